This is an optimization exercise on Yosys and OpenROAD, whose aim is a short achievable clock period and few clock cycles, not a production implementation. In this exercise RTL edits were held to simulation tests only and were not proved equivalent to the original. Order is by start time. A run may have started before the one above it ended, and the first run may already hold edits. The series may have gaps, and a smaller design here may also do less where the tests do not look. Power figures rest on the tool's default switching activity, not on a simulated workload.

`flow/config.mk`:
```
export PLATFORM = sky130hd
export DESIGN_NAME = wzwave_fbs
export DESIGN_NICKNAME = wzwave_fbs
export VERILOG_FILES = /design/flow/design.v
export SDC_FILE = /design/flow/constraint.sdc
export NUM_CORES = 4
export LEC_CHECK = 0
export CAP_MARGIN = 20
export CORE_MARGIN = 2
export CORE_UTILIZATION = 40
export SLEW_MARGIN = 20
```
`flow/constraint.sdc`:
```
create_clock -name core_clock -period 10.0 [get_ports {clk}]
set_input_delay 2.0000 -clock core_clock [delete_from_list [all_inputs] [get_ports {clk}]]
set_output_delay 2.0000 -clock core_clock [all_outputs]
set_load 0.01 [all_outputs]
```
`flow/design.v`:
```
module wzwave_fbs (
    input  wire        clk,
    input  wire        rst,
    input  wire        in_valid,
    input  wire [7:0]  in_data,
    output wire        in_ready,
    output wire        out_valid,
    input  wire        out_ready,
    output wire        out_hdr,
    output wire        out_last,
    output wire [3:0]  out_type,
    output wire [71:0] out_data
);
    localparam [7:0] B_SOF = 8'h01;
    localparam [7:0] B_ACK = 8'h06;
    localparam [7:0] B_NAK = 8'h15;
    localparam [7:0] B_CAN = 8'h18;
    localparam [3:0] T_CTL      = 4'd0;
    localparam [3:0] T_DIAG_CKS = 4'd1;
    localparam [3:0] T_DIAG_LEN = 4'd2;
    localparam [3:0] T_DIAG_MAL = 4'd3;
    localparam [3:0] T_VERSION  = 4'd4;
    localparam [3:0] T_MEMID    = 4'd5;
    localparam [3:0] T_SUC      = 4'd6;
    localparam [3:0] T_INIT     = 4'd7;
    localparam [3:0] T_NPI      = 4'd8;
    localparam [3:0] T_SEND     = 4'd9;
    localparam [3:0] T_RNI      = 4'd10;
    localparam [3:0] T_APPUPD   = 4'd11;
    localparam [3:0] T_ROUTING  = 4'd12;
    localparam [3:0] T_APPCMD   = 4'd13;
    localparam [3:0] T_OPAQUE   = 4'd14;
    localparam [1:0] S_HUNT   = 2'd0;
    localparam [1:0] S_GOTSOF = 2'd1;
    localparam [1:0] S_BODY   = 2'd2;
    localparam integer DAW = 8;              
    localparam integer DDEPTH = 1 << DAW;
    localparam integer IAW = 4;              
    localparam integer IDEPTH = 1 << IAW;
    localparam integer MARGIN = 4;           
    reg         in_rdy;
    reg         r_valid;
    reg  [7:0]  r_data;
    assign in_ready = in_rdy;
    always @(posedge clk) begin
        r_data <= in_data;
        if (rst)
            r_valid <= 1'b0;
        else
            r_valid <= in_valid && in_rdy;
    end
    reg  [12:0]    dmem [0:DDEPTH-1];
    reg  [DAW:0]   wr_ptr;       
    reg  [DAW:0]   cm_ptr;       
    reg  [DAW:0]   ra_ptr;       
    localparam integer IW = 4 + 72 + 1 + 1 + DAW;
    reg  [IW-1:0]  imem [0:IDEPTH-1];
    reg  [IAW:0]   iw_ptr;
    reg  [IAW:0]   ir_ptr;
    reg  [1:0]  state;
    reg  [7:0]  len;
    reg  [7:0]  rem;           
    reg  [7:0]  n;             
    reg  [7:0]  acc;           
    reg  [7:0]  dir;
    reg  [7:0]  fc;
    reg  [1:0]  bpos;          
    reg  [7:0]  pidx;          
    reg  [7:0]  p0, p1, p2, p3, p4;
    reg  [7:0]  t0, t1, t2;    
    reg  [3:0]  k_type;
    reg  [7:0]  k_nmin;
    reg         k_short;       
    reg         k_bytes;       
    reg  [1:0]  k_first;
    reg         k_mask;        
    reg         k_mbase3;
    reg  [4:0]  mj;            
    reg         k_ver;         
    reg  [3:0]  d_type;
    reg  [7:0]  d_nmin;
    always @(*) begin
        d_type = T_OPAQUE;
        d_nmin = 8'd0;
        if (dir == 8'h01) begin
            case (r_data)
                8'h15: begin d_type = T_VERSION; d_nmin = 8'd1;  end
                8'h20: begin d_type = T_MEMID;   d_nmin = 8'd5;  end
                8'h56: begin d_type = T_SUC;     d_nmin = 8'd1;  end
                8'h02: begin d_type = T_INIT;    d_nmin = 8'd32; end
                8'h41: begin d_type = T_NPI;     d_nmin = 8'd5;  end
                8'h13: begin d_type = T_SEND;    d_nmin = 8'd1;  end
                8'h60: begin d_type = T_RNI;     d_nmin = 8'd1;  end
                8'h80: begin d_type = T_ROUTING; d_nmin = 8'd29; end
                default: ;
            endcase
        end else if (dir == 8'h00) begin
            case (r_data)
                8'h13: begin d_type = T_SEND;    d_nmin = 8'd2;  end
                8'h49: begin d_type = T_APPUPD;  d_nmin = 8'd2;  end
                8'h04: begin d_type = T_APPCMD;  d_nmin = 8'd3;  end
                default: ;
            endcase
        end
    end
    wire [1:0]  tier = p0[5:4];
    reg  [71:0] hdr_data;
    always @(*) begin
        hdr_data = 72'd0;
        case (k_type)
            T_VERSION: hdr_data[7:0] = t0;
            T_MEMID: begin
                hdr_data[31:0]  = {p0, p1, p2, p3};
                hdr_data[39:32] = p4;
            end
            T_SUC: begin
                hdr_data[7:0] = p0;
                hdr_data[8]   = (p0 != 8'h00);
            end
            T_INIT: hdr_data[23:0] = {p2, p1, p0};
            T_NPI: begin
                hdr_data[7:0]   = p0;
                hdr_data[15:8]  = p1;
                hdr_data[16]    = p0[7];
                hdr_data[18:17] = tier;
                hdr_data[21:19] = p0[2:0];
                hdr_data[22]    = p1[3];
                hdr_data[23]    = p1[4];
                hdr_data[24]    = p1[0];
                hdr_data[25]    = (tier == 2'd0) || (tier == 2'd1);
                hdr_data[41:26] = (tier == 2'd0) ? 16'd9600 :
                                  (tier == 2'd1) ? 16'd40000 : 16'd0;
                hdr_data[49:42] = t2;
                hdr_data[57:50] = t1;
                hdr_data[65:58] = t0;
            end
            T_SEND: begin
                if (dir == 8'h01) begin
                    hdr_data[7:0] = p0;
                    hdr_data[24]  = 1'b1;
                end else begin
                    hdr_data[15:8]  = p0;
                    hdr_data[23:16] = p1;
                    hdr_data[25]    = 1'b1;
                end
            end
            T_RNI: begin
                hdr_data[7:0] = p0;
                hdr_data[8]   = (p0 == 8'h01);
            end
            T_APPUPD: hdr_data[15:0] = {p1, p0};
            T_APPCMD: hdr_data[23:0] = {p2, p1, p0};
            T_OPAQUE: hdr_data[15:0] = {fc, dir};
            default: ;
        endcase
    end
    wire        is_ctl   = (r_data == B_ACK) || (r_data == B_NAK) || (r_data == B_CAN);
    wire        is_sof   = (r_data == B_SOF);
    wire        b_body   = r_valid && (state == S_BODY);
    wire        b_last   = (rem == 8'd1);
    wire        b_pay    = b_body && !b_last && (bpos == 2'd2);
    wire        st_byte  = k_bytes && (pidx[7:2] != 6'd0 || pidx[1:0] >= k_first);
    wire        st_mask  = k_mask && (!k_mbase3 || pidx >= 8'd3) && (mj != 5'd29);
    wire        st_adv   = st_byte || (st_mask && (r_data != 8'd0));
    wire        cks_ok   = (acc == r_data);
    wire [DAW:0] end_ptr  = k_ver ? wr_ptr - 1'b1 : wr_ptr;
    wire         has_data = (end_ptr != cm_ptr);
    wire [DAW-1:0] last_addr = end_ptr[DAW-1:0] - 1'b1;
    reg          it_push;
    reg  [3:0]   it_type;
    reg  [71:0]  it_hdr;
    reg          it_has;
    always @(*) begin
        it_push = 1'b0;
        it_type = T_CTL;
        it_hdr  = {64'd0, r_data};
        it_has  = 1'b0;
        if (r_valid) begin
            case (state)
                S_HUNT: begin
                    if (is_ctl) it_push = 1'b1;
                end
                S_GOTSOF: begin
                    if (r_data < 8'd3) begin
                        it_push = 1'b1;
                        it_type = T_DIAG_LEN;
                    end
                end
                default: begin
                    if (b_last) begin
                        it_push = 1'b1;
                        if (!cks_ok) begin
                            it_type = T_DIAG_CKS;
                            it_hdr  = {48'd0, acc, r_data, len};
                        end else if (k_short) begin
                            it_type = T_DIAG_MAL;
                            it_hdr  = {40'd0, k_nmin, n, fc, dir};
                        end else begin
                            it_type = k_type;
                            it_hdr  = hdr_data;
                            it_has  = has_data;
                        end
                    end
                end
            endcase
        end
    end
    always @(posedge clk) begin
        if (b_body)
            dmem[wr_ptr[DAW-1:0]] <= {mj, r_data};
        if (it_push)
            imem[iw_ptr[IAW-1:0]] <= {it_type, it_hdr, it_has, k_mask, last_addr};
    end
    always @(posedge clk) begin
        if (rst) begin
            state  <= S_HUNT;
            wr_ptr <= {(DAW+1){1'b0}};
            cm_ptr <= {(DAW+1){1'b0}};
            iw_ptr <= {(IAW+1){1'b0}};
        end else begin
            if (it_push)
                iw_ptr <= iw_ptr + 1'b1;
            if (r_valid) begin
                case (state)
                    S_HUNT: begin
                        if (is_sof) state <= S_GOTSOF;
                    end
                    S_GOTSOF: begin
                        if (r_data < 8'd3) begin
                            state <= is_sof ? S_GOTSOF : S_HUNT;
                        end else begin
                            state <= S_BODY;
                        end
                    end
                    default: begin
                        if (b_last) begin
                            state <= S_HUNT;
                            if (cks_ok && !k_short) begin
                                wr_ptr <= end_ptr;
                                cm_ptr <= end_ptr;
                            end else begin
                                wr_ptr <= cm_ptr;
                            end
                        end else if (b_pay && st_adv) begin
                            wr_ptr <= wr_ptr + 1'b1;
                        end
                    end
                endcase
            end
        end
    end
    always @(posedge clk) begin
        if (r_valid) begin
            if (state == S_GOTSOF) begin
                len     <= r_data;
                rem     <= r_data;
                n       <= r_data - 8'd3;
                acc     <= 8'hFF ^ r_data;
                bpos    <= 2'd0;
                pidx    <= 8'd0;
                mj      <= 5'd0;
                k_bytes <= 1'b0;
                k_mask  <= 1'b0;
                k_ver   <= 1'b0;
            end
            if (b_body) begin
                rem <= rem - 8'd1;
                acc <= acc ^ r_data;
                if (bpos == 2'd0) begin
                    dir  <= r_data;
                    bpos <= 2'd1;
                end else if (bpos == 2'd1) begin
                    fc       <= r_data;
                    bpos     <= 2'd2;
                    k_type   <= d_type;
                    k_nmin   <= d_nmin;
                    k_short  <= (n < d_nmin);
                    k_bytes  <= (d_type == T_VERSION) || (d_type == T_APPUPD) ||
                                (d_type == T_APPCMD)  || (d_type == T_OPAQUE);
                    k_first  <= (d_type == T_APPUPD) ? 2'd2 :
                                (d_type == T_APPCMD) ? 2'd3 : 2'd0;
                    k_mask   <= (d_type == T_INIT) || (d_type == T_ROUTING);
                    k_mbase3 <= (d_type == T_INIT);
                    k_ver    <= (d_type == T_VERSION);
                end else if (!b_last) begin
                    pidx <= pidx + 8'd1;
                    if (pidx == 8'd0) p0 <= r_data;
                    if (pidx == 8'd1) p1 <= r_data;
                    if (pidx == 8'd2) p2 <= r_data;
                    if (pidx == 8'd3) p3 <= r_data;
                    if (pidx == 8'd4) p4 <= r_data;
                    t2 <= t1;
                    t1 <= t0;
                    t0 <= r_data;
                    if (st_mask) mj <= mj + 5'd1;
                end
            end
        end
    end
    reg  [20:0] pf0, pf1;          
    reg         pf0_v, pf1_v;
    wire        pf_issue = (ra_ptr != cm_ptr) && !(pf0_v && pf1_v);
    wire [20:0] pf_new   = {ra_ptr[DAW-1:0], dmem[ra_ptr[DAW-1:0]]};
    reg         busy;              
    reg         c_mask;
    reg  [3:0]  c_type;
    reg  [DAW-1:0] c_last;
    reg  [7:0]  wm;                
    reg         wm_v;
    reg         o_valid, s_valid;
    reg  [77:0] o_beat, s_beat;    
    wire        o_pop   = o_valid && out_ready;
    wire [DAW:0] d_occ  = wr_ptr - ra_ptr;
    wire [IAW:0] i_occ  = iw_ptr - ir_ptr;
    wire        can_push = !(o_valid && s_valid);
    wire [IW-1:0] ihead  = imem[ir_ptr[IAW-1:0]];
    wire          i_nempty = (ir_ptr != iw_ptr);
    wire [3:0]    ih_type = ihead[IW-1 -: 4];
    wire [71:0]   ih_hdr  = ihead[IW-5 -: 72];
    wire          ih_has  = ihead[DAW+1];
    wire          ih_mask = ihead[DAW];
    wire [DAW-1:0] ih_last = ihead[DAW-1:0];
    wire [7:0]  e_byte  = pf0[7:0];
    wire [4:0]  e_j     = pf0[12:8];
    wire [DAW-1:0] e_addr = pf0[20:13];
    wire        e_lastent = (e_addr == c_last);
    wire [7:0]  m_cur   = wm_v ? wm : e_byte;
    wire [7:0]  m_rest  = m_cur & (m_cur - 8'd1);
    reg  [2:0]  m_bit;
    always @(*) begin
        casez (m_cur)
            8'b???????1: m_bit = 3'd0;
            8'b??????10: m_bit = 3'd1;
            8'b?????100: m_bit = 3'd2;
            8'b????1000: m_bit = 3'd3;
            8'b???10000: m_bit = 3'd4;
            8'b??100000: m_bit = 3'd5;
            8'b?1000000: m_bit = 3'd6;
            default:     m_bit = 3'd7;
        endcase
    end
    wire [7:0]  m_id    = {e_j, m_bit} + 8'd1;
    reg         e_push;
    reg  [77:0] e_beat;
    reg         e_ipop;
    reg         e_dpop;
    always @(*) begin
        e_push = 1'b0;
        e_ipop = 1'b0;
        e_dpop = 1'b0;
        e_beat = {1'b1, !ih_has, ih_type, ih_hdr};
        if (can_push) begin
            if (!busy) begin
                if (i_nempty) begin
                    e_push = 1'b1;
                    e_ipop = 1'b1;
                end
            end else if (pf0_v) begin
                e_push = 1'b1;
                if (c_mask) begin
                    e_beat = {1'b0, e_lastent && (m_rest == 8'd0), c_type, 64'd0, m_id};
                    e_dpop = (m_rest == 8'd0);
                end else begin
                    e_beat = {1'b0, e_lastent, c_type, 64'd0, e_byte};
                    e_dpop = 1'b1;
                end
            end
        end
    end
    always @(posedge clk) begin
        if (rst) begin
            ra_ptr  <= {(DAW+1){1'b0}};
            ir_ptr  <= {(IAW+1){1'b0}};
            pf0_v   <= 1'b0;
            pf1_v   <= 1'b0;
            busy    <= 1'b0;
            wm_v    <= 1'b0;
            o_valid <= 1'b0;
            s_valid <= 1'b0;
            in_rdy  <= 1'b0;
        end else begin
            if (pf_issue)
                ra_ptr <= ra_ptr + 1'b1;
            if (e_dpop) begin
                if (pf1_v) begin
                    pf0   <= pf1;
                    pf1_v <= pf_issue;
                    if (pf_issue) pf1 <= pf_new;
                end else begin
                    pf0_v <= pf_issue;
                    if (pf_issue) pf0 <= pf_new;
                end
            end else if (pf_issue) begin
                if (pf0_v) begin
                    pf1   <= pf_new;
                    pf1_v <= 1'b1;
                end else begin
                    pf0   <= pf_new;
                    pf0_v <= 1'b1;
                end
            end
            if (e_ipop) begin
                ir_ptr <= ir_ptr + 1'b1;
                busy   <= ih_has;
                c_mask <= ih_mask;
                c_type <= ih_type;
                c_last <= ih_last;
            end
            if (e_push && busy) begin
                if (c_mask) begin
                    wm   <= m_rest;
                    wm_v <= (m_rest != 8'd0);
                end
                if (e_dpop && (c_mask ? (e_lastent && (m_rest == 8'd0)) : e_lastent))
                    busy <= 1'b0;
            end
            if (!o_valid || o_pop) begin
                o_valid <= s_valid || e_push;
                o_beat  <= s_valid ? s_beat : e_beat;
                s_valid <= 1'b0;
            end else if (e_push) begin
                s_valid <= 1'b1;
                s_beat  <= e_beat;
            end
            in_rdy <= (d_occ <= DDEPTH - MARGIN) && (i_occ <= IDEPTH - MARGIN);
        end
    end
    assign out_valid = o_valid;
    assign out_hdr   = o_beat[77];
    assign out_last  = o_beat[76];
    assign out_type  = o_beat[75:72];
    assign out_data  = o_beat[71:0];
endmodule
```
`flow/run.sh`:
```
#!/bin/bash
# synth_recipe.tcl (not shown) runs the flow's synth.tcl, then flattens the netlist and writes it again
# the make line also repeats each setting of config.mk as NAME=value (left out here)
make -C /OpenROAD-flow-scripts/flow DESIGN_CONFIG=/design/flow/config.mk WORK_HOME=/design/flow/orfs CLKGATE_MAP_FILE= SYNTH_SCRIPT=/design/flow/synth_recipe.tcl finish
```
==> results.py, run 1 <==
metrics = {
    "floorplan": {
        "die_y_um": 702,
        "core_mm2": 0.486,
        "dieArea_mm2": 0.493,
        "die_w_um": 702,
        "rows": 256,
        "start_util_pct": 40.1,
        "io_pins": 92,
    },
    "worst_setup_path": {
        "crit_family": "buffers and inverters",
        "cp_common_cell": "buf_4",
        "path_max_fanout": 36,
        "crit_arrival_ns": 6.57,
        "cp_slowest_stage_delay_ns": 0.84,
        "cp_num_buf_inv": 3,
        "crit_required_ns": 10.80,
        "crit_path_top_delay_cell": "a211oi_1",
        "path_cells": "buf_4 -> buf_4 -> and2_1 -> buf_4 -> nand2_1 -> a211oi_1 -> a31oi_1 -> nand3_1 -> nand2_1 -> o311a_1 -> mux2_2",
        "rrSetupSlack_ns": 4.23,
        "critPathKind": "reg -> reg",
        "crit_path_start_kind": "flip-flop",
        "crit_path_end_kind": "flip-flop",
    },
    "timing": {
        "maxSlewViolCount": 0,
        "skew_ns": 0.105,
        "timing.setup.tns_ns": 0,
        "rsz0062_at_grt": "false",
        "min_period_ns": 5.77,
        "relSlewSlack_pct": 6.59,
        "timing.final.crit_share_pct": 57.7,
        "fin_ws_ns": 4.23,
        "max_clock_freq_ghz": 0.173,
        "hold_viol": 0,
        "tightest_slew_ns": 1.40,
        "finalSetupViolCount": 0,
    },
    "cts": {
        "post_cts_buffers": 0,
        "cts_sinks": 5006,
        "cts-root-buf": "clkbuf_16",
        "clk_path_buf_depth": 4,
        "htreeDepth": 5,
        "clkSlewWorstSetupHoldPaths_ns": 0.06,
        "clock_latency_ns": 1.07,
        "cts_resized": 0,
        "cts_buffers": 476,
        "ctsHoldBuffers": 0,
        "cts_tree": "built",
    },
    "drt": {
        "drc": 0,
        "ant_nets": 0,
        "wirelength_um": 566000,
        "post_drt_wl_per_cell_um": 33.9,
        "dr_total_vias": 101000,
        "drtPass1Iterations": 7,
        "drtIter0Drc": 15500,
        "drt-vias-per-instance": 6.04,
    },
    "final_layout": {
        "synthToLayoutAreaGrowth_pct": 13.3,
        "nets": 9894,
        "final_layout_size_suffix_gt1_share_pct": 24.5,
    },
    "synthesis": {
        "synth_area_mm2": 0.195,
        "synth_area_per_cell_um2": 20.8,
        "yosysTopAreaCell": "edfxtp_1",
        "yosys_warnings": 1,
        "synth.most_common_cell": "edfxtp_1",
        "synth-seq-cells": 5006,
        "synthArstFlopShare_pct": 0,
        "synth_top_area_share_pct": 76.1,
        "ys_types": 88,
        "synth_edf_count": 4939,
        "ys_seq_area_share_pct": 76.7,
        "synth_ff_type": "edfxtp_1",
        "synthTopCellsByCount": "edfxtp_1, mux4_2, nor2_1, mux2i_1, nand2_1",
        "synth.area.top_cells": "edfxtp_1, mux4_2, mux2i_1",
        "netlist_instances": 9365,
    },
    "grt": {
        "grt-ovfl-total": 0,
        "grt_max_degree": 208,
        "grt_pass1_vias": 99100,
        "antenna_found_initial": 35,
        "grt_usage_pct": 22.6,
        "grt_pass1_wl_um": 787000,
    },
    "placement": {
        "numPortBuffers": 84,
        "gp_congestion": 0.922,
        "dp_hpwl_um": 344000,
        "preCtsSetupSlack_ns": 4.41,
    },
    "job": {
        "maxCapViolCount": 0,
    },
    "worst_hold_path": {
        "hp-class": "reg -> reg",
    },
    "power": {
        "power_density_mw_per_mm2": 198,
        "worst_ir_drop_vdd_v": 0.000172,
        "p_leak_uw": 0.0678,
    },
    "run_status": {
        "outcome": "complete, no violations",
    },
}
==> through the flow <==
| stage | std cells | util, % | hold slack (ns) | power [uW] | area [um2] |
|---|---|---|---|---|---|
| 2_1_floorplan | 9371 | - | 0.417 | 25800 | 195000 |
| 3_3_place_gp | 15800 | 42.3 | 0.430 | 26600 | 205000 |
| 3_5_place_dp | 15800 | 42.3 | 0.428 | 26600 | 206000 |
| 4_1_cts | 16700 | 45.4 | 0.445 | 44000 | 221000 |
| 5_1_grt | 16700 | 45.5 | 0.460 | 45000 | 221000 |
| 6_report | 16700 | 45.5 | 0.445 | 43800 | 221000 |
==> final timing paths <==
kind / from / end / depth (start not counted)
min: t1[3]$_DFFE_PP_ / t2[3]$_DFFE_PP_ / 0
min reg2reg: t1[3]$_DFFE_PP_ / t2[3]$_DFFE_PP_ / 0
max reg2reg: flip-flop / pf0[6]$_DFFE_PP_ / 11
max: flip-flop / pf0[6]$_DFFE_PP_ / 11
==> registers in the layout, indices dropped and copies added, names as in the netlist, 9 cells and up, named ones only <==
register / count
pf0: 21
dmem: 3328
cm_ptr: 9
s_beat: 71
pf1: 21
imem: 1264
o_beat: 71
ra_ptr: 9
wr_ptr: 9
==> where the power goes <==
group	total, uW	switching [uW]	internal (uW)	leakage [uW]
Combinational	3010	1670	1340	0.0140
Clock	17700	7910	9750	0.00741
Sequential	23100	101	23000	0.0464
Total	43800	9680	34100	0.0678
==> area by class of cell <==
type	count	area, um2
fillers	40300	265000
flip-flops and latches	5006	150000
multi-input cells	3790	43200
clock buffers	586	12500
well taps	6450	8070
repair buffers	518	4560
clock inverters	294	2620
inverters	46	176
diodes	23	57.6
==> cell usage in the layout (no fill, tap or decap), types with 69 or more instances in the layout <==
cell,synthesis,final
clkinv_2,0,111
buf_4,49,393
a22oi_1,103,103
clkbuf_16,0,479
mux2i_1,315,314
nor3_1,86,78
clkinv_1,1,109
nand2_1,292,292
mux4_2,1121,1121
a22o_1,69,69
nor2_2,2,87
nor2_1,473,370
edfxtp_1,4939,4939
a21oi_1,139,133
and2_1,92,90
clkbuf_1,234,96
a211oi_1,80,69
o21ai_0,102,102
o22ai_1,111,111
clkdlybuf4s50_1,0,83
nand3_1,87,85
==> routing by layer <==
metal | share of wire, % | GRT usage, % | routed length (um)
met1 | 38 | 31.0 | 217000
met2 | 46 | 35.0 | 261000
met3 | 11 | 5.49 | 63700
met4 | 4.3 | 8.46 | 24500
met5 | 0.011 | 0 | 62
==> cell families (layout without fill, tap and decap cells) <==
family / after synthesis / after routing / share of synthesized area, %
buf+inv: 575 / 1444 / 1.48
simple gates: 1301 / 1301 / 3.13
mux: 1503 / 1503 / 15.0
fa+ha+maj: 44 / 44 / 0.282
other cells: 1 / 30 / 0.00192
compound gates: 837 / 837 / 2.97
xor+xnor: 98 / 98 / 0.440
flops: 5006 / 5006 / 76.7
Testbench counts, summed over its fixed seeds: cycles 30,904.
==> run 2: changes to the inputs <==
==> flow/design.v (replaced) <==
module wzwave_fbs (
    input  wire        clk,
    input  wire        rst,
    input  wire        in_valid,
    input  wire [7:0]  in_data,
    output wire        in_ready,
    output wire        out_valid,
    input  wire        out_ready,
    output wire        out_hdr,
    output wire        out_last,
    output wire [3:0]  out_type,
    output wire [71:0] out_data
);
    localparam [7:0] B_SOF = 8'h01;
    localparam [7:0] B_ACK = 8'h06;
    localparam [7:0] B_NAK = 8'h15;
    localparam [7:0] B_CAN = 8'h18;
    localparam [3:0] T_CTL      = 4'd0;
    localparam [3:0] T_DIAG_CKS = 4'd1;
    localparam [3:0] T_DIAG_LEN = 4'd2;
    localparam [3:0] T_DIAG_MAL = 4'd3;
    localparam [3:0] T_VERSION  = 4'd4;
    localparam [3:0] T_MEMID    = 4'd5;
    localparam [3:0] T_SUC      = 4'd6;
    localparam [3:0] T_INIT     = 4'd7;
    localparam [3:0] T_NPI      = 4'd8;
    localparam [3:0] T_SEND     = 4'd9;
    localparam [3:0] T_RNI      = 4'd10;
    localparam [3:0] T_APPUPD   = 4'd11;
    localparam [3:0] T_ROUTING  = 4'd12;
    localparam [3:0] T_APPCMD   = 4'd13;
    localparam [3:0] T_OPAQUE   = 4'd14;
    localparam [1:0] S_HUNT   = 2'd0;
    localparam [1:0] S_GOTSOF = 2'd1;
    localparam [1:0] S_BODY   = 2'd2;
    localparam integer DAW    = 8;           
    localparam integer DDEPTH = 1 << DAW;
    localparam integer IAW    = 5;           
    localparam integer IDEPTH = 1 << IAW;
    localparam integer MARGIN = 4;           
    localparam integer PFD    = 4;           
    localparam integer IW = 4 + 40 + 1 + 1 + DAW;
    reg         in_rdy;
    reg         r_valid;
    reg  [7:0]  r_data;
    assign in_ready = in_rdy;
    always @(posedge clk) begin
        r_data <= in_data;
        if (rst)
            r_valid <= 1'b0;
        else
            r_valid <= in_valid && in_rdy;
    end
    reg  [12:0]    dmem [0:DDEPTH-1];    
    reg  [DAW:0]   wr_ptr;               
    reg  [DAW:0]   cm_ptr;               
    reg  [DAW:0]   ra_ptr;               
    reg  [IW-1:0]  imem [0:IDEPTH-1];
    reg  [IAW:0]   iw_ptr;
    reg  [IAW:0]   ir_ptr;
    reg  [1:0]  state;
    reg  [7:0]  len;
    reg  [7:0]  rem;           
    reg         lastb;         
    reg  [7:0]  n;             
    reg  [7:0]  acc;           
    reg  [7:0]  dir;
    reg  [7:0]  fc;
    reg  [1:0]  bpos;          
    reg  [7:0]  pidx;          
    reg  [7:0]  p0, p1, p2, p3, p4;
    reg  [7:0]  t0, t1, t2;    
    reg  [3:0]  k_type;
    reg  [7:0]  k_nmin;
    reg         k_short;       
    reg         k_bytes;       
    reg  [1:0]  k_first;
    reg         k_mask;        
    reg         k_mbase3;
    reg         k_ver;         
    reg  [4:0]  mj;            
    reg         f_has;         
    reg  [DAW-1:0] wr_last;    
    reg  [3:0]  d_type;
    reg  [7:0]  d_nmin;
    always @(*) begin
        d_type = T_OPAQUE;
        d_nmin = 8'd0;
        if (dir == 8'h01) begin
            case (r_data)
                8'h15: begin d_type = T_VERSION; d_nmin = 8'd1;  end
                8'h20: begin d_type = T_MEMID;   d_nmin = 8'd5;  end
                8'h56: begin d_type = T_SUC;     d_nmin = 8'd1;  end
                8'h02: begin d_type = T_INIT;    d_nmin = 8'd32; end
                8'h41: begin d_type = T_NPI;     d_nmin = 8'd5;  end
                8'h13: begin d_type = T_SEND;    d_nmin = 8'd1;  end
                8'h60: begin d_type = T_RNI;     d_nmin = 8'd1;  end
                8'h80: begin d_type = T_ROUTING; d_nmin = 8'd29; end
                default: ;
            endcase
        end else if (dir == 8'h00) begin
            case (r_data)
                8'h13: begin d_type = T_SEND;    d_nmin = 8'd2;  end
                8'h49: begin d_type = T_APPUPD;  d_nmin = 8'd2;  end
                8'h04: begin d_type = T_APPCMD;  d_nmin = 8'd3;  end
                default: ;
            endcase
        end
    end
    reg  [39:0] msg_raw;
    always @(*) begin
        msg_raw = 40'd0;
        case (k_type)
            T_VERSION: msg_raw[7:0] = t0;
            T_MEMID:   msg_raw = {p4, p0, p1, p2, p3};
            T_SUC:     msg_raw[8:0] = {(p0 != 8'h00), p0};
            T_INIT:    msg_raw[23:0] = {p2, p1, p0};
            T_NPI:     msg_raw = {t0, t1, t2, p1, p0};
            T_SEND: begin
                if (dir == 8'h01)
                    msg_raw[24:0] = {1'b1, 16'd0, p0};
                else
                    msg_raw[25:0] = {2'b10, p1, p0, 8'd0};
            end
            T_RNI:     msg_raw[8:0] = {(p0 == 8'h01), p0};
            T_APPUPD:  msg_raw[15:0] = {p1, p0};
            T_APPCMD:  msg_raw[23:0] = {p2, p1, p0};
            T_OPAQUE:  msg_raw[15:0] = {fc, dir};
            default: ;
        endcase
    end
    wire        is_ctl  = (r_data == B_ACK) || (r_data == B_NAK) || (r_data == B_CAN);
    wire        is_sof  = (r_data == B_SOF);
    wire        is_bad  = (r_data[7:2] == 6'd0) && (r_data[1:0] != 2'd3);
    wire        b_body  = r_valid && (state == S_BODY);
    wire        b_pay   = b_body && !lastb && (bpos == 2'd2);
    wire        st_byte = k_bytes && (pidx[7:2] != 6'd0 || pidx[1:0] >= k_first);
    wire        st_mask = k_mask && (!k_mbase3 || pidx[7:2] != 6'd0 || pidx[1:0] == 2'd3) &&
                          (mj != 5'd29);
    wire        st_adv  = st_byte || (st_mask && (r_data != 8'd0));
    wire [7:0]  st_data = k_ver ? t0 : r_data;
    wire        cks_ok  = (acc == r_data);
    reg          it_push;
    reg  [3:0]   it_type;
    reg  [39:0]  it_raw;
    reg          it_has;
    always @(*) begin
        it_push = 1'b0;
        it_type = T_CTL;
        it_raw  = {32'd0, r_data};
        it_has  = 1'b0;
        if (r_valid) begin
            case (state)
                S_HUNT: begin
                    if (is_ctl) it_push = 1'b1;
                end
                S_GOTSOF: begin
                    if (is_bad) begin
                        it_push = 1'b1;
                        it_type = T_DIAG_LEN;
                    end
                end
                default: begin
                    if (lastb) begin
                        it_push = 1'b1;
                        if (!cks_ok) begin
                            it_type = T_DIAG_CKS;
                            it_raw  = {16'd0, acc, r_data, len};
                        end else if (k_short) begin
                            it_type = T_DIAG_MAL;
                            it_raw  = {8'd0, k_nmin, n, fc, dir};
                        end else begin
                            it_type = k_type;
                            it_raw  = msg_raw;
                            it_has  = f_has;
                        end
                    end
                end
            endcase
        end
    end
    reg          q_v;
    reg  [IW-1:0] q_item;
    always @(posedge clk) begin
        if (rst)
            q_v <= 1'b0;
        else
            q_v <= it_push;
        q_item <= {it_type, it_raw, it_has, k_mask, wr_last};
    end
    always @(posedge clk) begin
        dmem[wr_ptr[DAW-1:0]] <= {mj, st_data};
        if (q_v)
            imem[iw_ptr[IAW-1:0]] <= q_item;
    end
    always @(posedge clk) begin
        if (rst) begin
            state  <= S_HUNT;
            wr_ptr <= {(DAW+1){1'b0}};
            cm_ptr <= {(DAW+1){1'b0}};
            iw_ptr <= {(IAW+1){1'b0}};
        end else begin
            if (q_v)
                iw_ptr <= iw_ptr + 1'b1;
            if (r_valid) begin
                case (state)
                    S_HUNT: begin
                        if (is_sof) state <= S_GOTSOF;
                    end
                    S_GOTSOF: begin
                        if (is_bad)
                            state <= is_sof ? S_GOTSOF : S_HUNT;
                        else
                            state <= S_BODY;
                    end
                    default: begin
                        if (lastb) begin
                            state <= S_HUNT;
                            if (cks_ok && !k_short)
                                cm_ptr <= wr_ptr;
                            else
                                wr_ptr <= cm_ptr;
                        end else if (b_pay && st_adv) begin
                            wr_ptr <= wr_ptr + 1'b1;
                        end
                    end
                endcase
            end
        end
    end
    always @(posedge clk) begin
        if (r_valid) begin
            if (state == S_GOTSOF) begin
                len     <= r_data;
                rem     <= r_data;
                lastb   <= 1'b0;
                n       <= r_data - 8'd3;
                acc     <= 8'hFF ^ r_data;
                bpos    <= 2'd0;
                pidx    <= 8'd0;
                mj      <= 5'd0;
                f_has   <= 1'b0;
                k_bytes <= 1'b0;
                k_mask  <= 1'b0;
                k_ver   <= 1'b0;
            end
            if (b_body) begin
                rem   <= rem - 8'd1;
                lastb <= (rem == 8'd2);
                acc   <= acc ^ r_data;
                if (bpos == 2'd0) begin
                    dir  <= r_data;
                    bpos <= 2'd1;
                end else if (bpos == 2'd1) begin
                    fc       <= r_data;
                    bpos     <= 2'd2;
                    k_type   <= d_type;
                    k_nmin   <= d_nmin;
                    k_short  <= (n < d_nmin);
                    k_bytes  <= (d_type == T_VERSION) || (d_type == T_APPUPD) ||
                                (d_type == T_APPCMD)  || (d_type == T_OPAQUE);
                    k_first  <= (d_type == T_APPUPD)  ? 2'd2 :
                                (d_type == T_APPCMD)  ? 2'd3 :
                                (d_type == T_VERSION) ? 2'd1 : 2'd0;
                    k_mask   <= (d_type == T_INIT) || (d_type == T_ROUTING);
                    k_mbase3 <= (d_type == T_INIT);
                    k_ver    <= (d_type == T_VERSION);
                end else if (!lastb) begin
                    pidx <= pidx + 8'd1;
                    if (pidx == 8'd0) p0 <= r_data;
                    if (pidx == 8'd1) p1 <= r_data;
                    if (pidx == 8'd2) p2 <= r_data;
                    if (pidx == 8'd3) p3 <= r_data;
                    if (pidx == 8'd4) p4 <= r_data;
                    t2 <= t1;
                    t1 <= t0;
                    t0 <= r_data;
                    if (st_mask) mj <= mj + 5'd1;
                    if (st_adv) begin
                        f_has   <= 1'b1;
                        wr_last <= wr_ptr[DAW-1:0];
                    end
                end
            end
        end
    end
    wire [IW-1:0]  inext   = imem[ir_ptr[IAW-1:0]];
    wire           i_nemp  = (ir_ptr != iw_ptr);
    wire [3:0]     in_type = inext[IW-1 -: 4];
    wire [39:0]    in_raw  = inext[IW-5 -: 40];
    wire [1:0]     in_tier = in_raw[5:4];
    reg  [71:0]    in_hdr;
    always @(*) begin
        in_hdr = {32'd0, in_raw};
        if (in_type == T_NPI) begin
            in_hdr = 72'd0;
            in_hdr[15:0]  = in_raw[15:0];
            in_hdr[16]    = in_raw[7];
            in_hdr[18:17] = in_tier;
            in_hdr[21:19] = in_raw[2:0];
            in_hdr[22]    = in_raw[11];
            in_hdr[23]    = in_raw[12];
            in_hdr[24]    = in_raw[8];
            in_hdr[25]    = !in_tier[1];
            in_hdr[41:26] = (in_tier == 2'd0) ? 16'd9600 :
                            (in_tier == 2'd1) ? 16'd40000 : 16'd0;
            in_hdr[65:42] = in_raw[39:16];
        end
    end
    reg            ih_v;
    reg  [3:0]     ih_type;
    reg  [71:0]    ih_hdr;
    reg            ih_has;
    reg            ih_mask;
    reg  [DAW-1:0] ih_last;
    reg  [12:0]    ga [0:15];
    reg            a_v;
    reg  [DAW-1:0] a_addr;
    reg  [20:0]    pf [0:PFD-1];         
    reg  [2:0]     pf_cnt;
    wire           rd_issue = (ra_ptr != cm_ptr) && ({1'b0, pf_cnt} + a_v < PFD);
    wire [20:0]    pf_new   = {a_addr, ga[a_addr[7:4]]};
    integer gi;
    always @(posedge clk) begin
        for (gi = 0; gi < 16; gi = gi + 1)
            ga[gi] <= dmem[{gi[3:0], ra_ptr[3:0]}];
        a_addr <= ra_ptr[DAW-1:0];
    end
    reg            busy;             
    reg            c_mask;
    reg  [3:0]     c_type;
    reg  [DAW-1:0] c_last;
    reg  [7:0]     wm;               
    reg            wm_v;
    reg            o_valid, s_valid;
    reg  [77:0]    o_beat, s_beat;   
    wire           o_take   = !o_valid || out_ready;
    wire           can_push = !(o_valid && s_valid);
    wire [20:0]    e_ent    = pf[0];
    wire           e_v      = (pf_cnt != 3'd0);
    wire [7:0]     e_byte   = e_ent[7:0];
    wire [4:0]     e_j      = e_ent[12:8];
    wire           e_lastent = (e_ent[20:13] == c_last);
    wire [7:0]     m_cur    = wm_v ? wm : e_byte;
    wire [7:0]     m_rest   = m_cur & (m_cur - 8'd1);
    wire           m_done   = (m_rest == 8'd0);
    reg  [2:0]     m_bit;
    always @(*) begin
        casez (m_cur)
            8'b???????1: m_bit = 3'd0;
            8'b??????10: m_bit = 3'd1;
            8'b?????100: m_bit = 3'd2;
            8'b????1000: m_bit = 3'd3;
            8'b???10000: m_bit = 3'd4;
            8'b??100000: m_bit = 3'd5;
            8'b?1000000: m_bit = 3'd6;
            default:     m_bit = 3'd7;
        endcase
    end
    wire [7:0]     m_id     = {e_j, m_bit} + 8'd1;
    reg            e_push;
    reg  [77:0]    e_beat;
    reg            e_ipop;
    reg            e_dpop;
    reg            e_end;
    always @(*) begin
        e_push = 1'b0;
        e_ipop = 1'b0;
        e_dpop = 1'b0;
        e_end  = 1'b0;
        e_beat = {1'b1, !ih_has, ih_type, ih_hdr};
        if (can_push) begin
            if (!busy) begin
                if (ih_v) begin
                    e_push = 1'b1;
                    e_ipop = 1'b1;
                end
            end else if (e_v) begin
                e_push = 1'b1;
                if (c_mask) begin
                    e_beat = {1'b0, e_lastent && m_done, c_type, 64'd0, m_id};
                    e_dpop = m_done;
                    e_end  = e_lastent && m_done;
                end else begin
                    e_beat = {1'b0, e_lastent, c_type, 64'd0, e_byte};
                    e_dpop = 1'b1;
                    e_end  = e_lastent;
                end
            end
        end
    end
    wire [DAW:0]   d_occ = wr_ptr - ra_ptr;
    wire [IAW:0]   i_occ = iw_ptr - ir_ptr;
    integer pi;
    always @(posedge clk) begin
        if (rst) begin
            ra_ptr  <= {(DAW+1){1'b0}};
            ir_ptr  <= {(IAW+1){1'b0}};
            a_v     <= 1'b0;
            pf_cnt  <= 3'd0;
            ih_v    <= 1'b0;
            busy    <= 1'b0;
            wm_v    <= 1'b0;
            o_valid <= 1'b0;
            s_valid <= 1'b0;
            in_rdy  <= 1'b0;
        end else begin
            a_v <= rd_issue;
            if (rd_issue)
                ra_ptr <= ra_ptr + 1'b1;
            pf_cnt <= pf_cnt + a_v - e_dpop;
            if (!ih_v || e_ipop) begin
                ih_v <= i_nemp;
                if (i_nemp)
                    ir_ptr <= ir_ptr + 1'b1;
            end
            if (e_ipop) begin
                busy   <= ih_has;
                c_mask <= ih_mask;
                c_type <= ih_type;
                c_last <= ih_last;
            end
            if (e_push && busy) begin
                if (c_mask) begin
                    wm   <= m_rest;
                    wm_v <= !m_done;
                end
                if (e_end)
                    busy <= 1'b0;
            end
            if (o_take) begin
                o_valid <= s_valid || e_push;
                s_valid <= 1'b0;
            end else if (e_push) begin
                s_valid <= 1'b1;
            end
            in_rdy <= (d_occ <= DDEPTH - MARGIN) && (i_occ <= IDEPTH - MARGIN - 1);
        end
    end
    always @(posedge clk) begin
        if (!ih_v || e_ipop) begin
            ih_type <= in_type;
            ih_hdr  <= in_hdr;
            ih_has  <= inext[DAW+1];
            ih_mask <= inext[DAW];
            ih_last <= inext[DAW-1:0];
        end
        for (pi = 0; pi < PFD; pi = pi + 1) begin
            if (e_dpop) begin
                if (pi == PFD - 1)
                    pf[pi] <= pf_new;
                else
                    pf[pi] <= (a_v && pf_cnt == pi + 1) ? pf_new : pf[pi + 1];
            end else if (a_v && pf_cnt == pi) begin
                pf[pi] <= pf_new;
            end
        end
        if (o_take)
            o_beat <= s_valid ? s_beat : e_beat;
        else if (e_push)
            s_beat <= e_beat;
    end
    assign out_valid = o_valid;
    assign out_hdr   = o_beat[77];
    assign out_last  = o_beat[76];
    assign out_type  = o_beat[75:72];
    assign out_data  = o_beat[71:0];
endmodule
--- a/flow/config.mk
+++ b/flow/config.mk
@@ -6,6 +6,8 @@
 export NUM_CORES = 4
 export LEC_CHECK = 0
+export ABC_CLOCK_PERIOD_IN_PS = 2500
 export CAP_MARGIN = 20
 export CORE_MARGIN = 2
 export CORE_UTILIZATION = 40
+export SETUP_SLACK_MARGIN = 5
 export SLEW_MARGIN = 20
==> results.py, run 2 <==
metrics = {
    "cts": {
        "cts-root-buf": "clkbuf_16",
        "htreeDepth": 6,
        "clock_latency_ns": 1.09,
        "ctsHoldBuffers": 0,
        "cts_tree": "built",
        "post_cts_buffers": 0,
        "clkSlewWorstSetupHoldPaths_ns": 0.06,
        "cts_buffers": 591,
        "clk_path_buf_depth": 4,
        "cts_sinks": 5870,
        "cts_resized": 0,
    },
    "drt": {
        "drtIter0Drc": 14800,
        "drtPass1Iterations": 8,
        "dr_total_vias": 107000,
        "ant_nets": 0,
        "drt-vias-per-instance": 5.83,
        "post_drt_wl_per_cell_um": 31.7,
        "wirelength_um": 582000,
        "drc": 0,
    },
    "synthesis": {
        "synth_ff_type": "edfxtp_1",
        "muxShareOfSynthArea_pct": 16.7,
        "ys_types": 85,
        "synth_edf_count": 5471,
        "synth_area_mm2": 0.222,
        "synthSimpleGateAreaFrac_pct": 2.24,
        "synth_compound_area_share_pct": 1.88,
        "ys_seq_area_share_pct": 77.5,
        "synth-seq-cells": 5870,
        "synthTopCellsByCount": "edfxtp_1, mux4_2, nor2_1, clkbuf_1, dfxtp_1",
        "netlist_instances": 10100,
        "synth.most_common_cell": "edfxtp_1",
        "synth_comb_area_leader": "multiplexers",
        "synthArstFlopShare_pct": 0,
        "yosysTopAreaCell": "edfxtp_1",
        "synth_top_area_share_pct": 73.9,
        "synth_adder_area_share_pct": 0.281,
        "synth.area.top_cells": "edfxtp_1, mux4_2, dfxtp_1",
        "synth_area_per_cell_um2": 22.1,
        "synthXorXnorAreaFrac_pct": 0.319,
        "yosys_warnings": 3,
    },
    "power": {
        "internal-power_uw": 42100,
        "p_switching_uw": 12000,
        "worst_ir_drop_vdd_v": 0.000202,
        "comb_power_share_pct": 8.1,
        "p_leak_uw": 0.0801,
        "switching_share_pct": 22.3,
        "seq_power_share_pct": 51.1,
        "p_clk_share_pct": 40.8,
        "power_density_mw_per_mm2": 213,
    },
    "worst_setup_path": {
        "crit_path_end_kind": "flip-flop",
        "path_max_fanout": 44,
        "crit_path_top_delay_cell": "dfxtp_4",
        "cp_num_buf_inv": 2,
        "rrSetupSlack_ns": 5.29,
        "crit_required_ns": 10.77,
        "crit_family": "buffers and inverters",
        "crit_path_start_kind": "flip-flop",
        "path_cells": "buf_4 -> mux4_2 -> mux4_2 -> o21a_1 -> or4_2 -> buf_4 -> or2_2 -> a21boi_1",
        "critPathKind": "reg -> reg",
        "cp_slowest_stage_delay_ns": 0.78,
        "crit_arrival_ns": 5.48,
    },
    "final_layout": {
        "fin_area_mm2": 0.254,
        "post-route-util_pct": 45.9,
        "fillers": 45100,
        "layout_common_cells": "edfxtp_1, mux4_2, clkbuf_16",
        "final_layout_size_suffix_gt1_share_pct": 28.4,
        "synthToLayoutAreaGrowth_pct": 14.1,
        "seqCellArea_mm2": 0.172,
        "nets": 10600,
        "final_common_cell": "edfxtp_1",
        "largest_reg_flops": 3328,
        "multi_input_area_mm2": 0.0487,
    },
    "grt": {
        "grt_usage_pct": 20.3,
        "grt_use_met1_pct": 28.6,
        "grt_pass1_wl_um": 817000,
        "grt-ovfl-total": 0,
        "antenna_found_initial": 38,
        "grt_pass1_vias": 107000,
        "grt_max_degree": 221,
        "top_usage_layer": "met2",
        "met2_usage_pct": 32.3,
        "grt_use_met3_pct": 3.83,
    },
    "floorplan": {
        "rows": 273,
        "io_pins": 92,
        "die_y_um": 750,
        "core_mm2": 0.553,
        "start_util_pct": 40.2,
        "dieArea_mm2": 0.562,
        "die_w_um": 750,
    },
    "timing": {
        "tightest_slew_ns": 1.19,
        "timing.final.crit_share_pct": 47.1,
        "maxSlewViolCount": 0,
        "relSlewSlack_pct": 20.5,
        "min_period_ns": 4.71,
        "timing.setup.tns_ns": 0,
        "max_clock_freq_ghz": 0.212,
        "finalSetupViolCount": 0,
        "skew_ns": 0.103,
        "rsz0062_at_grt": "false",
        "hold_viol": 0,
    },
    "job": {
        "maxCapViolCount": 0,
    },
    "placement": {
        "numPortBuffers": 84,
        "dp_hpwl_um": 333000,
        "dpl-instance-area_mm2": 0.234,
        "gp_congestion": 0.841,
    },
    "run_status": {
        "outcome": "complete, no violations",
    },
    "worst_hold_path": {
        "hp-class": "reg -> reg",
    },
}
[run 2: cell count changes after synthesis, sizes merged, moves of 48 or more]
cell	before	now
mux2i	315	73
buf	295	120
mux4	1121	1576
dfxtp	67	399
nor3	86	27
a211oi	80	24
a21oi	139	83
clkbuf	234	443
o22ai	111	8
edfxtp	4939	5471
a22o	69	21
[run 2: layout make-up]
class | instances | area share, %
Tap cell | 7287 | 3.59
Antenna cell | 26 | 0.0256
Clock inverter | 296 | 1.25
Multi-Input combinational cell | 3569 | 19.2
Sequential cell | 5870 | 67.9
Clock buffer | 795 | 6.42
Inverter | 60 | 0.0917
Timing Repair Buffer | 460 | 1.56
[run 2: cells by family after synthesis]
kind of cell,Yosys count
flops,5870
mux,1733
simple gates,1100
buf+inv,623
compound gates,599
xor+xnor,81
fa+ha+maj,49
other cells,1
[run 2: worst paths after layout]
kind / startpoint / end / cells after the start
worst min register to register: wr_last[7]$_DFFE_PP_ / q_item[7]$_DFF_P_ / 0
worst max-delay path: flip-flop / ih_hdr[18]$_DFFE_PN_ / 8
worst max register to register: flip-flop / ih_hdr[18]$_DFFE_PN_ / 8
worst min-delay path: wr_last[7]$_DFFE_PP_ / q_item[7]$_DFF_P_ / 0
[run 2: worst reg2reg max path, delay by kind of cell, from the launching register on]
family,cells,cell delay [ns]
flip-flops,1,0.78
buffers and inverters,2,1.15
AO/OA/AOI/OAI,2,0.35
AND/OR/NAND/NOR,2,1.11
multiplexers,2,1.08
[run 2: through the flow]
stage	power (uW)	setup slack [ns]	cells	hold WS, ns
after floorplan	31300	4.67	10100	0.323
after global placement	32500	5.18	17200	0.329
after detailed placement	32600	5.15	17200	0.329
after CTS	54500	5.21	18300	0.343
after global routing	55700	5.02	18400	0.356
final	54100	5.29	18400	0.341
[run 2: power by group through the flow]
stage / logic, uW / registers (uW) / clock network (uW)
CTS: 4480 / 27600 / 22400
floorplan: 3440 / 27800 / 0
global route: 4720 / 27600 / 23300
detailed placement: 4470 / 28200 / 0
finish: 4390 / 27600 / 22100
global placement: 4380 / 28100 / 0
[run 2: metal layers]
metal | vias to the layer above | part of all wire [%]
li1 | 43200 | -
met1 | 57900 | 40
met2 | 5152 | 48
met3 | 905 | 8.9
met4 | 6 | 3.2
met5 | - | 0.0053
Testbench counts for the RTL of run 2, summed over its fixed seeds: cycles 30,798.
==> run 3: changes to the inputs <==
==> flow/flow/run.sh (new file) <==
#!/bin/bash
set -euo pipefail
bash standard.sh SETUP_SLACK_MARGIN=7 finish > standard_make.log 2>&1
==> flow/standard.sh (new file) <==
#!/bin/bash
# synth_recipe.tcl (not shown) runs the flow's synth.tcl, then flattens the netlist and writes it again
# the make line also repeats each setting of config.mk as NAME=value (left out here)
make -C /OpenROAD-flow-scripts/flow DESIGN_CONFIG=/design/flow/config.mk WORK_HOME=/design/flow/orfs CLKGATE_MAP_FILE= SYNTH_SCRIPT=/design/flow/synth_recipe.tcl "${@:-finish}"
--- a/flow/config.mk
+++ b/flow/config.mk
@@ -10,4 +10,3 @@
 export CORE_MARGIN = 2
 export CORE_UTILIZATION = 40
-export SETUP_SLACK_MARGIN = 5
 export SLEW_MARGIN = 20
removed: flow/run.sh
==> results.py, run 3 <==
metrics = {
    "run_status": {
        "outcome": "complete, no violations",
    },
    "worst_setup_path": {
        "crit_arrival_ns": 1.66,
        "crit_path_start_kind": "flip-flop",
        "cp_slowest_stage_delay_ns": 0.41,
        "crit_path_end_kind": "output port",
        "crit_family": "flip-flops",
        "cp_num_buf_inv": 1,
        "path_max_fanout": 1,
        "crit_path_top_delay_cell": "edfxtp_1",
        "crit_required_ns": 8.00,
        "critPathKind": "reg -> out",
        "path_cells": "buf_2",
    },
    "synthesis": {
        "yosysTopAreaCell": "edfxtp_1",
        "synthXorXnorAreaFrac_pct": 0.319,
        "synthTopCellsByCount": "edfxtp_1, mux4_2, nor2_1, clkbuf_1, dfxtp_1",
        "synth.most_common_cell": "edfxtp_1",
        "synthSimpleGateAreaFrac_pct": 2.24,
        "netlist_instances": 10100,
        "synth_ff_type": "edfxtp_1",
        "synth_area_per_cell_um2": 22.1,
        "synth_area_mm2": 0.222,
        "ys_types": 85,
        "synth_comb_area_leader": "multiplexers",
        "synth_top_area_share_pct": 73.9,
        "synth_adder_area_share_pct": 0.281,
        "synth_edf_count": 5471,
        "synth-seq-cells": 5870,
        "synth.area.top_cells": "edfxtp_1, mux4_2, dfxtp_1",
        "synth_compound_area_share_pct": 1.88,
        "yosys_warnings": 3,
        "ys_seq_area_share_pct": 77.5,
        "muxShareOfSynthArea_pct": 16.7,
        "synthArstFlopShare_pct": 0,
    },
    "cts": {
        "ctsHoldBuffers": 0,
        "cts-root-buf": "clkbuf_16",
        "htreeDepth": 6,
        "cts_tree": "built",
        "clkSlewWorstSetupHoldPaths_ns": 0.06,
        "cts_sinks": 5870,
        "clk_path_buf_depth": 4,
        "cts_buffers": 596,
        "clock_latency_ns": 1.12,
    },
    "final_layout": {
        "layout_common_cells": "edfxtp_1, mux4_2, clkbuf_16",
        "nets": 10800,
        "final_layout_size_suffix_gt1_share_pct": 31.3,
        "fin_area_mm2": 0.258,
        "final_common_cell": "edfxtp_1",
        "largest_reg_flops": 3328,
        "post-route-util_pct": 46.6,
        "synthToLayoutAreaGrowth_pct": 15.9,
    },
    "drt": {
        "drtPass1Iterations": 9,
        "dr_total_vias": 108000,
        "post_drt_wl_per_cell_um": 32.1,
        "ant_nets": 0,
        "wirelength_um": 594000,
        "drt-vias-per-instance": 5.83,
        "drtIter0Drc": 14800,
        "drc": 0,
    },
    "grt": {
        "grt-ovfl-total": 0,
        "grt_usage_pct": 20.6,
        "antenna_found_initial": 30,
        "grt_pass1_wl_um": 830000,
        "grt_pass1_vias": 109000,
        "grt_max_degree": 209,
    },
    "timing": {
        "maxSlewViolCount": 0,
        "min_period_ns": 3.66,
        "timing.final.crit_share_pct": 36.6,
        "tightest_slew_ns": 1.26,
        "skew_ns": 0.127,
        "max_clock_freq_ghz": 0.273,
        "relSlewSlack_pct": 15.9,
        "hold_viol": 0,
        "timing.setup.tns_ns": 0,
        "rsz0062_at_grt": "true",
        "finalSetupViolCount": 0,
    },
    "floorplan": {
        "die_w_um": 750,
        "start_util_pct": 40.2,
        "io_pins": 92,
        "rows": 273,
        "dieArea_mm2": 0.562,
        "core_mm2": 0.553,
        "die_y_um": 750,
    },
    "job": {
        "maxCapViolCount": 0,
    },
    "power": {
        "power_density_mw_per_mm2": 210,
        "worst_ir_drop_vdd_v": 0.000218,
        "p_leak_uw": 0.0816,
    },
    "placement": {
        "numPortBuffers": 84,
        "dpl-instance-area_mm2": 0.234,
        "gp_congestion": 0.830,
        "dp_hpwl_um": 325000,
    },
    "worst_hold_path": {
        "hp-class": "reg -> reg",
    },
}
run 3: cell counts after synthesis:
Identical to the previous run, type by type.
run 3: final timing paths:
kind / from / to / slack [ns] / depth (start not counted)
setup reg to reg: flip-flop / ih_hdr[18]$_DFFE_PN_ / 6.71 / 9
setup / recovery: o_beat[24]$_DFFE_PP_ / out_data[24] / 6.34 / 1
hold / removal: ra_ptr[7]$_SDFFE_PP0P_ / a_addr[7]$_DFF_P_ / 0.33 / 0
hold reg to reg: ra_ptr[7]$_SDFFE_PP0P_ / a_addr[7]$_DFF_P_ / 0.33 / 0
run 3: worst reg2reg max path, delay by kind of cell, from the launching register on:
kind | cells | cell delay [ns]
buf+inv | 3 | 0.50
compound gates | 2 | 0.35
simple gates | 2 | 0.89
flops | 1 | 0.35
mux | 2 | 1.01
run 3: cells by family (layout without fill, tap and decap cells):
logic type / after synthesis / count (layout)
flip-flops: 5870 / 5870
multiplexers: 1733 / 1734
AND/OR/NAND/NOR: 1100 / 1108
buffers and inverters: 623 / 1772
AO/OA/AOI/OAI: 599 / 599
XOR/XNOR: 81 / 81
adder cells (fa/ha/maj): 49 / 49
other: 1 / 19
run 3: power by group:
group | leakage (uW) | switching [uW] | internal [uW]
clock | 0.00929 | 9350 | 12400
combinational | 0.0166 | 2260 | 2570
sequential | 0.0558 | 476 | 27100
total | 0.0816 | 12100 | 42000
run 3: stage by stage:
step | hold WS (ns) | total power (uW) | setup WS [ns] | instances
2_1_floorplan | 0.323 | 31300 | 4.65 | 10100
3_3_place_gp | 0.325 | 32400 | 4.91 | 17200
6_report | 0.334 | 54100 | 6.34 | 18500
5_1_grt | 0.357 | 55700 | 6.27 | 18500
4_1_cts | 0.349 | 54400 | 6.24 | 18500
3_5_place_dp | 0.334 | 32500 | 4.89 | 17200
run 3: timing repair:
action,CTS,global route
gates cloned,40,6
gates resized for setup,702,128
endpoints found under the setup margin,4297,1241
setup buffers,92,46
pin swaps,63,41
run 3: area by class of cell:
| type | instances | area [um2] |
|---|---|---|
| clock buffer | 841 | 16600 |
| timing repair buffer | 614 | 6810 |
| tap | 7287 | 9120 |
| fill | 44700 | 296000 |
| multi-input combinational | 3578 | 50100 |
| sequential | 5870 | 172000 |
| antenna | 12 | 30.0 |
| inverter | 60 | 238 |
| clock inverter | 257 | 2440 |
run 3: per-layer routing:
metal	GRT usage [%]	routed length, um	vias up
met5	0	20	-
met1	28.4	234000	58200
met3	4.30	55600	980
met2	33.0	282000	5301
met4	6.85	22400	2
li1	-	-	43600
==> run 4: changes to the inputs <==
--- a/flow/design.v
+++ b/flow/design.v
@@ -40,4 +40,5 @@
     localparam integer MARGIN = 4;           
     localparam integer PFD    = 4;           
+    localparam integer MQD    = 4;           
     localparam integer IW = 4 + 40 + 1 + 1 + DAW;
     reg         in_rdy;
@@ -52,5 +53,5 @@
             r_valid <= in_valid && in_rdy;
     end
-    reg  [12:0]    dmem [0:DDEPTH-1];    
+    reg  [7:0]     dmem [0:DDEPTH-1];
     reg  [DAW:0]   wr_ptr;               
     reg  [DAW:0]   cm_ptr;               
@@ -80,4 +81,5 @@
     reg         k_ver;         
     reg  [4:0]  mj;            
+    reg  [28:0] mbm;           
     reg         f_has;         
     reg  [DAW-1:0] wr_last;    
@@ -182,4 +184,5 @@
     reg          q_v;
     reg  [IW-1:0] q_item;
+    reg  [28:0]  q_mbm;
     always @(posedge clk) begin
         if (rst)
@@ -188,9 +191,15 @@
             q_v <= it_push;
         q_item <= {it_type, it_raw, it_has, k_mask, wr_last};
+        q_mbm  <= mbm;
     end
+    wire         q_mpush = q_v && q_item[DAW+1] && q_item[DAW];
+    reg  [28:0]  mq [0:MQD-1];
+    reg  [2:0]   mq_w, mq_r;
     always @(posedge clk) begin
-        dmem[wr_ptr[DAW-1:0]] <= {mj, st_data};
+        dmem[wr_ptr[DAW-1:0]] <= st_data;
         if (q_v)
             imem[iw_ptr[IAW-1:0]] <= q_item;
+        if (q_mpush)
+            mq[mq_w[1:0]] <= q_mbm;
     end
     always @(posedge clk) begin
@@ -200,7 +209,8 @@
             cm_ptr <= {(DAW+1){1'b0}};
             iw_ptr <= {(IAW+1){1'b0}};
+            mq_w   <= 3'd0;
         end else begin
-            if (q_v)
-                iw_ptr <= iw_ptr + 1'b1;
+            iw_ptr <= iw_ptr + q_v;
+            mq_w   <= mq_w + q_mpush;
             if (r_valid) begin
                 case (state)
@@ -240,4 +250,5 @@
                 pidx    <= 8'd0;
                 mj      <= 5'd0;
+                mbm     <= 29'd0;
                 f_has   <= 1'b0;
                 k_bytes <= 1'b0;
@@ -276,5 +287,8 @@
                     t1 <= t0;
                     t0 <= r_data;
-                    if (st_mask) mj <= mj + 5'd1;
+                    if (st_mask) begin
+                        mj <= mj + 5'd1;
+                        if (r_data != 8'd0) mbm[mj] <= 1'b1;
+                    end
                     if (st_adv) begin
                         f_has   <= 1'b1;
@@ -314,11 +328,11 @@
     reg            ih_mask;
     reg  [DAW-1:0] ih_last;
-    reg  [12:0]    ga [0:15];
+    reg  [7:0]     ga [0:15];
     reg            a_v;
     reg  [DAW-1:0] a_addr;
-    reg  [20:0]    pf [0:PFD-1];         
+    reg  [15:0]    pf [0:PFD-1];         
     reg  [2:0]     pf_cnt;
     wire           rd_issue = (ra_ptr != cm_ptr) && ({1'b0, pf_cnt} + a_v < PFD);
-    wire [20:0]    pf_new   = {a_addr, ga[a_addr[7:4]]};
+    wire [15:0]    pf_new   = {a_addr, ga[a_addr[7:4]]};
     integer gi;
     always @(posedge clk) begin
@@ -333,13 +347,24 @@
     reg  [7:0]     wm;               
     reg            wm_v;
+    reg  [4:0]     cj;               
+    reg  [28:0]    bm;               
+    function [4:0] ffs29(input [28:0] m);
+        integer k;
+        begin
+            ffs29 = 5'd0;
+            for (k = 28; k >= 0; k = k - 1)
+                if (m[k]) ffs29 = k[4:0];
+        end
+    endfunction
     reg            o_valid, s_valid;
     reg  [77:0]    o_beat, s_beat;   
+    reg  [77:0]    o_hold;           
     wire           o_take   = !o_valid || out_ready;
     wire           can_push = !(o_valid && s_valid);
-    wire [20:0]    e_ent    = pf[0];
+    wire [15:0]    e_ent    = pf[0];
     wire           e_v      = (pf_cnt != 3'd0);
     wire [7:0]     e_byte   = e_ent[7:0];
-    wire [4:0]     e_j      = e_ent[12:8];
-    wire           e_lastent = (e_ent[20:13] == c_last);
+    wire [4:0]     e_j      = cj;
+    wire           e_lastent = (e_ent[15:8] == c_last);
     wire [7:0]     m_cur    = wm_v ? wm : e_byte;
     wire [7:0]     m_rest   = m_cur & (m_cur - 8'd1);
@@ -390,6 +415,10 @@
         end
     end
+    wire [28:0]    mq_head  = mq[mq_r[1:0]];
+    wire [28:0]    bm_src   = e_ipop ? mq_head : bm;
+    wire [28:0]    bm_low   = bm_src & (~bm_src + 29'd1);
     wire [DAW:0]   d_occ = wr_ptr - ra_ptr;
     wire [IAW:0]   i_occ = iw_ptr - ir_ptr;
+    wire [2:0]     mq_occ = mq_w - mq_r;
     integer pi;
     always @(posedge clk) begin
@@ -399,4 +428,5 @@
             a_v     <= 1'b0;
             pf_cnt  <= 3'd0;
+            mq_r    <= 3'd0;
             ih_v    <= 1'b0;
             busy    <= 1'b0;
@@ -415,4 +445,5 @@
                     ir_ptr <= ir_ptr + 1'b1;
             end
+            mq_r <= mq_r + (e_ipop && ih_has && ih_mask);
             if (e_ipop) begin
                 busy   <= ih_has;
@@ -435,5 +466,6 @@
                 s_valid <= 1'b1;
             end
-            in_rdy <= (d_occ <= DDEPTH - MARGIN) && (i_occ <= IDEPTH - MARGIN - 1);
+            in_rdy <= (d_occ <= DDEPTH - MARGIN) && (i_occ <= IDEPTH - MARGIN - 1) &&
+                      (mq_occ <= MQD - 2);
         end
     end
@@ -456,7 +488,11 @@
             end
         end
-        if (o_take)
-            o_beat <= s_valid ? s_beat : e_beat;
-        else if (e_push)
+        if ((e_ipop && ih_mask) || (e_dpop && c_mask)) begin
+            cj <= ffs29(bm_src);
+            bm <= bm_src & ~bm_low;
+        end
+        o_beat <= o_take ? (s_valid ? s_beat : e_beat) : o_hold;
+        o_hold <= o_take ? (s_valid ? s_beat : e_beat) : o_beat;
+        if (!o_take && e_push)
             s_beat <= e_beat;
     end
--- a/flow/config.mk
+++ b/flow/config.mk
@@ -9,4 +9,6 @@
 export CAP_MARGIN = 20
 export CORE_MARGIN = 2
-export CORE_UTILIZATION = 40
+export CORE_UTILIZATION = 65
+export CTS_CLUSTER_DIAMETER = 100
+export CTS_CLUSTER_SIZE = 30
 export SLEW_MARGIN = 20
==> results.py, run 4 <==
metrics = {
    "run_status": {
        "outcome": "complete, no violations",
    },
    "timing": {
        "min_period_ns": 3.53,
        "timing.setup.tns_ns": 0,
        "finalSetupViolCount": 0,
        "maxSlewViolCount": 0,
        "tightest_slew_ns": 1.29,
        "timing.final.crit_share_pct": 35.3,
        "skew_ns": 0.0534,
        "fin_ws_ns": 6.47,
        "max_clock_freq_ghz": 0.283,
        "hold_viol": 0,
        "relSlewSlack_pct": 13.8,
        "rsz0062_at_grt": "true",
    },
    "synthesis": {
        "synth.most_common_cell": "edfxtp_1",
        "synth.area.top_cells": "edfxtp_1, mux4_2, dfxtp_1",
        "synth_top_area_share_pct": 70.4,
        "yosys_warnings": 3,
        "synthArstFlopShare_pct": 0,
        "synth-seq-cells": 4788,
        "synthTopCellsByCount": "edfxtp_1, mux4_2, nor2_1, dfxtp_1, nand2_1",
        "yosysTopAreaCell": "edfxtp_1",
        "synth_edf_count": 4293,
        "ys_types": 95,
        "synth_area_per_cell_um2": 20.2,
        "synth_ff_type": "edfxtp_1",
        "ys_seq_area_share_pct": 75.9,
        "netlist_instances": 9039,
        "synth_area_mm2": 0.183,
    },
    "final_layout": {
        "post-route-util_pct": 71.4,
        "layout_common_cells": "edfxtp_1, mux4_2, nand2_1",
        "synthToLayoutAreaGrowth_pct": 9.05,
        "final_layout_size_suffix_gt1_share_pct": 26.7,
        "final_common_cell": "edfxtp_1",
        "nets": 9299,
        "fillers": 16700,
        "largest_reg_flops": 2048,
    },
    "cts": {
        "clkSlewWorstSetupHoldPaths_ns": 0.11,
        "clk_path_buf_depth": 4,
        "cts_tree": "built",
        "cts_sinks": 4788,
        "htreeDepth": 4,
        "cts-root-buf": "clkbuf_16",
        "ctsHoldBuffers": 0,
        "cts_buffers": 182,
        "clock_latency_ns": 0.94,
    },
    "grt": {
        "grt_max_degree": 209,
        "grt_pass1_wl_um": 667000,
        "grt_pass1_vias": 89000,
        "antenna_found_initial": 14,
        "grt-ovfl-total": 0,
        "grt_usage_pct": 33.1,
    },
    "worst_hold_path": {
        "hold_path_depth": 0,
        "min_from": "wr_last[6]$_DFFE_PP_",
        "hp-class": "reg -> reg",
    },
    "drt": {
        "drt-vias-per-instance": 6.94,
        "post_drt_wl_per_cell_um": 36.0,
        "drc": 0,
        "drtIter0Drc": 13100,
        "wirelength_um": 472000,
        "ant_nets": 0,
        "drtPass1Iterations": 8,
        "dr_total_vias": 91100,
    },
    "worst_setup_path": {
        "critPathKind": "reg -> out",
        "startpoint": "o_valid$_SDFFE_PP0N_",
        "cp.depth": 2,
        "reg2reg_depth": 3,
        "crit_path_top_delay_cell": "dfxtp_4",
        "crit_arrival_ns": 1.53,
        "path_cells": "buf_12 -> buf_6",
        "cp_num_buf_inv": 2,
        "cp_slowest_stage_delay_ns": 0.37,
        "crit_path_end_kind": "output port",
        "crit_required_ns": 8.00,
        "crit_path_start_kind": "flip-flop",
        "r2r_start": "wr_ptr[4]$_SDFFE_PP0P_",
        "crit_family": "flip-flops",
        "path_max_fanout": 2,
    },
    "floorplan": {
        "die_y_um": 535,
        "dieArea_mm2": 0.286,
        "core_mm2": 0.280,
        "die_w_um": 535,
        "io_pins": 92,
        "start_util_pct": 65.4,
        "rows": 194,
    },
    "power": {
        "p_clk_share_pct": 25.6,
        "p_leak_uw": 0.0639,
        "seq_power_share_pct": 61.3,
        "power_density_mw_per_mm2": 186,
        "switching_share_pct": 23.6,
        "worst_ir_drop_vdd_v": 0.000188,
        "comb_power_share_pct": 13.1,
        "p_switching_uw": 8770,
        "internal-power_uw": 28400,
        "power_uw": 37200,
    },
    "placement": {
        "gp_congestion": 0.899,
        "dp_hpwl_um": 262000,
        "numPortBuffers": 91,
        "preCtsSetupSlack_ns": 4.53,
    },
    "job": {
        "maxCapViolCount": 0,
    },
}
run 4: cell count changes in the layout (fill, tap and decap cells not counted), moves of 98 or more:
cell       before   now
clkbuf_16     613   202
edfxtp_1     5471  4293
nand2_1       296   395
mux4_2       1576  1206
nor2_2         41   221
buf_4         350   238
o21a_1         13   133
nor2_4        156    58
run 4: metrics by stage:
stage	cells	instance area [um2]	hold slack (ns)
floorplan	9039	183000	0.323
global placement	12500	189000	0.331
detailed placement	12500	189000	0.328
CTS	13000	198000	0.352
global route	13100	200000	0.372
finish	13100	200000	0.351
run 4: power by group through the flow:
stage	Sequential [uW]	Clock [uW]	Combinational (uW)
3_5_place_dp	23300	0	4270
5_1_grt	22800	10200	5150
4_1_cts	22800	9610	4780
3_3_place_gp	23300	0	4220
6_report	22800	9530	4860
2_1_floorplan	22900	0	3100
run 4: layout make-up:
cell class / instances / area, um2 / area share (%)
Antenna cell: 8 / 20.0 / 0.0100
Clock inverter: 8 / 113 / 0.0564
Timing Repair inverter: 2 / 17.5 / 0.00878
Inverter: 79 / 342 / 0.171
Sequential cell: 4788 / 139000 / 69.7
Multi-Input combinational cell: 3680 / 43800 / 22.0
Timing Repair Buffer: 499 / 6230 / 3.12
Tap cell: 3724 / 4660 / 2.33
Clock buffer: 327 / 5290 / 2.65
run 4: routing by layer:
metal | GRT usage [%] | wire length [um] | part of all wire [%]
met5 | 0.167 | 66 | 0.014
met4 | 12.2 | 20000 | 4.2
met3 | 4.11 | 40300 | 8.5
met2 | 54.3 | 236000 | 50
met1 | 46.9 | 176000 | 37
run 4: final timing paths:
path,slack (ns),endpoint
setup reg to reg,6.85,dmem[62][2]$_DFFE_PP_
hold / removal,0.35,q_item[6]$_DFF_P_
hold reg to reg,0.35,q_item[6]$_DFF_P_
setup / recovery,6.47,out_valid
run 4: logic make-up (layout without fill, tap and decap cells):
logic type,Yosys count,after routing,synth area share (%)
AO/OA/AOI/OAI,845,845,3.08
XOR/XNOR,90,90,0.431
adder cells (fa/ha/maj),55,55,0.388
buffers and inverters,577,915,1.25
flip-flops,4788,4788,75.9
multiplexers,1346,1347,15.7
other,0,8,0
AND/OR/NAND/NOR,1338,1343,3.33
run 4: repair_timing:
item	in CTS	in global routing
cloned	40	12
pin swaps	38	29
setup endpoints to repair	4455	2103
resized for setup	985	183
setup buffers	138	58
Testbench counts for the RTL of run 4, summed over its fixed seeds: cycles 30,798.
==> run 5: changes to the inputs <==
--- a/flow/design.v
+++ b/flow/design.v
@@ -36,10 +36,10 @@
     localparam integer DAW    = 8;           
     localparam integer DDEPTH = 1 << DAW;
-    localparam integer IAW    = 5;           
+    localparam integer IAW    = 4;           
     localparam integer IDEPTH = 1 << IAW;
     localparam integer MARGIN = 4;           
     localparam integer PFD    = 4;           
     localparam integer MQD    = 4;           
-    localparam integer IW = 4 + 40 + 1 + 1 + DAW;
+    localparam integer IW = 4 + 1 + 40;
     reg         in_rdy;
     reg         r_valid;
@@ -190,8 +190,9 @@
         else
             q_v <= it_push;
-        q_item <= {it_type, it_raw, it_has, k_mask, wr_last};
+        q_item <= {it_type, it_has, it_has ? {wr_last, it_raw[31:0]} : it_raw};
         q_mbm  <= mbm;
     end
-    wire         q_mpush = q_v && q_item[DAW+1] && q_item[DAW];
+    wire         q_mpush = q_v && q_item[40] &&
+                           (q_item[44:41] == T_INIT || q_item[44:41] == T_ROUTING);
     reg  [28:0]  mq [0:MQD-1];
     reg  [2:0]   mq_w, mq_r;
@@ -302,5 +303,6 @@
     wire           i_nemp  = (ir_ptr != iw_ptr);
     wire [3:0]     in_type = inext[IW-1 -: 4];
-    wire [39:0]    in_raw  = inext[IW-5 -: 40];
+    wire           in_has  = inext[40];
+    wire [39:0]    in_raw  = in_has ? {8'd0, inext[31:0]} : inext[39:0];
     wire [1:0]     in_tier = in_raw[5:4];
     reg  [71:0]    in_hdr;
@@ -358,4 +360,5 @@
     endfunction
     reg            o_valid, s_valid;
+    reg            o_valid_p;        
     reg  [77:0]    o_beat, s_beat;   
     reg  [77:0]    o_hold;           
@@ -433,4 +436,5 @@
             wm_v    <= 1'b0;
             o_valid <= 1'b0;
+            o_valid_p <= 1'b0;
             s_valid <= 1'b0;
             in_rdy  <= 1'b0;
@@ -460,4 +464,5 @@
                     busy <= 1'b0;
             end
+            o_valid_p <= o_take ? (s_valid || e_push) : o_valid;
             if (o_take) begin
                 o_valid <= s_valid || e_push;
@@ -466,5 +471,5 @@
                 s_valid <= 1'b1;
             end
-            in_rdy <= (d_occ <= DDEPTH - MARGIN) && (i_occ <= IDEPTH - MARGIN - 1) &&
+            in_rdy <= (d_occ <= DDEPTH - MARGIN) && (i_occ <= IDEPTH - MARGIN) &&
                       (mq_occ <= MQD - 2);
         end
@@ -474,7 +479,7 @@
             ih_type <= in_type;
             ih_hdr  <= in_hdr;
-            ih_has  <= inext[DAW+1];
-            ih_mask <= inext[DAW];
-            ih_last <= inext[DAW-1:0];
+            ih_has  <= in_has;
+            ih_mask <= (in_type == T_INIT) || (in_type == T_ROUTING);
+            ih_last <= inext[39:32];
         end
         for (pi = 0; pi < PFD; pi = pi + 1) begin
@@ -497,5 +502,5 @@
             s_beat <= e_beat;
     end
-    assign out_valid = o_valid;
+    assign out_valid = o_valid_p;
     assign out_hdr   = o_beat[77];
     assign out_last  = o_beat[76];
--- a/flow/config.mk
+++ b/flow/config.mk
@@ -9,5 +9,5 @@
 export CAP_MARGIN = 20
 export CORE_MARGIN = 2
-export CORE_UTILIZATION = 65
+export CORE_UTILIZATION = 72
 export CTS_CLUSTER_DIAMETER = 100
 export CTS_CLUSTER_SIZE = 30
==> results.py, run 5 <==
metrics = {
    "placement": {
        "preCtsSetupSlack_ns": 5.51,
        "placed_cells_incl_taps": 9867,
        "dp_hpwl_um": 200000,
        "dpl-instance-area_mm2": 0.148,
        "gp_congestion": 0.880,
        "numPortBuffers": 91,
    },
    "grt": {
        "grt_usage_pct": 34.0,
        "antenna_found_initial": 10,
        "grt_pass1_vias": 71600,
        "grt-ovfl-total": 0,
        "grt_max_degree": 233,
        "grt_pass1_wl_um": 497000,
    },
    "final_layout": {
        "fin_area_mm2": 0.156,
        "fillers": 10400,
        "stdcell_count": 10300,
        "layout_common_cells": "edfxtp_1, mux4_2, dfxtp_1",
        "largest_reg_flops": 2048,
        "synthToLayoutAreaGrowth_pct": 8.23,
        "nets": 7560,
        "final_common_cell": "edfxtp_1",
        "final_layout_size_suffix_gt1_share_pct": 26.4,
    },
    "synthesis": {
        "synthXorXnorAreaFrac_pct": 0.534,
        "synth_ff_type": "edfxtp_1",
        "ys_seq_area_share_pct": 75.1,
        "muxShareOfSynthArea_pct": 15.0,
        "synth_area_per_cell_um2": 19.4,
        "yosys_warnings": 3,
        "synth_adder_area_share_pct": 0.480,
        "synth_edf_count": 3285,
        "synthTopCellsByCount": "edfxtp_1, mux4_2, dfxtp_1, nor2_1, nand2_1",
        "synth_comb_area_leader": "multiplexers",
        "yosysTopAreaCell": "edfxtp_1",
        "synth-seq-cells": 3768,
        "synthSimpleGateAreaFrac_pct": 3.85,
        "synth_compound_area_share_pct": 3.75,
        "netlist_instances": 7421,
        "synth.area.top_cells": "edfxtp_1, mux4_2, dfxtp_1",
        "ys_types": 95,
        "synthArstFlopShare_pct": 0,
        "synth_area_mm2": 0.144,
        "synth.most_common_cell": "edfxtp_1",
        "synth_top_area_share_pct": 68.4,
    },
    "drt": {
        "post_drt_wl_per_cell_um": 33.4,
        "ant_nets": 0,
        "drt-vias-per-instance": 7.03,
        "dr_total_vias": 72300,
        "wirelength_um": 344000,
        "drc": 0,
        "drtIter0Drc": 9748,
        "drtPass1Iterations": 9,
    },
    "worst_setup_path": {
        "crit_family": "flip-flops",
        "crit_required_ns": 8.00,
        "cp_num_buf_inv": 1,
        "cp_slowest_stage_delay_ns": 0.50,
        "rrSetupSlack_ns": 6.87,
        "r2r_start": "pf[0][1]$_DFFE_PP_",
        "crit_path_top_delay_cell": "dfxtp_4",
        "crit_path_start_kind": "flip-flop",
        "startpoint": "in_rdy$_SDFF_PP0_",
        "path_max_fanout": 2,
        "crit_path_end_kind": "output port",
        "critPathKind": "reg -> out",
        "crit_arrival_ns": 1.50,
        "path_cells": "buf_6",
    },
    "cts": {
        "clock_latency_ns": 0.88,
        "cts-root-buf": "clkbuf_16",
        "cts_tree": "built",
        "clk_path_buf_depth": 3,
        "clkSlewWorstSetupHoldPaths_ns": 0.11,
        "cts_buffers": 144,
        "cts_sinks": 3768,
        "htreeDepth": 4,
    },
    "floorplan": {
        "start_util_pct": 72.3,
        "io_pins": 92,
        "die_w_um": 452,
        "core_mm2": 0.199,
        "die_y_um": 452,
        "rows": 164,
        "dieArea_mm2": 0.204,
    },
    "worst_hold_path": {
        "hp-class": "reg -> reg",
        "min_from": "mbm[28]$_DFFE_PP_",
    },
    "timing": {
        "min_period_ns": 3.50,
        "fin_ws_ns": 6.50,
        "finalSetupViolCount": 0,
        "relSlewSlack_pct": 26.6,
        "hold_viol": 0,
        "tightest_slew_ns": 1.10,
        "maxSlewViolCount": 0,
        "timing.setup.tns_ns": 0,
        "rsz0062_at_grt": "true",
        "max_clock_freq_ghz": 0.286,
        "skew_ns": 0.0440,
        "timing.final.crit_share_pct": 35.0,
    },
    "power": {
        "switching_share_pct": 22.1,
        "power_density_mw_per_mm2": 177,
        "seq_power_share_pct": 64.3,
        "worst_ir_drop_vdd_v": 0.000224,
        "power_uw": 27700,
        "comb_power_share_pct": 8.8,
        "p_clk_share_pct": 26.8,
        "p_switching_uw": 6120,
        "p_leak_uw": 0.0495,
        "internal-power_uw": 21500,
    },
    "run_status": {
        "outcome": "complete, no violations",
    },
    "job": {
        "maxCapViolCount": 0,
    },
}
run 5: routing by layer:
metal  wire [um]  vias up  global-route usage, %
li1            -    29900                      -
met1      123000    37800                   46.7
met2      171000     3966                   55.2
met3       31800      613                   5.80
met4       17200       10                   14.7
met5          71        -                      0
run 5: logic make-up after synthesis:
| group | Yosys count |
|---|---|
| AND/OR/NAND/NOR | 1213 |
| flip-flops | 3768 |
| AO/OA/AOI/OAI | 799 |
| XOR/XNOR | 88 |
| buffers and inverters | 474 |
| adder cells (fa/ha/maj) | 54 |
| multiplexers | 1025 |
run 5: repair_timing:
action,in CTS,in global routing
endpoints found under the setup margin,3154,2284
cloned,14,8
hold endpoints to repair,0,0
resized for setup,879,188
pin swaps,15,17
hold buffers,0,0
setup buffers,77,37
run 5: area by class of cell:
class | instances | area [um2] | area share [%]
repair buffers | 332 | 3770 | 2.41
repair inverters | 1 | 8.76 | 0.00561
diodes | 6 | 15.0 | 0.00961
clock buffers | 254 | 4100 | 2.63
well taps | 2656 | 3320 | 2.13
flip-flops and latches | 3768 | 109000 | 69.5
clock inverters | 15 | 191 | 0.123
multi-input cells | 3187 | 36000 | 23.0
inverters | 61 | 278 | 0.178
run 5: final timing paths:
check / depth (start not counted) / to
worst max-delay path: 1 / in_ready
worst min-delay path: 0 / q_mbm[28]$_DFF_P_
worst max register to register: 14 / pf_cnt[1]$_SDFF_PP0_
worst min register to register: 0 / q_mbm[28]$_DFF_P_
run 5: power groups by stage:
stage	Clock [uW]	Sequential, uW	Combinational [uW]
6_report	7420	17800	2440
5_1_grt	7940	17800	2610
4_1_cts	7450	17800	2410
3_5_place_dp	0	18200	2200
3_3_place_gp	0	18100	2140
2_1_floorplan	0	18000	1580
run 5: through the flow:
| step | util (%) | hold WS (ns) |
|---|---|---|
| after floorplan | - | 0.329 |
| after global placement | 74.3 | 0.352 |
| after detailed placement | 74.3 | 0.354 |
| after CTS | 77.7 | 0.379 |
| after global routing | 78.3 | 0.385 |
| final | 78.3 | 0.379 |
Testbench counts for the RTL of run 5, summed over its fixed seeds: cycles 30,885.
==> run 6: changes to the inputs <==
--- a/flow/design.v
+++ b/flow/design.v
@@ -42,5 +42,6 @@
     localparam integer MQD    = 4;           
     localparam integer IW = 4 + 1 + 40;
-    reg         in_rdy;
+    reg         in_rdy;        
+    reg         in_rdy_n;      
     reg         r_valid;
     reg  [7:0]  r_data;
@@ -51,5 +52,5 @@
             r_valid <= 1'b0;
         else
-            r_valid <= in_valid && in_rdy;
+            r_valid <= in_valid && !in_rdy_n;
     end
     reg  [7:0]     dmem [0:DDEPTH-1];
@@ -359,10 +360,11 @@
         end
     endfunction
-    reg            o_valid, s_valid;
-    reg            o_valid_p;        
+    reg            o_valid_n;        
+    reg            o_valid, s_valid; 
+    wire           o_full   = !o_valid_n;
     reg  [77:0]    o_beat, s_beat;   
-    reg  [77:0]    o_hold;           
-    wire           o_take   = !o_valid || out_ready;
-    wire           can_push = !(o_valid && s_valid);
+    reg  [77:0]    o_hold_n;         
+    wire           o_take   = !o_full || out_ready;
+    wire           can_push = !(o_full && s_valid);
     wire [15:0]    e_ent    = pf[0];
     wire           e_v      = (pf_cnt != 3'd0);
@@ -435,8 +437,9 @@
             busy    <= 1'b0;
             wm_v    <= 1'b0;
-            o_valid <= 1'b0;
-            o_valid_p <= 1'b0;
+            o_valid   <= 1'b0;
+            o_valid_n <= 1'b1;
             s_valid <= 1'b0;
             in_rdy  <= 1'b0;
+            in_rdy_n <= 1'b1;
         end else begin
             a_v <= rd_issue;
@@ -464,13 +467,15 @@
                     busy <= 1'b0;
             end
-            o_valid_p <= o_take ? (s_valid || e_push) : o_valid;
+            o_valid <= o_take ? (s_valid || e_push) : o_full;
             if (o_take) begin
-                o_valid <= s_valid || e_push;
+                o_valid_n <= !(s_valid || e_push);
                 s_valid <= 1'b0;
             end else if (e_push) begin
                 s_valid <= 1'b1;
             end
-            in_rdy <= (d_occ <= DDEPTH - MARGIN) && (i_occ <= IDEPTH - MARGIN) &&
-                      (mq_occ <= MQD - 2);
+            in_rdy   <= (d_occ <= DDEPTH - MARGIN) && (i_occ <= IDEPTH - MARGIN) &&
+                        (mq_occ <= MQD - 2);
+            in_rdy_n <= !((d_occ <= DDEPTH - MARGIN) && (i_occ <= IDEPTH - MARGIN) &&
+                          (mq_occ <= MQD - 2));
         end
     end
@@ -497,10 +502,11 @@
             bm <= bm_src & ~bm_low;
         end
-        o_beat <= o_take ? (s_valid ? s_beat : e_beat) : o_hold;
-        o_hold <= o_take ? (s_valid ? s_beat : e_beat) : o_beat;
+        o_beat <= o_take ? (s_valid ? s_beat : e_beat) : ~o_hold_n;
+        if (o_take)
+            o_hold_n <= ~(s_valid ? s_beat : e_beat);
         if (!o_take && e_push)
             s_beat <= e_beat;
     end
-    assign out_valid = o_valid_p;
+    assign out_valid = o_valid;
     assign out_hdr   = o_beat[77];
     assign out_last  = o_beat[76];
--- a/flow/config.mk
+++ b/flow/config.mk
@@ -11,4 +11,4 @@
 export CORE_UTILIZATION = 72
 export CTS_CLUSTER_DIAMETER = 100
-export CTS_CLUSTER_SIZE = 30
+export CTS_CLUSTER_SIZE = 26
 export SLEW_MARGIN = 20
==> results.py, run 6 <==
metrics = {
    "worst_setup_path": {
        "cp.depth": 1,
        "critPathKind": "reg -> out",
        "r2r-end": "dmem[29][6]$_DFFE_PP_",
        "cp_num_buf_inv": 1,
        "path_max_fanout": 1,
        "rrSetupSlack_ns": 6.76,
        "reg2reg_depth": 3,
        "crit_path_start_kind": "flip-flop",
        "crit_path_top_delay_cell": "dfxtp_4",
        "r2r_start": "wr_ptr[6]$_SDFFE_PP0P_",
        "crit_arrival_ns": 1.44,
        "path_cells": "buf_6",
        "crit_family": "flip-flops",
        "cp_slowest_stage_delay_ns": 0.43,
        "startpoint": "in_rdy$_SDFF_PP0_",
        "crit_required_ns": 8.00,
        "crit_end": "in_ready",
        "crit_path_end_kind": "output port",
    },
    "cts": {
        "cts-root-buf": "clkbuf_16",
        "clk_path_buf_depth": 3,
        "clock_latency_ns": 0.89,
        "cts_sinks": 3756,
        "cts_tree": "built",
        "clkSlewWorstSetupHoldPaths_ns": 0.10,
        "ctsHoldBuffers": 0,
        "cts_buffers": 162,
        "htreeDepth": 4,
    },
    "timing": {
        "max_clock_freq_ghz": 0.291,
        "relSlewSlack_pct": 26.1,
        "skew_ns": 0.0434,
        "fin_ws_ns": 6.56,
        "finalSetupViolCount": 0,
        "rsz0062_at_grt": "true",
        "hold_viol": 0,
        "tightest_slew_ns": 1.11,
        "min_period_ns": 3.44,
        "maxSlewViolCount": 0,
        "timing.final.crit_share_pct": 34.4,
        "timing.setup.tns_ns": 0,
    },
    "drt": {
        "drtPass1Iterations": 9,
        "dr_total_vias": 72100,
        "dr.max_layer_used": "met5",
        "wl_met1_um": 124000,
        "post_drt_wl_per_cell_um": 33.5,
        "wirelength_um": 344000,
        "drt-vias-per-instance": 7.02,
        "ant_nets": 0,
        "wl_met3_um": 32900,
        "wl_met2_um": 171000,
        "drtIter0Drc": 10200,
        "drc": 0,
    },
    "synthesis": {
        "synth.most_common_cell": "edfxtp_1",
        "synth_top_area_share_pct": 69.8,
        "yosys_warnings": 3,
        "synthTopCellsByCount": "edfxtp_1, mux4_2, nor2_1, dfxtp_1, clkbuf_1",
        "synth_ff_type": "edfxtp_1",
        "ys_seq_area_share_pct": 75.3,
        "synth_edf_count": 3356,
        "synthArstFlopShare_pct": 0,
        "ys_types": 94,
        "synth-seq-cells": 3756,
        "synth_area_mm2": 0.144,
        "netlist_instances": 7380,
        "yosysTopAreaCell": "edfxtp_1",
        "synth_area_per_cell_um2": 19.6,
        "synth.area.top_cells": "edfxtp_1, mux4_2, dfxtp_1",
    },
    "floorplan": {
        "dieArea_mm2": 0.204,
        "die_w_um": 452,
        "core_mm2": 0.200,
        "rows": 164,
        "io_pins": 92,
        "start_util_pct": 72.4,
        "die_y_um": 452,
    },
    "final_layout": {
        "synthToLayoutAreaGrowth_pct": 8.19,
        "largest_reg_flops": 2048,
        "nets": 7540,
        "final_layout_size_suffix_gt1_share_pct": 25.0,
        "fillers": 10200,
        "layout_common_cells": "edfxtp_1, mux4_2, dfxtp_1",
        "final_common_cell": "edfxtp_1",
    },
    "job": {
        "maxCapViolCount": 0,
    },
    "grt": {
        "antenna_found_initial": 13,
        "grt_max_degree": 257,
        "grt_pass1_vias": 70700,
        "grt_pass1_wl_um": 493000,
        "grt-ovfl-total": 0,
        "grt_usage_pct": 33.9,
    },
    "placement": {
        "preCtsSetupSlack_ns": 4.85,
        "gp_congestion": 0.863,
        "dp_hpwl_um": 199000,
        "numPortBuffers": 84,
    },
    "worst_hold_path": {
        "hp-class": "reg -> reg",
    },
    "run_status": {
        "outcome": "complete, no violations",
    },
    "power": {
        "p_leak_uw": 0.0486,
        "power_density_mw_per_mm2": 194,
        "worst_ir_drop_vdd_v": 0.000207,
    },
}
[run 6: through the flow]
stage	cell area [um2]	std cells	power [uW]	hold slack, ns	utilization, %
finish	156000	10300	30300	0.377	78.3
global route	156000	10300	31200	0.398	78.3
CTS	155000	10200	30300	0.378	77.6
detailed placement	148000	9828	22600	0.356	74.3
global placement	148000	9828	22600	0.357	74.3
floorplan	145000	7386	21300	0.329	-
[run 6: area by class of cell]
cell class	instances	area [um2]	share of cell area, %
antenna	8	20.0	0.0128
clock buffer	287	4650	2.98
clock inverter	7	61.3	0.0392
inverter	72	307	0.196
multi-input combinational	3148	35300	22.6
sequential	3756	109000	69.7
tap	2656	3320	2.13
timing repair buffer	333	3640	2.33
timing repair inverter	2	17.5	0.0112
[run 6: cell families (layout without fill, tap and decap cells)]
family,count (synthesis),after routing,synth area share [%]
xor gates and xnor gates,90,90,0.546
adders and majority gates,54,54,0.476
muxes,1085,1087,15.4
other,1,15,0.00260
buffers and inverters,488,701,1.35
and+or+nand+nor,1237,1240,3.91
AOI/OAI and AO/OA,669,670,3.06
DFF,3756,3756,75.3
[run 6: metal layers]
| metal | vias up | global-route usage (%) |
|---|---|---|
| met1 | 37500 | 47.9 |
| met2 | 4090 | 54.5 |
| li1 | 29900 | - |
| met5 | - | 0 |
| met3 | 601 | 5.30 |
| met4 | 8 | 13.7 |
[run 6: worst min path at each step]
stage	cells after the start	slack [ns]	startpoint	end
final	0	0.38	mbm[4]$_DFFE_PP_	q_mbm[4]$_DFF_P_
after global routing	0	0.40	mbm[5]$_DFFE_PP_	q_mbm[5]$_DFF_P_
after CTS	0	0.38	mbm[4]$_DFFE_PP_	q_mbm[4]$_DFF_P_
after detailed placement	0	0.36	mbm[4]$_DFFE_PP_	q_mbm[4]$_DFF_P_
after global placement	0	0.36	mbm[5]$_DFFE_PP_	q_mbm[5]$_DFF_P_
after floorplan	0	0.33	ra_ptr[2]$_SDFFE_PP0P_	a_addr[2]$_DFF_P_
[run 6: timing repair]
item	4_1_cts	5_1_grt
pin swaps	10	14
gates resized for setup	680	210
setup buffers	69	47
hold endpoints to repair	0	0
setup endpoints to repair	2611	1872
gates cloned	15	7
[run 6: report_power, final]
| part | total (uW) | internal, uW | switching (uW) |
|---|---|---|---|
| Combinational | 4320 | 2200 | 2120 |
| Clock | 7750 | 3200 | 4550 |
| Sequential | 18300 | 17800 | 514 |
| Total | 30300 | 23200 | 7190 |
Testbench counts for the RTL of run 6, summed over its fixed seeds: cycles 30,885.
==> run 7: changes to the inputs <==
--- a/flow/design.v
+++ b/flow/design.v
@@ -39,7 +39,9 @@
     localparam integer IDEPTH = 1 << IAW;
     localparam integer MARGIN = 4;           
+    localparam integer IMARGIN = 5;          
     localparam integer PFD    = 4;           
     localparam integer MQD    = 4;           
     localparam integer IW = 4 + 1 + 40;
+    reg         room;          
     reg         in_rdy;        
     reg         in_rdy_n;      
@@ -199,5 +201,6 @@
     reg  [2:0]   mq_w, mq_r;
     always @(posedge clk) begin
-        dmem[wr_ptr[DAW-1:0]] <= st_data;
+        if (b_pay && st_adv)
+            dmem[wr_ptr[DAW-1:0]] <= st_data;
         if (q_v)
             imem[iw_ptr[IAW-1:0]] <= q_item;
@@ -440,5 +443,6 @@
             o_valid_n <= 1'b1;
             s_valid <= 1'b0;
-            in_rdy  <= 1'b0;
+            room     <= 1'b0;
+            in_rdy   <= 1'b0;
             in_rdy_n <= 1'b1;
         end else begin
@@ -474,8 +478,8 @@
                 s_valid <= 1'b1;
             end
-            in_rdy   <= (d_occ <= DDEPTH - MARGIN) && (i_occ <= IDEPTH - MARGIN) &&
+            room     <= (d_occ <= DDEPTH - MARGIN) && (i_occ <= IDEPTH - IMARGIN) &&
                         (mq_occ <= MQD - 2);
-            in_rdy_n <= !((d_occ <= DDEPTH - MARGIN) && (i_occ <= IDEPTH - MARGIN) &&
-                          (mq_occ <= MQD - 2));
+            in_rdy   <= room;
+            in_rdy_n <= !room;
         end
     end
==> results.py, run 7 <==
metrics = {
    "synthesis": {
        "netlist_instances": 7265,
        "synth_edf_count": 3356,
        "muxShareOfSynthArea_pct": 15.5,
        "synthSimpleGateAreaFrac_pct": 3.76,
        "synth.area.top_cells": "edfxtp_1, mux4_2, dfxtp_1",
        "synth_comb_area_leader": "multiplexers",
        "synth_compound_area_share_pct": 2.81,
        "ys_types": 87,
        "synth-seq-cells": 3757,
        "synth_area_per_cell_um2": 19.8,
        "synth_top_area_share_pct": 70.0,
        "synth_area_mm2": 0.144,
        "synthXorXnorAreaFrac_pct": 0.548,
        "synthTopCellsByCount": "edfxtp_1, mux4_2, nor2_1, dfxtp_1, nand2_1",
        "yosys_warnings": 3,
        "ys_seq_area_share_pct": 75.6,
        "synth_ff_type": "edfxtp_1",
        "yosysTopAreaCell": "edfxtp_1",
        "synth_adder_area_share_pct": 0.494,
        "synthArstFlopShare_pct": 0,
        "synth.most_common_cell": "edfxtp_1",
    },
    "placement": {
        "gp_congestion": 0.912,
        "dp_hpwl_um": 205000,
        "numPortBuffers": 84,
        "placed_cells_incl_taps": 9748,
    },
    "worst_setup_path": {
        "r2r-end": "dmem[121][4]$_DFFE_PP_",
        "crit_family": "flip-flops",
        "cp_num_buf_inv": 1,
        "rrSetupSlack_ns": 6.83,
        "r2r_start": "r_data[5]$_DFF_P_",
        "path_cells": "buf_6",
        "path_max_fanout": 1,
        "cp_slowest_stage_delay_ns": 0.37,
        "crit_arrival_ns": 1.35,
        "critPathKind": "reg -> out",
        "crit_path_start_kind": "flip-flop",
        "reg2reg_depth": 13,
        "crit_path_top_delay_cell": "dfxtp_4",
        "crit_required_ns": 8.00,
        "crit_path_end_kind": "output port",
    },
    "timing": {
        "tightest_slew_ns": 1.17,
        "skew_ns": 0.0507,
        "relSlewSlack_pct": 22.1,
        "finalSetupViolCount": 0,
        "maxSlewViolCount": 0,
        "rsz0062_at_grt": "true",
        "min_period_ns": 3.35,
        "timing.final.crit_share_pct": 33.5,
        "max_clock_freq_ghz": 0.298,
        "hold_viol": 0,
        "timing.setup.tns_ns": 0,
    },
    "cts": {
        "cts_buffers": 162,
        "ctsHoldBuffers": 0,
        "clkSlewWorstSetupHoldPaths_ns": 0.10,
        "cts_sinks": 3757,
        "htreeDepth": 4,
        "clock_latency_ns": 0.91,
        "cts_tree": "built",
        "clk_path_buf_depth": 3,
        "cts-root-buf": "clkbuf_16",
    },
    "job": {
        "maxCapViolCount": 0,
    },
    "grt": {
        "grt-ovfl-total": 0,
        "grt_pass1_wl_um": 522000,
        "grt_max_degree": 157,
        "grt_pass1_vias": 71600,
        "antenna_found_initial": 19,
        "grt_usage_pct": 36.3,
    },
    "floorplan": {
        "io_pins": 92,
        "die_w_um": 451,
        "core_mm2": 0.199,
        "rows": 164,
        "dieArea_mm2": 0.203,
        "die_y_um": 451,
        "start_util_pct": 72.2,
    },
    "final_layout": {
        "layout_common_cells": "edfxtp_1, mux4_2, dfxtp_1",
        "stdcell_count": 10300,
        "fillers": 9609,
        "largest_reg_flops": 2048,
        "post-route-util_pct": 80.2,
        "final_layout_size_suffix_gt1_share_pct": 28.0,
        "synthToLayoutAreaGrowth_pct": 11.1,
        "nets": 7577,
        "final_common_cell": "edfxtp_1",
    },
    "power": {
        "power_density_mw_per_mm2": 189,
        "p_leak_uw": 0.0500,
        "worst_ir_drop_vdd_v": 0.000215,
    },
    "run_status": {
        "outcome": "complete, no violations",
    },
    "drt": {
        "ant_nets": 0,
        "drt-vias-per-instance": 7.14,
        "drtPass1Iterations": 10,
        "wirelength_um": 369000,
        "dr_total_vias": 73900,
        "drtIter0Drc": 11500,
        "post_drt_wl_per_cell_um": 35.7,
        "drc": 0,
    },
    "worst_hold_path": {
        "hold_path_depth": 0,
        "min_from": "mbm[26]$_DFFE_PP_",
        "hp-class": "reg -> reg",
        "min_to": "q_mbm[26]$_DFF_P_",
    },
}
-- run 7: worst max-delay path by stage --
stage,from,to,slack [ns],cells past startpoint
after floorplan,out_ready,s_beat[0]$_DFFE_PP_,4.99,5
after global placement,r_valid$_SDFF_PP0_,dmem[116][0]$_DFFE_PP_,4.24,8
after detailed placement,r_valid$_SDFF_PP0_,dmem[116][3]$_DFFE_PP_,4.12,8
after CTS,o_valid$_SDFF_PP0_,out_valid,6.60,1
after global routing,o_beat[3]$_DFF_P_,out_data[3],6.62,1
final,o_beat[3]$_DFF_P_,out_data[3],6.65,1
-- run 7: worst reg2reg max path: stages, from the launching register on --
cell	delay, ns
dfxtp_4	0.36
buf_12	0.15
nor4_1	0.55
and2_4	0.30
a221oi_2	0.08
o21ai_2	0.26
or2_4	0.24
buf_6	0.15
nor3b_4	0.05
buf_6	0.16
buf_12	0.15
nand3_4	0.17
buf_12	0.18
nor2_4	0.10
-- run 7: layer usage --
layer	global-route usage (%)	wire length, um	vias to the layer above	part of all wire [%]
li1	-	-	29900	-
met1	50.3	128000	38000	35
met2	58.2	183000	5184	50
met3	5.15	36800	829	10
met4	17.8	21300	4	5.8
met5	0	26	-	0.0071
-- run 7: layout make-up --
class	instances	area, um2	share of cell area [%]
sequential	3757	109000	68.2
multi-input combinational	3059	36900	23.1
timing repair buffer	452	5450	3.41
clock buffer	293	4760	2.98
tap	2656	3320	2.08
inverter	76	329	0.206
antenna	42	105	0.0657
clock inverter	4	68.8	0.0430
timing repair inverter	2	17.5	0.0110
-- run 7: cell families (layout without fill, tap and decap cells) --
group	count (synthesis)	in the layout
buffers and inverters	471	827
muxes	1096	1096
adders and majority gates	55	55
xor gates and xnor gates	90	90
DFF	3757	3757
and+or+nand+nor	1190	1204
AOI/OAI and AO/OA	605	607
other	1	49
-- run 7: per-stage QoR --
stage | hold WS (ns) | cell area [um2] | setup slack [ns] | total power, uW
2_1_floorplan | 0.348 | 144000 | 4.99 | 21100
5_1_grt | 0.405 | 160000 | 6.62 | 31000
6_report | 0.398 | 160000 | 6.65 | 30200
4_1_cts | 0.396 | 158000 | 6.60 | 30100
3_5_place_dp | 0.360 | 148000 | 4.12 | 22300
3_3_place_gp | 0.358 | 148000 | 4.24 | 22200
-- run 7: power by group --
group | internal [uW] | total, uW | leakage [uW] | switching, uW
clock network | 3290 | 7880 | 0.00230 | 4590
registers | 17600 | 18000 | 0.0345 | 390
logic | 2260 | 4370 | 0.0133 | 2110
-- run 7: what timing repair did --
item                                    4_1_cts  5_1_grt
setup buffers                               111       93
gates cloned                                 34       15
pin swaps                                    51      103
endpoints found under the setup margin     3322     2827
resized for setup                          1116      209
Testbench counts for the RTL of run 7, summed over its fixed seeds: cycles 30,927.
==> run 8: changes to the inputs <==
==> flow/flow/run.sh (replaced) <==
#!/bin/bash
set -euo pipefail
bash standard.sh SETUP_SLACK_MARGIN=7 \
  "CTS_ARGS=-sink_clustering_enable -repair_clock_nets -sink_clustering_size 26 -sink_clustering_max_diameter 100 -apply_ndr half" \
  finish > standard_make.log 2>&1
==> results.py, run 8 <==
metrics = {
    "synthesis": {
        "synth_ff_type": "edfxtp_1",
        "synth_area_per_cell_um2": 19.8,
        "synth-seq-cells": 3757,
        "synth_top_area_share_pct": 70.0,
        "ys_types": 87,
        "synthTopCellsByCount": "edfxtp_1, mux4_2, nor2_1, dfxtp_1, nand2_1",
        "yosysTopAreaCell": "edfxtp_1",
        "yosys_warnings": 3,
        "synthArstFlopShare_pct": 0,
        "synth.most_common_cell": "edfxtp_1",
        "synth_edf_count": 3356,
        "netlist_instances": 7265,
        "ys_seq_area_share_pct": 75.6,
        "synth_area_mm2": 0.144,
        "synth.area.top_cells": "edfxtp_1, mux4_2, dfxtp_1",
    },
    "worst_setup_path": {
        "crit_family": "flip-flops",
        "critPathKind": "reg -> out",
        "cp_slowest_stage_delay_ns": 0.37,
        "path_cells": "buf_6",
        "startpoint": "o_beat[3]$_DFF_P_",
        "path_max_fanout": 1,
        "crit_arrival_ns": 1.35,
        "cp.depth": 1,
        "crit_path_start_kind": "flip-flop",
        "reg2reg_depth": 13,
        "r2r-end": "dmem[121][4]$_DFFE_PP_",
        "crit_path_top_delay_cell": "dfxtp_4",
        "crit_path_end_kind": "output port",
        "cp_num_buf_inv": 1,
        "rrSetupSlack_ns": 6.83,
        "crit_required_ns": 8.00,
        "r2r_start": "r_data[5]$_DFF_P_",
    },
    "drt": {
        "ant_nets": 0,
        "drc": 0,
        "wirelength_um": 369000,
        "dr_total_vias": 73900,
        "drtIter0Drc": 11500,
        "drt-vias-per-instance": 7.14,
        "post_drt_wl_per_cell_um": 35.7,
        "drtPass1Iterations": 10,
    },
    "placement": {
        "dpl-instance-area_mm2": 0.148,
        "gp_congestion": 0.912,
        "dp_hpwl_um": 205000,
        "numPortBuffers": 84,
        "placed_cells_incl_taps": 9748,
    },
    "timing": {
        "min_period_ns": 3.35,
        "tightest_slew_ns": 1.17,
        "timing.final.crit_share_pct": 33.5,
        "timing.setup.tns_ns": 0,
        "rsz0062_at_grt": "true",
        "hold_viol": 0,
        "max_clock_freq_ghz": 0.298,
        "maxSlewViolCount": 0,
        "relSlewSlack_pct": 22.1,
        "finalSetupViolCount": 0,
        "skew_ns": 0.0507,
    },
    "job": {
        "maxCapViolCount": 0,
    },
    "cts": {
        "clock_latency_ns": 0.91,
        "cts_tree": "built",
        "cts-root-buf": "clkbuf_16",
        "cts_sinks": 3757,
        "clkSlewWorstSetupHoldPaths_ns": 0.10,
        "cts_buffers": 162,
        "clk_path_buf_depth": 3,
        "htreeDepth": 4,
        "ctsHoldBuffers": 0,
    },
    "floorplan": {
        "rows": 164,
        "die_y_um": 451,
        "start_util_pct": 72.2,
        "core_mm2": 0.199,
        "die_w_um": 451,
        "dieArea_mm2": 0.203,
        "io_pins": 92,
    },
    "power": {
        "worst_ir_drop_vdd_v": 0.000215,
        "p_leak_uw": 0.0500,
        "power_density_mw_per_mm2": 189,
    },
    "final_layout": {
        "fin_area_mm2": 0.160,
        "fillers": 9609,
        "layout_common_cells": "edfxtp_1, mux4_2, dfxtp_1",
        "final_common_cell": "edfxtp_1",
        "nets": 7577,
        "stdcell_count": 10300,
        "final_layout_size_suffix_gt1_share_pct": 28.0,
        "synthToLayoutAreaGrowth_pct": 11.1,
        "largest_reg_flops": 2048,
    },
    "grt": {
        "grt_pass1_wl_um": 522000,
        "grt_max_degree": 157,
        "grt_pass1_vias": 71600,
        "grt-ovfl-total": 0,
        "antenna_found_initial": 19,
        "grt_usage_pct": 36.3,
    },
    "run_status": {
        "outcome": "complete, no violations",
    },
    "worst_hold_path": {
        "hold_path_depth": 0,
        "min_from": "mbm[26]$_DFFE_PP_",
        "min_to": "q_mbm[26]$_DFF_P_",
        "hp-class": "reg -> reg",
    },
}
run 8: cell counts after synthesis:
Identical to the previous run, type by type.
run 8: cells by family (layout without fill, tap and decap cells):
logic type,after synthesis,after routing,share of synthesized area [%]
mux,1096,1096,15.5
simple gates,1190,1204,3.76
fa+ha+maj,55,55,0.494
other cells,1,49,0.00261
xor+xnor,90,90,0.548
compound gates,605,607,2.81
buf+inv,471,827,1.31
flops,3757,3757,75.6
run 8: power breakdown:
group          internal [uW]  switching, uW  leakage (uW)
clock network           3290           4590       0.00230
logic                   2260           2110        0.0133
registers              17600            390        0.0345
total                  23100           7090        0.0500
run 8: timing repair:
action | 4_1_cts | 5_1_grt
resized for setup | 1116 | 209
setup buffers | 111 | 93
pin swaps | 51 | 103
cloned | 34 | 15
endpoints found under the setup margin | 3322 | 2827
run 8: per-stage QoR:
step	hold slack, ns	util (%)	power, uW	setup WS [ns]
global route	0.405	80.2	31000	6.62
CTS	0.396	79.2	30100	6.60
floorplan	0.348	-	21100	4.99
finish	0.398	80.2	30200	6.65
global placement	0.358	74.4	22200	4.24
detailed placement	0.360	74.4	22300	4.12
run 8: how the worst max path moves through the flow:
stage                        endpoint  slack [ns]
4_1_cts                     out_valid        6.60
2_1_floorplan     s_beat[0]$_DFFE_PP_        4.99
6_report                  out_data[3]        6.65
3_3_place_gp   dmem[116][0]$_DFFE_PP_        4.24
5_1_grt                   out_data[3]        6.62
3_5_place_dp   dmem[116][3]$_DFFE_PP_        4.12
run 8: area by class of cell:
| type | instances | area, um2 | area share, % |
|---|---|---|---|
| Clock inverter | 4 | 68.8 | 0.0430 |
| Sequential cell | 3757 | 109000 | 68.2 |
| Timing Repair Buffer | 452 | 5450 | 3.41 |
| Multi-Input combinational cell | 3059 | 36900 | 23.1 |
| Tap cell | 2656 | 3320 | 2.08 |
| Antenna cell | 42 | 105 | 0.0657 |
| Inverter | 76 | 329 | 0.206 |
| Timing Repair inverter | 2 | 17.5 | 0.0110 |
| Clock buffer | 293 | 4760 | 2.98 |
run 8: worst register-to-register path, stage by stage, from the launching register on:
cell and delay (ns):
dfxtp_4 0.36, buf_12 0.15, nor4_1 0.55, and2_4 0.30
a221oi_2 0.08, o21ai_2 0.26, or2_4 0.24, buf_6 0.15
nor3b_4 0.05, buf_6 0.16, buf_12 0.15, nand3_4 0.17
buf_12 0.18, nor2_4 0.10
run 8: per-layer routing:
metal	track usage, %	wire length, um
met1	50.3	128000
met2	58.2	183000
met3	5.15	36800
met4	17.8	21300
met5	0	26
==> run 9: changes to the inputs <==
==> flow/flow/run.sh (replaced) <==
#!/bin/bash
set -euo pipefail
here=$(pwd)
bash standard.sh SETUP_SLACK_MARGIN=7 \
  PRE_DETAIL_PLACE_TCL="$here/flow/move_flops.tcl" \
  finish > standard_make.log 2>&1
==> flow/flow/move_flops.tcl (new file) <==
# Before detailed placement: move each register that drives an output port's
# buffer (and nothing else) onto that buffer, so that detailed placement puts
# it right beside the port. Nothing else changes; detailed placement then
# legalizes the moved registers.
set block [ord::get_db_block]
set moved 0
foreach bterm [$block getBTerms] {
  if {[$bterm getIoType] != "OUTPUT"} { continue }
  set net [$bterm getNet]
  if {$net == "NULL"} { continue }
  set buf ""
  foreach iterm [$net getITerms] {
    if {[$iterm isOutputSignal]} { set buf [$iterm getInst] }
  }
  if {$buf == ""} { continue }
  set in_net ""
  foreach iterm [$buf getITerms] {
    if {[$iterm isInputSignal]} { set in_net [$iterm getNet] }
  }
  if {$in_net == "" || $in_net == "NULL"} { continue }
  if {[llength [$in_net getITerms]] != 2} { continue }
  foreach iterm [$in_net getITerms] {
    if {![$iterm isOutputSignal]} { continue }
    set drv [$iterm getInst]
    if {![string match "sky130_fd_sc_hd__*df*" [[$drv getMaster] getName]]} { continue }
    set loc [$buf getLocation]
    $drv setLocation [lindex $loc 0] [lindex $loc 1]
    incr moved
  }
}
puts "move_flops: moved $moved output registers next to their port buffers"
==> results.py, run 9 <==
metrics = {
    "drt": {
        "drtPass1Iterations": 10,
        "drt-vias-per-instance": 7.11,
        "dr_total_vias": 73500,
        "drtIter0Drc": 11100,
        "post_drt_wl_per_cell_um": 35.4,
        "ant_nets": 0,
        "drc": 0,
        "wirelength_um": 366000,
    },
    "synthesis": {
        "muxShareOfSynthArea_pct": 15.5,
        "synth.most_common_cell": "edfxtp_1",
        "synth_top_area_share_pct": 70.0,
        "synthTopCellsByCount": "edfxtp_1, mux4_2, nor2_1, dfxtp_1, nand2_1",
        "ys_types": 87,
        "synthArstFlopShare_pct": 0,
        "synth_ff_type": "edfxtp_1",
        "synth-seq-cells": 3757,
        "synth.area.top_cells": "edfxtp_1, mux4_2, dfxtp_1",
        "synth_compound_area_share_pct": 2.81,
        "synthSimpleGateAreaFrac_pct": 3.76,
        "yosys_warnings": 3,
        "synth_area_mm2": 0.144,
        "synthXorXnorAreaFrac_pct": 0.548,
        "synth_adder_area_share_pct": 0.494,
        "synth_area_per_cell_um2": 19.8,
        "ys_seq_area_share_pct": 75.6,
        "yosysTopAreaCell": "edfxtp_1",
        "synth_edf_count": 3356,
        "netlist_instances": 7265,
        "synth_comb_area_leader": "multiplexers",
    },
    "worst_setup_path": {
        "path_max_fanout": 1,
        "crit_path_end_kind": "output port",
        "crit_required_ns": 8.00,
        "crit_family": "flip-flops",
        "crit_path_start_kind": "flip-flop",
        "cp_slowest_stage_delay_ns": 0.36,
        "crit_arrival_ns": 1.33,
        "cp_num_buf_inv": 1,
        "crit_path_top_delay_cell": "dfxtp_2",
        "critPathKind": "reg -> out",
        "path_cells": "buf_6",
    },
    "placement": {
        "placed_cells_incl_taps": 9748,
        "dp_hpwl_um": 206000,
        "numPortBuffers": 84,
        "dpl-instance-area_mm2": 0.148,
        "preCtsSetupSlack_ns": 4.13,
        "gp_congestion": 0.912,
    },
    "timing": {
        "timing.setup.tns_ns": 0,
        "rsz0062_at_grt": "true",
        "tightest_slew_ns": 1.12,
        "holdWs_ns": 0.391,
        "max_clock_freq_ghz": 0.300,
        "relSlewSlack_pct": 24.9,
        "hold_viol": 0,
        "finalSetupViolCount": 0,
        "timing.final.crit_share_pct": 33.3,
        "maxSlewViolCount": 0,
        "skew_ns": 0.0438,
        "min_period_ns": 3.33,
        "fin_ws_ns": 6.67,
    },
    "power": {
        "comb_power_share_pct": 14.6,
        "power_density_mw_per_mm2": 189,
        "p_switching_uw": 7080,
        "p_leak_uw": 0.0501,
        "internal-power_uw": 23100,
        "switching_share_pct": 23.4,
        "worst_ir_drop_vdd_v": 0.000220,
        "p_clk_share_pct": 25.9,
        "seq_power_share_pct": 59.5,
    },
    "final_layout": {
        "stdcell_count": 10300,
        "layout_common_cells": "edfxtp_1, mux4_2, dfxtp_1",
        "largest_reg_flops": 2048,
        "nets": 7575,
        "fin_area_mm2": 0.160,
        "final_layout_size_suffix_gt1_share_pct": 28.1,
        "final_common_cell": "edfxtp_1",
        "synthToLayoutAreaGrowth_pct": 11.0,
    },
    "cts": {
        "htreeDepth": 4,
        "clkSlewWorstSetupHoldPaths_ns": 0.10,
        "ctsHoldBuffers": 0,
        "cts_buffers": 162,
        "cts_sinks": 3757,
        "cts-root-buf": "clkbuf_16",
        "cts_tree": "built",
        "clk_path_buf_depth": 3,
        "clock_latency_ns": 0.89,
    },
    "run_status": {
        "outcome": "complete, no violations",
    },
    "floorplan": {
        "core_mm2": 0.199,
        "dieArea_mm2": 0.203,
        "start_util_pct": 72.2,
        "rows": 164,
        "io_pins": 92,
        "die_w_um": 451,
        "die_y_um": 451,
    },
    "grt": {
        "grt_max_degree": 157,
        "antenna_found_initial": 18,
        "grt_usage_pct": 35.8,
        "grt-ovfl-total": 0,
        "grt_pass1_wl_um": 518000,
        "grt_pass1_vias": 71700,
    },
    "job": {
        "maxCapViolCount": 0,
    },
    "worst_hold_path": {
        "hp-class": "reg -> reg",
    },
}
## run 9: cell counts after synthesis
Identical to the previous run, type by type.
## run 9: kinds of logic (layout without fill, tap and decap cells)
family / count (synthesis) / in the layout
fa+ha+maj: 55 / 55
compound gates: 605 / 607
buf+inv: 471 / 826
mux: 1096 / 1096
simple gates: 1190 / 1202
flops: 3757 / 3757
other cells: 1 / 43
xor+xnor: 90 / 90
## run 9: layout make-up
class                           count  area (um2)
Antenna cell                       36        90.1
Inverter                           76         329
Multi-Input combinational cell   3057       36900
Clock buffer                      291        4740
Tap cell                         2656        3320
Timing Repair inverter              4        52.6
Clock inverter                      5        48.8
Fill cell                        9689       39600
Timing Repair Buffer              450        5200
Sequential cell                  3757      109000
## run 9: path summary, 6_finish.rpt
| check | start | end | slack (ns) | depth (start not counted) |
|---|---|---|---|---|
| setup / recovery | o_beat[74]$_DFF_P_ | out_type[2] | 6.67 | 1 |
| hold / removal | ra_ptr[6]$_SDFFE_PP0P_ | a_addr[6]$_DFF_P_ | 0.39 | 0 |
| setup reg to reg | pf[0][1]$_DFFE_PP_ | pf[2][3]$_DFF_P_ | 6.74 | 15 |
| hold reg to reg | ra_ptr[6]$_SDFFE_PP0P_ | a_addr[6]$_DFF_P_ | 0.39 | 0 |
## run 9: per-stage QoR
stage	total power (uW)	utilization [%]
3_5_place_dp	22300	74.4
5_1_grt	31000	80.1
6_report	30200	80.1
3_3_place_gp	22200	74.4
4_1_cts	30100	79.1
2_1_floorplan	21100	-
## run 9: power groups by stage
stage / Combinational [uW] / Clock, uW / Sequential (uW)
floorplan: 2940 / 0 / 18100
CTS: 4300 / 7830 / 17900
global route: 4660 / 8350 / 18000
finish: 4410 / 7820 / 18000
global placement: 3850 / 0 / 18300
detailed placement: 3930 / 0 / 18300
## run 9: repair_timing
action / CTS / global route
gates cloned: 30 / 18
pin swaps: 44 / 101
endpoints found under the setup margin: 3308 / 2328
setup buffers: 123 / 79
gates resized for setup: 1068 / 240
## run 9: routing by layer
metal | global-route usage (%) | vias up | wire (um)
li1 | - | 29800 | -
met1 | 49.6 | 37800 | 127000
met2 | 57.8 | 4968 | 181000
met3 | 5.73 | 825 | 37000
met4 | 16.3 | 8 | 20700
met5 | 0 | - | 48
==> run 10: changes to the inputs <==
--- a/flow/design.v
+++ b/flow/design.v
@@ -200,7 +200,15 @@
     reg  [28:0]  mq [0:MQD-1];
     reg  [2:0]   mq_w, mq_r;
+    reg            w_v;
+    reg  [DAW-1:0] w_addr;
+    reg  [7:0]     w_data;
     always @(posedge clk) begin
-        if (b_pay && st_adv)
-            dmem[wr_ptr[DAW-1:0]] <= st_data;
+        w_v    <= !rst && b_pay && st_adv;
+        w_addr <= wr_ptr[DAW-1:0];
+        w_data <= st_data;
+    end
+    always @(posedge clk) begin
+        if (w_v)
+            dmem[w_addr] <= w_data;
         if (q_v)
             imem[iw_ptr[IAW-1:0]] <= q_item;
==> results.py, run 10 <==
metrics = {
    "grt": {
        "grt_pass1_vias": 71100,
        "grt_pass1_wl_um": 494000,
        "grt-ovfl-total": 0,
        "grt_usage_pct": 33.8,
        "grt_max_degree": 193,
        "antenna_found_initial": 16,
    },
    "power": {
        "p_switching_uw": 6910,
        "p_clk_share_pct": 26.5,
        "p_leak_uw": 0.0491,
        "seq_power_share_pct": 61.1,
        "switching_share_pct": 23.2,
        "power_density_mw_per_mm2": 190,
        "internal-power_uw": 22800,
        "worst_ir_drop_vdd_v": 0.000218,
        "comb_power_share_pct": 12.3,
    },
    "timing": {
        "finalSetupViolCount": 0,
        "skew_ns": 0.0306,
        "tightest_slew_ns": 1.29,
        "timing.setup.tns_ns": 0,
        "max_clock_freq_ghz": 0.302,
        "timing.final.crit_share_pct": 33.1,
        "relSlewSlack_pct": 13.1,
        "maxSlewViolCount": 0,
        "hold_viol": 0,
        "min_period_ns": 3.31,
        "rsz0062_at_grt": "true",
    },
    "cts": {
        "cts-root-buf": "clkbuf_16",
        "clock_latency_ns": 0.87,
        "ctsHoldBuffers": 0,
        "clk_path_buf_depth": 3,
        "htreeDepth": 4,
        "cts_tree": "built",
        "cts_sinks": 3774,
        "cts_buffers": 163,
        "clkSlewWorstSetupHoldPaths_ns": 0.10,
    },
    "final_layout": {
        "final_layout_size_suffix_gt1_share_pct": 23.4,
        "stdcell_count": 10200,
        "multi_input_area_mm2": 0.0349,
        "nets": 7448,
        "final_common_cell": "edfxtp_1",
        "fillers": 10200,
        "synthToLayoutAreaGrowth_pct": 8.06,
        "seqCellArea_mm2": 0.109,
        "layout_common_cells": "edfxtp_1, mux4_2, nor2_1",
        "largest_reg_flops": 2048,
    },
    "drt": {
        "post_drt_wl_per_cell_um": 33.6,
        "drtPass1Iterations": 9,
        "drt-vias-per-instance": 7.09,
        "dr_total_vias": 72200,
        "drc": 0,
        "wirelength_um": 342000,
        "drtIter0Drc": 10400,
        "ant_nets": 0,
    },
    "synthesis": {
        "yosys_warnings": 3,
        "synth_area_mm2": 0.145,
        "synth.area.top_cells": "edfxtp_1, mux4_2, dfxtp_1",
        "synthTopCellsByCount": "edfxtp_1, mux4_2, nor2_1, dfxtp_1, clkbuf_1",
        "synth_edf_count": 3356,
        "synth_ff_type": "edfxtp_1",
        "netlist_instances": 7273,
        "synth_area_per_cell_um2": 19.9,
        "synth_top_area_share_pct": 69.6,
        "synth.most_common_cell": "edfxtp_1",
        "ys_types": 95,
        "synth-seq-cells": 3774,
        "ys_seq_area_share_pct": 75.4,
        "yosysTopAreaCell": "edfxtp_1",
        "synthArstFlopShare_pct": 0,
    },
    "worst_hold_path": {
        "hp-class": "reg -> reg",
    },
    "worst_setup_path": {
        "path_cells": "buf_2",
        "crit_family": "flip-flops",
        "cp.depth": 1,
        "critPathKind": "reg -> out",
        "r2r-end": "dmem[88][3]$_DFFE_PP_",
        "rrSetupSlack_ns": 6.86,
        "crit_required_ns": 8.00,
        "crit_path_start_kind": "flip-flop",
        "cp_slowest_stage_delay_ns": 0.32,
        "path_max_fanout": 1,
        "startpoint": "o_beat[73]$_DFF_P_",
        "r2r_start": "w_addr[6]$_DFF_P_",
        "crit_arrival_ns": 1.31,
        "crit_path_top_delay_cell": "dfxtp_1",
        "reg2reg_depth": 3,
        "crit_path_end_kind": "output port",
        "crit_end": "out_type[1]",
        "cp_num_buf_inv": 1,
    },
    "floorplan": {
        "die_y_um": 452,
        "die_w_um": 452,
        "io_pins": 92,
        "rows": 164,
        "start_util_pct": 72.5,
        "core_mm2": 0.200,
        "dieArea_mm2": 0.205,
    },
    "job": {
        "maxCapViolCount": 0,
    },
    "placement": {
        "dp_hpwl_um": 200000,
        "gp_congestion": 0.905,
        "numPortBuffers": 84,
        "placed_cells_incl_taps": 9727,
    },
    "run_status": {
        "outcome": "complete, no violations",
    },
}
[run 10: cell types whose count changed in the layout (fill, tap and decap cells not counted), moves of 33 or more]
cell and delta:
a22oi_1 +50, nor2_1 +119, nor2_4 -240, nor2_2 +52
a21oi_1 -33, nand2_1 -52, buf_4 -56
[run 10: through the flow]
stage | total power [uW] | util (%) | cell area [um2] | hold WS [ns] | worst slack [ns]
floorplan | 20700 | - | 145000 | 0.329 | 5.79
global placement | 21900 | 74.4 | 149000 | 0.358 | 5.54
detailed placement | 21900 | 74.4 | 149000 | 0.356 | 5.20
CTS | 29700 | 77.8 | 155000 | 0.374 | 6.62
global route | 30600 | 78.3 | 156000 | 0.380 | 6.64
finish | 29800 | 78.3 | 156000 | 0.373 | 6.69
[run 10: how the worst min path moves through the flow]
stage	cells past startpoint	endpoint	start	slack, ns
after global routing	0	q_mbm[11]$_DFF_P_	mbm[11]$_DFFE_PP_	0.38
after detailed placement	0	q_mbm[11]$_DFF_P_	mbm[11]$_DFFE_PP_	0.36
final	0	q_mbm[0]$_DFF_P_	mbm[0]$_DFFE_PP_	0.37
after floorplan	0	a_addr[2]$_DFF_P_	ra_ptr[2]$_SDFFE_PP0P_	0.33
after global placement	0	q_mbm[10]$_DFF_P_	mbm[10]$_DFFE_PP_	0.36
after CTS	0	q_mbm[0]$_DFF_P_	mbm[0]$_DFFE_PP_	0.37
[run 10: layer usage]
layer	track usage [%]	up-vias	share of wire, %
met4	11.9	12	4.1
li1	-	29700	-
met5	0	-	0.022
met3	5.78	657	10
met1	48.3	37600	37
met2	54.1	4209	49
[run 10: kinds of logic after synthesis]
kind of cell,Yosys count,share of synthesized area (%)
flip-flops,3774,75.4
multiplexers,1092,15.4
other,1,0.00259
XOR/XNOR,82,0.496
AND/OR/NAND/NOR,1147,3.82
AO/OA/AOI/OAI,650,3.13
buffers and inverters,475,1.30
adder cells (fa/ha/maj),52,0.465
[run 10: layout make-up]
class	instances	share of cell area, %
clock inverters	6	0.0480
flip-flops and latches	3774	69.9
well taps	2656	2.13
multi-input cells	3034	22.3
inverters	72	0.218
repair buffers	336	2.31
repair inverters	3	0.0184
diodes	8	0.0128
clock buffers	295	3.05
[run 10: repair_timing]
item,in CTS,in global routing
setup buffers,74,49
hold endpoints to repair,0,0
gates resized for setup,529,158
cloned,19,4
pin swaps,30,22
endpoints found under the setup margin,1470,1327
[run 10: power groups by stage]
stage	registers, uW	logic (uW)	clock network (uW)
3_3_place_gp	18600	3260	0
3_5_place_dp	18600	3340	0
6_report	18200	3670	7890
5_1_grt	18200	3910	8430
4_1_cts	18200	3630	7930
2_1_floorplan	18300	2460	0
Testbench counts for the RTL of run 10, summed over its fixed seeds: cycles 30,927.
==> run 11: changes to the inputs <==
--- a/flow/config.mk
+++ b/flow/config.mk
@@ -9,5 +9,5 @@
 export CAP_MARGIN = 20
 export CORE_MARGIN = 2
-export CORE_UTILIZATION = 72
+export CORE_UTILIZATION = 76
 export CTS_CLUSTER_DIAMETER = 100
 export CTS_CLUSTER_SIZE = 26
==> results.py, run 11 <==
metrics = {
    "placement": {
        "gp_congestion": 0.906,
        "numPortBuffers": 84,
        "dp_hpwl_um": 206000,
        "placed_cells_incl_taps": 9587,
    },
    "timing": {
        "tightest_slew_ns": 1.18,
        "timing.final.crit_share_pct": 33.4,
        "min_period_ns": 3.34,
        "timing.setup.tns_ns": 0,
        "max_clock_freq_ghz": 0.299,
        "rsz0062_at_grt": "true",
        "hold_viol": 0,
        "relSlewSlack_pct": 21.3,
        "skew_ns": 0.0569,
        "finalSetupViolCount": 0,
        "maxSlewViolCount": 0,
    },
    "synthesis": {
        "synth_top_area_share_pct": 69.6,
        "yosysTopAreaCell": "edfxtp_1",
        "synthArstFlopShare_pct": 0,
        "ys_types": 95,
        "synth-seq-cells": 3774,
        "synth_edf_count": 3356,
        "yosys_warnings": 3,
        "synth_area_per_cell_um2": 19.9,
        "synth_ff_type": "edfxtp_1",
        "ys_seq_area_share_pct": 75.4,
        "synthTopCellsByCount": "edfxtp_1, mux4_2, nor2_1, dfxtp_1, clkbuf_1",
        "netlist_instances": 7273,
        "synth_area_mm2": 0.145,
        "synth.area.top_cells": "edfxtp_1, mux4_2, dfxtp_1",
        "synth.most_common_cell": "edfxtp_1",
    },
    "final_layout": {
        "synthToLayoutAreaGrowth_pct": 8.32,
        "stdcell_count": 10100,
        "seqCellArea_mm2": 0.109,
        "largest_reg_flops": 2048,
        "final_layout_size_suffix_gt1_share_pct": 25.3,
        "fillers": 8038,
        "layout_common_cells": "edfxtp_1, mux4_2, dfxtp_1",
        "nets": 7440,
        "final_common_cell": "edfxtp_1",
        "multi_input_area_mm2": 0.0353,
    },
    "floorplan": {
        "io_pins": 92,
        "start_util_pct": 76.3,
        "dieArea_mm2": 0.194,
        "die_y_um": 440,
        "rows": 160,
        "core_mm2": 0.190,
        "die_w_um": 440,
    },
    "grt": {
        "grt_max_degree": 114,
        "antenna_found_initial": 37,
        "grt_pass1_vias": 75500,
        "grt-ovfl-total": 0,
        "grt_usage_pct": 42.0,
        "grt_pass1_wl_um": 566000,
    },
    "run_status": {
        "outcome": "complete, no violations",
    },
    "cts": {
        "clk_path_buf_depth": 3,
        "cts_tree": "built",
        "cts_sinks": 3774,
        "htreeDepth": 4,
        "cts_buffers": 163,
        "ctsHoldBuffers": 0,
        "cts-root-buf": "clkbuf_16",
        "clock_latency_ns": 0.92,
        "clkSlewWorstSetupHoldPaths_ns": 0.10,
    },
    "drt": {
        "wirelength_um": 405000,
        "drc": 0,
        "dr_total_vias": 77700,
        "drtPass1Iterations": 15,
        "drtIter0Drc": 13800,
        "drt-vias-per-instance": 7.72,
        "ant_nets": 0,
        "post_drt_wl_per_cell_um": 40.3,
    },
    "worst_setup_path": {
        "cp_slowest_stage_delay_ns": 0.33,
        "path_cells": "buf_2",
        "critPathKind": "reg -> out",
        "crit_path_end_kind": "output port",
        "crit_path_start_kind": "flip-flop",
        "crit_path_top_delay_cell": "dfxtp_1",
        "crit_required_ns": 8.00,
        "path_max_fanout": 1,
        "cp_num_buf_inv": 1,
        "crit_family": "flip-flops",
        "crit_arrival_ns": 1.34,
    },
    "power": {
        "seq_power_share_pct": 60.3,
        "p_leak_uw": 0.0492,
        "p_clk_share_pct": 27.1,
        "worst_ir_drop_vdd_v": 0.000229,
        "power_density_mw_per_mm2": 192,
        "switching_share_pct": 24.2,
        "comb_power_share_pct": 12.7,
        "internal-power_uw": 22800,
        "p_switching_uw": 7310,
    },
    "job": {
        "maxCapViolCount": 0,
    },
    "worst_hold_path": {
        "hp-class": "reg -> reg",
    },
}
-- run 11: cell type report --
| class | count | area share (%) |
|---|---|---|
| tap | 2511 | 2.00 |
| timing repair buffer | 329 | 2.38 |
| antenna | 29 | 0.0463 |
| timing repair inverter | 2 | 0.0112 |
| clock buffer | 295 | 3.01 |
| inverter | 72 | 0.212 |
| sequential | 3774 | 69.7 |
| multi-input combinational | 3034 | 22.5 |
| clock inverter | 9 | 0.0902 |
-- run 11: cells by family after synthesis --
logic type / Yosys count / synth area share, %
AOI/OAI and AO/OA: 650 / 3.13
adders and majority gates: 52 / 0.465
buffers and inverters: 475 / 1.30
muxes: 1092 / 15.4
other: 1 / 0.00259
and+or+nand+nor: 1147 / 3.82
xor gates and xnor gates: 82 / 0.496
DFF: 3774 / 75.4
-- run 11: final timing paths --
check	from	endpoint	slack, ns	depth (start not counted)
setup / recovery	o_beat[59]$_DFF_P_	out_data[59]	6.66	1
setup reg to reg	w_addr[7]$_DFF_P_	dmem[54][1]$_DFFE_PP_	6.75	3
hold / removal	mbm[16]$_DFFE_PP_	q_mbm[16]$_DFF_P_	0.38	0
hold reg to reg	mbm[16]$_DFFE_PP_	q_mbm[16]$_DFF_P_	0.38	0
-- run 11: per-layer routing --
layer  vias to the layer above  wire length [um]  GRT usage, %
met5                         -               192         0.372
met4                        26             32300          25.7
met3                      1559             48900          9.69
met2                      6952            197000          66.3
met1                     39400            126000          54.3
li1                      29700                 -             -
-- run 11: power groups by stage --
stage                     combinational, uW  clock [uW]  sequential, uW
after floorplan                        2460           0           18300
after global placement                 3280           0           18500
after detailed placement               3350           0           18500
after CTS                              3630        8020           18100
after global routing                   4010        8530           18200
final                                  3820        8160           18200
-- run 11: metrics by stage --
| step | total power (uW) | area [um2] | utilization [%] | setup slack [ns] | hold WS, ns |
|---|---|---|---|---|---|
| floorplan | 20700 | 145000 | - | 5.79 | 0.329 |
| global placement | 21800 | 148000 | 78.3 | 5.37 | 0.356 |
| detailed placement | 21800 | 148000 | 78.3 | 5.32 | 0.357 |
| CTS | 29800 | 155000 | 82.0 | 6.62 | 0.385 |
| global route | 30700 | 157000 | 82.7 | 6.60 | 0.393 |
| finish | 30200 | 157000 | 82.7 | 6.66 | 0.383 |
-- run 11: what timing repair did --
| action | in CTS | in global routing |
|---|---|---|
| pin swaps | 19 | 25 |
| setup buffers | 74 | 32 |
| endpoints found under the setup margin | 2028 | 1619 |
| cloned | 21 | 6 |
| resized for setup | 626 | 225 |

[port drivers added, routing unchanged]
The results above use ideal ports. As a check the final layouts listed here were re-extracted and re-timed, cells and wires unchanged. Step 1 assumes that a clkbuf_16 drives the clock port and a buf_2 every other input. Step 2, shift: input delay + t, output delay - t, t = (earliest + latest rising clock arrival at the registers) / 2. This alone moves slack from input paths to output paths. Three values: ideal, step 1, step 2; two values: the first two.
run | t, ns | slack for setup (ns) | hold slack, ns | latest minus earliest clock arrival (ns) | worst register clock-pin slew, ns
run 1 | 1.129 | 4.228 / 4.228 / 4.228 | 0.445 / 0.445 / 0.445 | 0.108 / 0.108 | 0.07 / 0.07
run 2 | 1.170 | 5.289 / 5.289 / 5.164 | 0.341 / 0.341 / 0.341 | 0.111 / 0.110 | 0.07 / 0.07
run 3 | 1.173 | 6.339 / 6.215 / 6.083 | 0.334 / 0.334 / 0.334 | 0.133 / 0.133 | 0.07 / 0.07
run 4 | 1.020 | 6.472 / 6.371 / 6.167 | 0.351 / 0.351 / 0.351 | 0.057 / 0.057 | 0.12 / 0.12
run 5 | 0.944 | 6.504 / 6.416 / 6.107 | 0.379 / 0.379 / 0.379 | 0.049 / 0.048 | 0.12 / 0.12
run 6 | 0.958 | 6.559 / 6.466 / 6.159 | 0.377 / 0.377 / 0.377 | 0.044 / 0.044 | 0.11 / 0.11
run 7 | 0.990 | 6.648 / 6.542 / 6.157 | 0.398 / 0.398 / 0.398 | 0.057 / 0.058 | 0.12 / 0.12
run 8 | 0.990 | 6.648 / 6.542 / 6.157 | 0.398 / 0.398 / 0.398 | 0.057 / 0.058 | 0.12 / 0.12
run 9 | 0.970 | 6.666 / 6.562 / 6.103 | 0.391 / 0.391 / 0.391 | 0.044 / 0.045 | 0.11 / 0.11
run 10 | 0.946 | 6.688 / 6.598 / 6.128 | 0.373 / 0.373 / 0.373 | 0.032 / 0.032 | 0.11 / 0.11
run 11 | 0.994 | 6.657 / 6.556 / 6.099 | 0.383 / 0.383 / 0.383 | 0.062 / 0.063 | 0.12 / 0.12
After both steps every run listed still meets setup and hold. The setup slack of run 9, which loses most, moves by -0.104 ns with the drivers and by -0.563 ns with both steps.
